What follows belongs to an exercise in optimizing a design on an open flow for small area; a production flow would make more cautious choices. At most, simulation tests tie the RTL to the original design; equivalence was not proved. Order is by start time. A run may have started before the one above it ended, and the first run may already hold edits. Some runs may be left out. An edit can pass the tests and still lose a function that they never use. For run 1, only the layout was checked, not whether the RTL still works.

## flow/run.sh

```bash
#!/bin/bash
# synth_recipe.tcl (not shown) runs the flow's synth.tcl, then flattens the netlist and writes it again
# the make line also repeats each setting of config.mk as NAME=value (left out here)
make -C /OpenROAD-flow-scripts/flow DESIGN_CONFIG=/design/flow/config.mk WORK_HOME=/design/flow/orfs CLKGATE_MAP_FILE= SYNTH_SCRIPT=/design/flow/synth_recipe.tcl finish
```

## flow/config.mk

```make
export PLATFORM = sky130hd
export DESIGN_NAME = ir_timing_engine
export DESIGN_NICKNAME = ir_timing_engine
export VERILOG_FILES = /design/flow/design.v
export SDC_FILE = /design/flow/constraint.sdc
export NUM_CORES = 4
export LEC_CHECK = 0
export CAP_MARGIN = 20
export CORE_MARGIN = 2
export CORE_UTILIZATION = 40
export SLEW_MARGIN = 20
```

## flow/constraint.sdc

```tcl
create_clock -name core_clock -period 10.0 [get_ports {clk}]
set_input_delay 2.0000 -clock core_clock [delete_from_list [all_inputs] [get_ports {clk}]]
set_output_delay 2.0000 -clock core_clock [all_outputs]
set_load 0.01 [all_outputs]
```

## flow/design.v

```verilog
module ir_classify (
    input  wire [31:0] d,
    input  wire [31:0] cfg_start,
    input  wire [31:0] cfg_short,
    input  wire [31:0] cfg_long,
    input  wire [31:0] cfg_tol,
    output reg  [1:0]  sym
);
    localparam [1:0] SYM_UNREC = 2'd0;
    localparam [1:0] SYM_START = 2'd1;
    localparam [1:0] SYM_ZERO  = 2'd2;
    localparam [1:0] SYM_ONE   = 2'd3;
    wire [32:0] d_plus_tol  = {1'b0, d} + {1'b0, cfg_tol};
    wire [32:0] start_hi    = {1'b0, cfg_start} + {1'b0, cfg_tol};
    wire [32:0] short_hi    = {1'b0, cfg_short} + {1'b0, cfg_tol};
    wire [32:0] long_hi     = {1'b0, cfg_long}  + {1'b0, cfg_tol};
    wire in_start = (d_plus_tol >= {1'b0, cfg_start}) && ({1'b0, d} <= start_hi);
    wire in_short = (d_plus_tol >= {1'b0, cfg_short}) && ({1'b0, d} <= short_hi);
    wire in_long  = (d_plus_tol >= {1'b0, cfg_long})  && ({1'b0, d} <= long_hi);
    always @(*) begin
        if (cfg_start != 32'd0 && in_start)
            sym = SYM_START;
        else if (in_short)
            sym = SYM_ZERO;
        else if (in_long)
            sym = SYM_ONE;
        else
            sym = SYM_UNREC;
    end
endmodule
module ir_config_check (
    input  wire [31:0] cfg_start,
    input  wire [31:0] cfg_short,
    input  wire [31:0] cfg_long,
    input  wire [31:0] cfg_gap,
    input  wire [31:0] cfg_tol,
    input  wire [5:0]  packet_bits,
    output wire        ok
);
    wire [33:0] tol2 = {1'b0, cfg_tol, 1'b0};
    wire [33:0] start_hi = {2'b00, cfg_start} + tol2;
    wire [33:0] short_hi = {2'b00, cfg_short} + tol2;
    wire [33:0] long_hi = {2'b00, cfg_long} + tol2;
    wire [33:0] gap_hi = {2'b00, cfg_gap} + tol2;
    wire ov_short_long = ({2'b00, cfg_long} <= short_hi) && ({2'b00, cfg_short} <= long_hi);
    wire ov_short_gap = ({2'b00, cfg_gap} <= short_hi) && ({2'b00, cfg_short} <= gap_hi);
    wire ov_long_gap = ({2'b00, cfg_gap} <= long_hi) && ({2'b00, cfg_long} <= gap_hi);
    wire ov_start_short = ({2'b00, cfg_short} <= start_hi) && ({2'b00, cfg_start} <= short_hi);
    wire ov_start_long = ({2'b00, cfg_long} <= start_hi) && ({2'b00, cfg_start} <= long_hi);
    wire ov_start_gap = ({2'b00, cfg_gap} <= start_hi) && ({2'b00, cfg_start} <= gap_hi);
    wire has_start = (cfg_start != 32'd0);
    wire bits_ok    = (packet_bits >= 6'd1) && (packet_bits <= 6'd32);
    wire windows_ok = !ov_short_long && !ov_short_gap && !ov_long_gap &&
                      !(has_start && (ov_start_short || ov_start_long || ov_start_gap));
    assign ok = bits_ok && windows_ok;
endmodule
module ir_timing_engine (
    input  wire        clk,
    input  wire        rst,
    input  wire        cmd_valid,
    input  wire [7:0]  cmd,
    input  wire [31:0] op_a,
    input  wire [31:0] op_b,
    output reg         rsp_valid,
    output reg  [3:0]  rsp_status,
    output reg  [31:0] rsp_data,
    output wire        carrier_en,
    output wire        line_level,
    output wire        rx_listen
);
    localparam [3:0] OP_NOP      = 4'h0;
    localparam [3:0] OP_CFGWRITE = 4'h1;
    localparam [3:0] OP_COMMIT   = 4'h2;
    localparam [3:0] OP_ARM      = 4'h3;
    localparam [3:0] OP_TICK     = 4'h4;
    localparam [3:0] OP_QUERY    = 4'h5;
    localparam [3:0] OP_CLASSIFY = 4'h6;
    localparam [3:0] OP_RXSTART  = 4'h7;
    localparam [3:0] OP_RXCHECK  = 4'h8;
    localparam [3:0] OP_RXPULSE  = 4'h9;
    localparam [3:0] ST_OK          = 4'd0;
    localparam [3:0] ST_REARM       = 4'd1;
    localparam [3:0] ST_INVALID_CFG = 4'd2;
    localparam [3:0] ST_LOCKED      = 4'd3;
    localparam [3:0] ST_RX_CONTINUE = 4'd4;
    localparam [3:0] ST_RX_DONE     = 4'd5;
    localparam [3:0] ST_RX_TIMEOUT  = 4'd6;
    localparam [3:0] ST_FAULT       = 4'd7;
    localparam [2:0] FC_ILLEGAL     = 3'd1;
    localparam [2:0] FC_NOT_CFG     = 3'd2;
    localparam [2:0] FC_HALF_DUPLEX = 3'd3;
    localparam [2:0] FC_SEQUENCE    = 3'd4;
    localparam [2:0] CC_HOLD      = 3'd0;
    localparam [2:0] CC_OFF       = 3'd1;
    localparam [2:0] CC_GAP       = 3'd2;
    localparam [2:0] CC_MARK_ZERO = 3'd3;
    localparam [2:0] CC_MARK_ONE  = 3'd4;
    localparam [1:0] RX_IDLE = 2'd0;
    localparam [1:0] RX_HEAD = 2'd1;
    localparam [1:0] RX_WAIT = 2'd2;
    localparam [1:0] SYM_START = 2'd1;
    localparam [1:0] SYM_ZERO  = 2'd2;
    localparam [1:0] SYM_ONE   = 2'd3;
    reg [31:0] cfg_start, cfg_short, cfg_long, cfg_gap, cfg_idle, cfg_tol;
    reg [9:0]  cfg_ctrl;             
    reg        config_valid;
    reg        tx_armed;
    reg        tx_in_gap;
    reg [5:0]  tx_remaining;
    reg [31:0] tx_buffer;
    reg [31:0] tx_last_time;
    reg        carrier;
    reg [1:0]  rx_state;
    reg [31:0] rx_packet;
    reg [5:0]  rx_bits;
    reg [31:0] rx_start_time;
    reg [31:0] rx_timeout;
    reg [31:0] rx_last_accept;
    reg        faulted;
    reg [2:0]  fault_code;
    wire [5:0] packet_bits  = cfg_ctrl[5:0];
    wire       has_checksum = cfg_ctrl[8];
    assign carrier_en = carrier;
    assign line_level = cfg_ctrl[9];
    assign rx_listen  = (rx_state == RX_WAIT);
    wire [3:0] op = cmd[3:0];
    wire [3:0] hi = cmd[7:4];
    reg legal;
    always @(*) begin
        if (op == OP_CFGWRITE)
            legal = (hi <= 4'd6);
        else if (op <= OP_RXPULSE)
            legal = (hi == 4'd0);
        else
            legal = 1'b0;
    end
    wire needs_cfg = (op == OP_ARM) || (op == OP_CLASSIFY) || (op == OP_RXSTART) ||
                     (op == OP_RXCHECK) || (op == OP_RXPULSE);
    wire half_duplex_err = ((op == OP_RXSTART) && tx_armed) ||
                           ((op == OP_ARM) && (rx_state != RX_IDLE));
    wire sequence_err = ((op == OP_RXSTART) && (rx_state != RX_IDLE)) ||
                        ((op == OP_RXCHECK) && (rx_state != RX_HEAD)) ||
                        ((op == OP_RXPULSE) && (rx_state != RX_WAIT));
    wire [1:0] sym;
    ir_classify u_classify (
        .d         (op_a),
        .cfg_start (cfg_start),
        .cfg_short (cfg_short),
        .cfg_long  (cfg_long),
        .cfg_tol   (cfg_tol),
        .sym       (sym)
    );
    wire cfg_ok;
    ir_config_check u_check (
        .cfg_start   (cfg_start),
        .cfg_short   (cfg_short),
        .cfg_long    (cfg_long),
        .cfg_gap     (cfg_gap),
        .cfg_tol     (cfg_tol),
        .packet_bits (packet_bits),
        .ok          (cfg_ok)
    );
    wire [63:0] mask_wide = (64'd1 << packet_bits) - 64'd1;
    wire [31:0] mask      = mask_wide[31:0];
    wire checksum_ok = (rx_packet[1:0] == (rx_packet[3:2] ^ 2'b01));
    wire rx_complete = (!has_checksum || checksum_ok) && (rx_bits == packet_bits);
    wire [31:0] rx_elapsed_start = op_a - rx_start_time;
    wire        rx_expired       = (rx_timeout != 32'd0) && (rx_elapsed_start > rx_timeout);
    wire [31:0] rx_elapsed_accept = op_b - rx_last_accept;
    wire        rx_idle_expired   = (rx_elapsed_accept > cfg_idle);
    wire [5:0]  rx_bits_inc = (rx_bits == 6'd63) ? 6'd63 : rx_bits + 6'd1;
    reg [31:0] phase_duration;
    always @(*) begin
        if (tx_in_gap)
            phase_duration = cfg_gap;
        else if (tx_remaining == packet_bits)
            phase_duration = 32'd0;
        else if (tx_buffer[tx_remaining[4:0]])
            phase_duration = cfg_long;
        else
            phase_duration = cfg_short;
    end
    wire [31:0] tx_elapsed   = op_a - tx_last_time;
    wire        tx_mid_phase = (tx_elapsed < phase_duration);
    wire [5:0]  tx_bit_index = tx_remaining - 6'd1;
    wire        tx_bit       = tx_buffer[tx_bit_index[4:0]];
    wire [31:0] status_word = {5'd0, fault_code, 2'd0, rx_bits, 2'd0, tx_remaining,
                               1'b0, carrier, faulted, rx_state, config_valid,
                               tx_in_gap, tx_armed};
    reg [31:0] query_data;
    always @(*) begin
        case (op_a)
            32'd0:   query_data = status_word;
            32'd1:   query_data = cfg_start;
            32'd2:   query_data = cfg_short;
            32'd3:   query_data = cfg_long;
            32'd4:   query_data = cfg_gap;
            32'd5:   query_data = cfg_idle;
            32'd6:   query_data = cfg_tol;
            32'd7:   query_data = {22'd0, cfg_ctrl};
            32'd8:   query_data = tx_buffer;
            32'd9:   query_data = {26'd0, tx_remaining};
            32'd10:  query_data = tx_last_time;
            32'd11:  query_data = rx_packet;
            32'd12:  query_data = {26'd0, rx_bits};
            32'd13:  query_data = rx_start_time;
            32'd14:  query_data = rx_timeout;
            32'd15:  query_data = rx_last_accept;
            32'd16:  query_data = {29'd0, fault_code};
            default: query_data = 32'd0;
        endcase
    end
    always @(posedge clk) begin
        if (rst) begin
            cfg_start      <= 32'd0;
            cfg_short      <= 32'd0;
            cfg_long       <= 32'd0;
            cfg_gap        <= 32'd0;
            cfg_idle       <= 32'd0;
            cfg_tol        <= 32'd0;
            cfg_ctrl       <= 10'd0;
            config_valid   <= 1'b0;
            tx_armed       <= 1'b0;
            tx_in_gap      <= 1'b0;
            tx_remaining   <= 6'd0;
            tx_buffer      <= 32'd0;
            tx_last_time   <= 32'd0;
            carrier        <= 1'b0;
            rx_state       <= RX_IDLE;
            rx_packet      <= 32'd0;
            rx_bits        <= 6'd0;
            rx_start_time  <= 32'd0;
            rx_timeout     <= 32'd0;
            rx_last_accept <= 32'd0;
            faulted        <= 1'b0;
            fault_code     <= 3'd0;
            rsp_valid      <= 1'b0;
            rsp_status     <= ST_OK;
            rsp_data       <= 32'd0;
        end else begin
            rsp_valid <= cmd_valid;
            if (cmd_valid) begin
                rsp_status <= ST_OK;
                rsp_data   <= 32'd0;
                if (!legal) begin
                    rsp_status <= ST_FAULT;
                    if (faulted) begin
                        rsp_data <= {29'd0, fault_code};
                    end else begin
                        faulted    <= 1'b1;
                        fault_code <= FC_ILLEGAL;
                        carrier    <= 1'b0;
                        rsp_data   <= {29'd0, FC_ILLEGAL};
                    end
                end else if (faulted && op != OP_QUERY) begin
                    rsp_status <= ST_FAULT;
                    if (op == OP_TICK) begin
                        carrier  <= 1'b0;
                        rsp_data <= {29'd0, CC_OFF};
                    end else begin
                        rsp_data <= {29'd0, fault_code};
                    end
                end else if (needs_cfg && !config_valid) begin
                    faulted    <= 1'b1;
                    fault_code <= FC_NOT_CFG;
                    carrier    <= 1'b0;
                    rsp_status <= ST_FAULT;
                    rsp_data   <= {29'd0, FC_NOT_CFG};
                end else if (half_duplex_err) begin
                    faulted    <= 1'b1;
                    fault_code <= FC_HALF_DUPLEX;
                    carrier    <= 1'b0;
                    rsp_status <= ST_FAULT;
                    rsp_data   <= {29'd0, FC_HALF_DUPLEX};
                end else if (sequence_err) begin
                    faulted    <= 1'b1;
                    fault_code <= FC_SEQUENCE;
                    carrier    <= 1'b0;
                    rsp_status <= ST_FAULT;
                    rsp_data   <= {29'd0, FC_SEQUENCE};
                end else begin
                    case (op)
                        OP_NOP: ;
                        OP_CFGWRITE: begin
                            if (config_valid) begin
                                rsp_status <= ST_LOCKED;
                            end else begin
                                case (hi)
                                    4'd0: cfg_start <= op_a;
                                    4'd1: cfg_short <= op_a;
                                    4'd2: cfg_long  <= op_a;
                                    4'd3: cfg_gap   <= op_a;
                                    4'd4: cfg_idle  <= op_a;
                                    4'd5: cfg_tol   <= op_a;
                                    default: cfg_ctrl <= {op_a[9:8], 2'b00, op_a[5:0]};
                                endcase
                            end
                        end
                        OP_COMMIT: begin
                            if (config_valid)
                                rsp_status <= ST_LOCKED;
                            else if (cfg_ok)
                                config_valid <= 1'b1;
                            else
                                rsp_status <= ST_INVALID_CFG;
                        end
                        OP_ARM: begin
                            if (tx_armed) begin
                                rsp_status <= ST_REARM;
                            end else begin
                                tx_buffer    <= op_a;
                                tx_remaining <= packet_bits;
                                tx_in_gap    <= 1'b0;
                                tx_armed     <= 1'b1;
                            end
                        end
                        OP_TICK: begin
                            if (!tx_armed) begin
                                carrier  <= 1'b0;
                                rsp_data <= {28'd0, 1'b0, CC_OFF};
                            end else if (tx_remaining == 6'd0) begin
                                tx_armed <= 1'b0;
                                carrier  <= 1'b0;
                                rsp_data <= {28'd0, 1'b1, CC_OFF};
                            end else if (tx_mid_phase) begin
                                rsp_data <= {28'd0, 1'b0, CC_HOLD};
                            end else if (!tx_in_gap) begin
                                tx_in_gap    <= 1'b1;
                                tx_last_time <= op_a;
                                carrier      <= 1'b0;
                                rsp_data     <= {28'd0, 1'b0, CC_GAP};
                            end else begin
                                tx_in_gap    <= 1'b0;
                                tx_last_time <= op_a;
                                carrier      <= 1'b1;
                                tx_remaining <= tx_bit_index;
                                rsp_data     <= {28'd0, 1'b0,
                                                 tx_bit ? CC_MARK_ONE : CC_MARK_ZERO};
                            end
                        end
                        OP_QUERY: begin
                            rsp_data <= query_data;
                        end
                        OP_CLASSIFY: begin
                            rsp_data <= {30'd0, sym};
                        end
                        OP_RXSTART: begin
                            rx_packet      <= 32'd0;
                            rx_bits        <= 6'd0;
                            rx_start_time  <= op_b;
                            rx_timeout     <= op_a;
                            rx_last_accept <= op_b;
                            rx_state       <= RX_HEAD;
                        end
                        OP_RXCHECK: begin
                            if (rx_complete) begin
                                rx_state   <= RX_IDLE;
                                rsp_status <= ST_RX_DONE;
                                rsp_data   <= rx_packet;
                            end else if (rx_expired) begin
                                rx_state   <= RX_IDLE;
                                rsp_status <= ST_RX_TIMEOUT;
                            end else begin
                                rx_state   <= RX_WAIT;
                                rsp_status <= ST_RX_CONTINUE;
                            end
                        end
                        default: begin  
                            rx_state <= RX_HEAD;
                            case (sym)
                                SYM_START: begin
                                    rx_packet      <= 32'd0;
                                    rx_bits        <= 6'd0;
                                    rx_last_accept <= op_b;
                                    rsp_data       <= {29'd0, 1'b0, sym};
                                end
                                SYM_ZERO, SYM_ONE: begin
                                    rx_packet      <= {rx_packet[30:0], sym[0]} & mask;
                                    rx_bits        <= rx_bits_inc;
                                    rx_last_accept <= op_b;
                                    rsp_data       <= {29'd0, 1'b0, sym};
                                end
                                default: begin
                                    if (rx_idle_expired) begin
                                        rx_packet <= 32'd0;
                                        rx_bits   <= 6'd0;
                                        rsp_data  <= {29'd0, 1'b1, sym};
                                    end else begin
                                        rsp_data  <= {29'd0, 1'b0, sym};
                                    end
                                end
                            endcase
                        end
                    endcase
                end
            end
        end
    end
endmodule
```

==> results.json, run 1 <==
{
  "seq_area_sq_mm": 0.00901,
  "drive_above_1_share_pct": 6.04,
  "start_kind": "primary input",
  "holdPathStages": 2,
  "finalCritPeriodShare_pct": 89.4,
  "crit_path_top_delay_cell": "a31o_2",
  "run_status": "no timing/DRC/antenna violations",
  "hpwl_microns": 202000,
  "worst_ep_required_time_ns": 10.60,
  "synth_ff_type": "dfxtp_1",
  "arrival_ns": 9.54,
  "numClockSinks": 450,
  "grtUsageTotal_pct": 38.0,
  "start_util_pct": 40.2,
  "synth.area.top_cells": "ha_1 (24%), dfxtp_1 (17%), a21oi_1 (8.6%), nand2_1 (6.4%), a21o_1 (4.6%)",
  "grt_pass1_wl_microns": 377000,
  "path_clk_slew_ns": 0.06,
  "dieArea_sq_mm": 0.135,
  "syn_area_per_cell_sq_um": 7.59,
  "fmax_mhz": 112,
  "fin_nets": 8158,
  "cts_buffer_depth": 3,
  "r2r-end": "rx_bits[5]",
  "netlist.area_leader.share_pct": 23.8,
  "drtAntennaViolNets": 0,
  "num_io_pins": 115,
  "die_w_microns": 367,
  "fin_crit_ns": 8.94,
  "ys_seq_elements": 450,
  "maxSlewHeadroom_pct": 19.7,
  "ys_async_sr_fraction_pct": 0,
  "hp-start": "tx_last_time[29]",
  "route.detailed.drc": 0,
  "hp-class": "reg -> reg",
  "slowest_delay_ns": 0.59,
  "synth_top_area_cell": "ha_1",
  "cts_root_buf": "clkbuf_16",
  "cts-resized-gates": 0,
  "syn-num-nets": 8035,
  "drtIter0Drc": 7008,
  "htreeDepth": 2,
  "syn_area_sq_mm": 0.0527,
  "syn_to_final_growth_pct": 11.7,
  "yosysSeqAreaShare_pct": 17.1,
  "place_congestion": 1.07,
  "rsz0062_at_grt": "false",
  "cp_max_fo": 41,
  "rr_startpoint": "cfg_tol[2]",
  "grt_max_degree": 128,
  "vias_per_cell": 6.48,
  "fp.coreArea_sq_mm": 0.131,
  "cp-end-kind": "register",
  "ys_types": 88,
  "vias": 57500,
  "fin_tns_setup_ns": 0,
  "drv_slew": 0,
  "insertion_delay_ns": 0.70,
  "maxCapViolCount": 0,
  "cts_tree": "done",
  "crit_path_frequent_cell": "o21ai_0",
  "synth_edf_count": 0,
  "dr.pass1.iters": 10,
  "overflow": 0,
  "postCtsHoldBufs": 0,
  "antenna_found_initial": 8,
  "timing_hold_violations_final": 0,
  "fill_cells": 13400,
  "portBuffers": 113,
  "grt_pass1_vias": 53800,
  "yosys_warnings": 2,
  "rows": 133,
  "netlist_top_cells_count": "ha_1 (1,001), a21oi_1 (904), nand2_1 (899), dfxtp_1 (450), nor2_1 (410)",
  "crit_type": "in -> reg",
  "min_to": "tx_last_time[29]",
  "setup_viol": 0,
  "synth_most_common_cell": "ha_1",
  "wl_microns": 267000,
  "synthCells": 6948,
  "rr_worst_depth": 23,
  "multiInputGateArea_sq_mm": 0.0414,
  "tightest_slew_ns": 1.19,
  "detail_route.wl_per_cell_microns": 30.1,
  "die_h_microns": 367,
  "cts_buffers": 57,
  "r2r_slack_ns": 1.51,
  "cts_setup_buffers": 0,
  "skew_ns": 0.0275
}
[worst max path at each step]
stage                        from             to  cells after the start
after detailed placement  op_b[0]   rx_packet[0]                     28
after global placement    op_b[0]   rx_packet[0]                     28
after global routing      op_b[0]  rx_packet[23]                     27
final                     op_b[0]   rx_packet[0]                     28
after floorplan           op_b[0]     rx_bits[5]                     28
after CTS                 op_b[0]   rx_packet[0]                     28
[kinds of logic (layout without fill, tap and decap cells)]
kind of cell    after synthesis  count (layout)  share of synthesized area [%]
fa+ha+maj                  1019            1019                           24.3
flops                       450             450                           17.1
other cells                   1               6                        0.00711
buf+inv                     658             824                           4.72
xor+xnor                    337             337                           5.65
simple gates               2168            2168                           19.3
compound gates             2229            2229                           26.8
mux                          86              86                           2.13
[stage by stage]
step | area (sq um) | hold WS [ns] | utilization (%) | cells | setup WS, ns
final | 58900 | 0.469 | 44.9 | 8874 | 1.06
after global routing | 58900 | 0.484 | 44.9 | 8869 | 0.690
after CTS | 58900 | 0.466 | 44.9 | 8869 | 1.20
after detailed placement | 56800 | 0.455 | 43.3 | 8767 | 0.506
after global placement | 56800 | 0.446 | 43.3 | 8767 | 0.530
after floorplan | 52700 | 0.436 | - | 6948 | 2.41
[sequential cells by signal, indices dropped and copies added (netlist names), 8 cells and up]
name	cells
tx_buffer	32
cfg_start	32
rx_last_accept	32
cfg_short	32
cfg_long	32
rsp_data	32
rx_packet	32
tx_last_time	32
cfg_ctrl	8
cfg_tol	32
rx_timeout	32
rx_start_time	32
cfg_idle	32
cfg_gap	32
[per-layer routing]
| layer | part of all wire, % | GRT usage, % |
|---|---|---|
| met2 | 42 | 57.4 |
| met1 | 38 | 46.0 |
| met3 | 11 | 8.80 |
| met4 | 9.7 | 31.1 |
| met5 | 0.027 | 0 |
[layout by cell type (no fill, tap or decap), drive strengths merged, types with 105 or more instances in the layout]
cell type,instances
o21ai,300
inv,379
xor2,147
nand2,899
a21o,320
nand4,158
nor2,410
buf,235
a21oi,905
nor3,105
ha,1001
xnor2,188
dfxtp,450
nand3,116
clkdlybuf4s50,109
nor2b,116
[worst max-delay path, delay by kind of cell]
family                     cells  cell delay (ns)
AOI/OAI and AO/OA             17             4.81
xor gates and xnor gates       1             0.09
adders and majority gates      3             0.84
buffers and inverters          3             0.60
and+or+nand+nor                4             1.19
[cell type report]
type                            count  area share, %
Multi-Input combinational cell   5840           70.2
Sequential cell                   450           15.3
Timing Repair Buffer              344           4.85
Tap cell                         1755           3.73
Clock buffer                       82           2.85
Inverter                          378           2.41
Clock inverter                     20          0.593
Antenna cell                        5         0.0212
Power of run 1 is not shown: the default activity estimate is doubtful for this run.
==> run 2, diff against run 1 <==
==> flow/design.v (replaced) <==
module ir_add #(parameter W = 32, parameter FAST = 0) (
    input  wire [W-1:0] a,
    input  wire [W-1:0] b,
    input  wire         ci,
    output wire [W-1:0] s,
    output wire         co
);
    localparam R  = FAST ? 4 : 2;
    localparam WR = (W + R - 1) / R * R;
    wire [WR-1:0] aa = {{(WR-W){1'b0}}, a};
    wire [WR-1:0] bb = {{(WR-W){1'b0}}, b};
    wire [WR-1:0] p = aa ^ bb;
    wire [WR-1:0] g = aa & bb;
    wire [WR:0]   c;
    assign c[0] = ci;
    genvar i;
    generate
        if (FAST) begin : r4
            for (i = 0; i < WR; i = i + 4) begin : g4
                assign c[i+1] = g[i] | (p[i] & c[i]);
                assign c[i+2] = g[i+1] | (p[i+1] & c[i+1]);
                assign c[i+3] = g[i+2] | (p[i+2] & c[i+2]);
                wire gg = g[i+3] | (p[i+3] & g[i+2]) | (p[i+3] & p[i+2] & g[i+1]) |
                          (p[i+3] & p[i+2] & p[i+1] & g[i]);
                wire pp = &p[i+3:i];
                assign c[i+4] = gg | (pp & c[i]);
            end
        end else begin : r2
            for (i = 0; i < WR; i = i + 2) begin : g2
                assign c[i+1] = g[i] | (p[i] & c[i]);
                assign c[i+2] = g[i+1] | (p[i+1] & g[i]) | (p[i+1] & p[i] & c[i]);
            end
        end
    endgenerate
    assign s  = p[W-1:0] ^ c[W-1:0];
    assign co = c[W];
endmodule
module ir_geq #(parameter W = 32) (
    input  wire [W-1:0] a,
    input  wire [W-1:0] b,
    input  wire         ci,
    output wire         ge
);
    wire [W:0] c;
    assign c[0] = ci;
    genvar i;
    generate
        for (i = 0; i < W; i = i + 1) begin : g1
            assign c[i+1] = (a[i] & ~b[i]) | (c[i] & (a[i] | ~b[i]));
        end
    endgenerate
    assign ge = c[W];
endmodule
module ir_config_check (
    input  wire        cv,
    input  wire [31:0] d,
    input  wire [31:0] cfg_start,
    input  wire [31:0] cfg_short,
    input  wire [31:0] cfg_long,
    input  wire [31:0] cfg_gap,
    input  wire [31:0] cfg_tol,
    input  wire [5:0]  packet_bits,
    output wire        cfg_ok,
    output wire [1:0]  sym
);
    wire [31:0] r3 = cv ? d : cfg_gap;
    wire [32:0] k  = cv ? {1'b0, cfg_tol} : {cfg_tol, 1'b0};
    wire [33:0] h0, h1, h2, h3;
    ir_add #(33) u_h0 (.a({1'b0, cfg_start}), .b(k), .ci(1'b0), .s(h0[32:0]), .co(h0[33]));
    ir_add #(33) u_h1 (.a({1'b0, cfg_short}), .b(k), .ci(1'b0), .s(h1[32:0]), .co(h1[33]));
    ir_add #(33) u_h2 (.a({1'b0, cfg_long}),  .b(k), .ci(1'b0), .s(h2[32:0]), .co(h2[33]));
    ir_add #(33) u_h3 (.a({1'b0, r3}),        .b(k), .ci(1'b0), .s(h3[32:0]), .co(h3[33]));
    wire le01, le02, le03, le10, le12, le13, le20, le21, le23, le30, le31, le32;
    ir_geq #(34) c01 (.a(h0), .b({2'b00, cfg_short}), .ci(1'b1), .ge(le01));
    ir_geq #(34) c02 (.a(h0), .b({2'b00, cfg_long}),  .ci(1'b1), .ge(le02));
    ir_geq #(34) c03 (.a(h0), .b({2'b00, r3}),        .ci(1'b1), .ge(le03));
    ir_geq #(34) c10 (.a(h1), .b({2'b00, cfg_start}), .ci(1'b1), .ge(le10));
    ir_geq #(34) c12 (.a(h1), .b({2'b00, cfg_long}),  .ci(1'b1), .ge(le12));
    ir_geq #(34) c13 (.a(h1), .b({2'b00, r3}),        .ci(1'b1), .ge(le13));
    ir_geq #(34) c20 (.a(h2), .b({2'b00, cfg_start}), .ci(1'b1), .ge(le20));
    ir_geq #(34) c21 (.a(h2), .b({2'b00, cfg_short}), .ci(1'b1), .ge(le21));
    ir_geq #(34) c23 (.a(h2), .b({2'b00, r3}),        .ci(1'b1), .ge(le23));
    ir_geq #(34) c30 (.a(h3), .b({2'b00, cfg_start}), .ci(1'b1), .ge(le30));
    ir_geq #(34) c31 (.a(h3), .b({2'b00, cfg_short}), .ci(1'b1), .ge(le31));
    ir_geq #(34) c32 (.a(h3), .b({2'b00, cfg_long}),  .ci(1'b1), .ge(le32));
    wire ov01 = le01 & le10;
    wire ov02 = le02 & le20;
    wire ov03 = le03 & le30;
    wire ov12 = le12 & le21;
    wire ov13 = le13 & le31;
    wire ov23 = le23 & le32;
    wire has_start = |cfg_start;
    wire bits_ok   = (packet_bits != 6'd0) && (packet_bits <= 6'd32);
    assign cfg_ok = bits_ok & ~ov12 & ~ov13 & ~ov23 &
                    ~(has_start & (ov01 | ov02 | ov03));
    assign sym = (has_start & ov03) ? 2'd1 :
                 ov13               ? 2'd2 :
                 ov23               ? 2'd3 : 2'd0;
endmodule
module ir_timing_engine (
    input  wire        clk,
    input  wire        rst,
    input  wire        cmd_valid,
    input  wire [7:0]  cmd,
    input  wire [31:0] op_a,
    input  wire [31:0] op_b,
    output reg         rsp_valid,
    output wire [3:0]  rsp_status,
    output reg  [31:0] rsp_data,
    output wire        carrier_en,
    output wire        line_level,
    output wire        rx_listen
);
    localparam [1:0] RX_IDLE = 2'd0;
    localparam [1:0] RX_HEAD = 2'd1;
    localparam [1:0] RX_WAIT = 2'd2;
    reg [31:0] cfg_start, cfg_short, cfg_long, cfg_gap, cfg_idle, cfg_tol;
    reg [5:0]  packet_bits;
    reg        has_checksum;
    reg        active_level;
    reg        config_valid;
    reg        tx_armed;
    reg        tx_in_gap;
    reg        tx_first;         
    reg        tx_lastbit;       
    reg [5:0]  tx_remaining;
    reg [31:0] tx_buffer;
    reg [31:0] tx_last_time;
    reg        tx_buffer_set;    
    reg        tx_last_set;      
    reg        carrier;
    reg [1:0]  rx_state;
    reg [31:0] rx_packet;
    reg [5:0]  rx_bits;
    reg [31:0] rx_start_time;
    reg [31:0] rx_timeout;
    reg [31:0] rx_last_accept;
    reg        rx_set;           
    reg        faulted;
    reg [2:0]  fault_code;
    reg [2:0]  rsp_st;
    assign rsp_status = {1'b0, rsp_st};
    assign carrier_en = carrier;
    assign line_level = active_level;
    assign rx_listen  = rx_state[1];
    wire [3:0] op = cmd[3:0];
    wire [3:0] hi = cmd[7:4];
    wire hi0 = (hi == 4'd0);
    wire is_nop = (op == 4'd0);
    wire is_wr  = (op == 4'd1);
    wire is_cmt = (op == 4'd2);
    wire is_arm = (op == 4'd3);
    wire is_tck = (op == 4'd4);
    wire is_qry = (op == 4'd5);
    wire is_cls = (op == 4'd6);
    wire is_rxs = (op == 4'd7);
    wire is_rxc = (op == 4'd8);
    wire is_rxp = (op == 4'd9);
    wire legal = is_wr ? (hi <= 4'd6) : (hi0 & (op <= 4'd9));
    wire rx_idle = (rx_state == RX_IDLE);
    wire rx_head = rx_state[0];
    wire rx_wait = rx_state[1];
    wire needs_cfg = is_arm | is_cls | is_rxs | is_rxc | is_rxp;
    wire ok_pre = legal & (~faulted | is_qry);
    wire c2  = legal & faulted & ~is_qry;
    wire c3  = ok_pre & needs_cfg & ~config_valid;
    wire c4  = ok_pre & config_valid &
               ((is_rxs & tx_armed) | (is_arm & ~rx_idle));
    wire c5  = ok_pre & config_valid & ~c4 &
               ((is_rxs & ~rx_idle) | (is_rxc & ~rx_head) | (is_rxp & ~rx_wait));
    wire body = ok_pre & ~c3 & ~c4 & ~c5;
    wire raise = (~legal & ~faulted) | c3 | c4 | c5;
    wire [2:0] new_code = ~legal ? 3'd1 : c3 ? 3'd2 : c4 ? 3'd3 : 3'd4;
    wire go = cmd_valid & ~rst;
    wire run = go & body;
    wire       cfg_ok;
    wire [1:0] sym;
    ir_config_check u_win (
        .cv          (config_valid),
        .d           (op_a),
        .cfg_start   (cfg_start),
        .cfg_short   (cfg_short),
        .cfg_long    (cfg_long),
        .cfg_gap     (cfg_gap),
        .cfg_tol     (cfg_tol),
        .packet_bits (packet_bits),
        .cfg_ok      (cfg_ok),
        .sym         (sym)
    );
    wire q_in = is_qry & (op_a[31:5] == 27'd0);
    wire [4:0] qs = op_a[4:0];
    wire [16:0] qsel;
    genvar gi;
    generate
        for (gi = 0; gi < 17; gi = gi + 1) begin : g_qsel
            assign qsel[gi] = q_in & (qs == gi);
        end
    endgenerate
    wire tx_bitphase = ~tx_in_gap & ~tx_first;
    wire sel_last  = (qsel[10] | is_tck) & tx_last_set;
    wire sel_rxst  = (qsel[13] | is_rxc) & rx_set;
    wire sel_rxla  = (qsel[15] | is_rxp) & rx_set;
    wire sel_gap   = qsel[4] | (is_tck & tx_in_gap);
    wire sel_long  = qsel[3] | (is_tck & tx_bitphase & tx_lastbit);
    wire sel_short = qsel[2] | (is_tck & tx_bitphase & ~tx_lastbit);
    wire sel_to    = (qsel[14] | is_rxc) & rx_set;
    wire sel_idle  = qsel[5] | is_rxp;
    wire [31:0] q1 = ({32{sel_last}} & tx_last_time) |
                     ({32{sel_rxst}} & rx_start_time) |
                     ({32{sel_rxla}} & rx_last_accept);
    wire [31:0] q2 = ({32{sel_gap}}   & cfg_gap) |
                     ({32{sel_long}}  & cfg_long) |
                     ({32{sel_short}} & cfg_short) |
                     ({32{sel_to}}    & rx_timeout) |
                     ({32{sel_idle}}  & cfg_idle);
    wire [31:0] status_word = {5'd0, fault_code, 2'd0, rx_bits, 2'd0, tx_remaining,
                               1'b0, carrier, faulted, rx_state, config_valid,
                               tx_in_gap, tx_armed};
    wire rx_complete;
    wire sel_pkt = (qsel[11] & rx_set) | (is_rxc & rx_complete);
    wire [31:0] q0 = ({32{qsel[0]}}  & status_word) |
                     ({32{qsel[1]}}  & cfg_start) |
                     ({32{qsel[6]}}  & cfg_tol) |
                     ({32{qsel[7]}}  & {22'd0, active_level, has_checksum, 2'b00, packet_bits}) |
                     ({32{qsel[8] & tx_buffer_set}} & tx_buffer) |
                     ({32{qsel[9]}}  & {26'd0, tx_remaining}) |
                     ({32{sel_pkt}}  & rx_packet) |
                     ({32{qsel[12]}} & {26'd0, rx_bits}) |
                     ({32{qsel[16]}} & {29'd0, fault_code});
    wire [31:0] ex = is_rxp ? op_b : op_a;
    wire [31:0] elapsed;
    wire        unused_co;
    ir_add #(.W(32), .FAST(1)) u_sub (.a(ex), .b(~q1), .ci(1'b1), .s(elapsed), .co(unused_co));
    wire e_ge;
    ir_geq #(32) u_cmp (.a(elapsed), .b(q2), .ci(is_tck), .ge(e_ge));
    wire tx_rem_zero = (tx_remaining == 6'd0);
    wire [5:0] tx_bit_index = tx_remaining - 6'd1;
    wire tx_bit = tx_buffer[tx_bit_index[4:0]];
    wire tk_off   = ~tx_armed;
    wire tk_done  = tx_armed & tx_rem_zero;
    wire tk_act   = tx_armed & ~tx_rem_zero;
    wire tk_hold  = tk_act & ~e_ge;
    wire tk_gap   = tk_act & e_ge & ~tx_in_gap;
    wire tk_mark  = tk_act & e_ge & tx_in_gap;
    wire checksum_ok = (rx_packet[1:0] == (rx_packet[3:2] ^ 2'b01));
    assign rx_complete = (~has_checksum | checksum_ok) & (rx_bits == packet_bits);
    wire rx_expired = (|rx_timeout) & e_ge;
    wire s_start = (sym == 2'd1);
    wire s_bit   = sym[1];
    wire s_unrec = (sym == 2'd0);
    wire rx_idle_clr = s_unrec & e_ge;
    wire [31:0] mask;
    generate
        for (gi = 0; gi < 32; gi = gi + 1) begin : g_mask
            if (gi == 0) begin : m0
                assign mask[gi] = 1'b1;
            end else begin : mn
                assign mask[gi] = packet_bits[5] | (packet_bits[4:0] > gi);
            end
        end
    endgenerate
    wire [5:0] rx_bits_inc = (&rx_bits) ? rx_bits : rx_bits + 6'd1;
    reg [2:0] st_n;
    reg [3:0] dlo;
    always @(*) begin
        st_n = 3'd0;
        dlo  = 4'd0;
        if (~legal) begin
            st_n = 3'd7;
            dlo  = faulted ? {1'b0, fault_code} : 4'd1;
        end else if (c2) begin
            st_n = 3'd7;
            dlo  = is_tck ? 4'd1 : {1'b0, fault_code};
        end else if (raise) begin
            st_n = 3'd7;
            dlo  = {1'b0, new_code};
        end else begin
            case (op)
                4'd1: st_n = config_valid ? 3'd3 : 3'd0;
                4'd2: st_n = config_valid ? 3'd3 : (cfg_ok ? 3'd0 : 3'd2);
                4'd3: st_n = tx_armed ? 3'd1 : 3'd0;
                4'd4: dlo  = tk_off  ? 4'd1 :
                             tk_done ? 4'd9 :
                             tk_hold ? 4'd0 :
                             tk_gap  ? 4'd2 :
                             (tx_bit ? 4'd4 : 4'd3);
                4'd6: dlo  = {2'b00, sym};
                4'd8: st_n = rx_complete ? 3'd5 : (rx_expired ? 3'd6 : 3'd4);
                4'd9: dlo  = {1'b0, rx_idle_clr, sym};
                default: ;
            endcase
        end
    end
    wire [31:0] rsp_n = ({32{is_qry}} & (q0 | q1 | q2)) |
                        ({32{is_rxc}} & q0) |
                        {28'd0, dlo};
    always @(posedge clk) begin
        rsp_valid <= go;
        rsp_st    <= st_n;
        rsp_data  <= (body & (is_qry | is_rxc)) ? rsp_n : {28'd0, dlo};
    end
    wire [31:0] a_m = op_a & {32{~rst}};
    wire cfg_we = run & is_wr & ~config_valid;
    always @(posedge clk) begin
        if (rst | (cfg_we & (hi == 4'd0))) cfg_start <= a_m;
        if (rst | (cfg_we & (hi == 4'd1))) cfg_short <= a_m;
        if (rst | (cfg_we & (hi == 4'd2))) cfg_long  <= a_m;
        if (rst | (cfg_we & (hi == 4'd3))) cfg_gap   <= a_m;
        if (rst | (cfg_we & (hi == 4'd4))) cfg_idle  <= a_m;
        if (rst | (cfg_we & (hi == 4'd5))) cfg_tol   <= a_m;
        if (rst | (cfg_we & (hi == 4'd6))) begin
            packet_bits  <= a_m[5:0];
            has_checksum <= a_m[8];
            active_level <= a_m[9];
        end
    end
    wire do_arm  = run & is_arm & ~tx_armed;
    wire do_tick = run & is_tck;
    wire do_rxs  = run & is_rxs;
    wire do_rxc  = run & is_rxc;
    wire do_rxp  = run & is_rxp;
    wire do_adv  = do_tick & (tk_gap | tk_mark);
    always @(posedge clk) begin
        if (do_arm) tx_buffer <= op_a;
        if (do_adv) tx_last_time <= op_a;
        if (do_rxs) begin
            rx_start_time <= op_b;
            rx_timeout    <= op_a;
        end
        if (do_rxs | (do_rxp & ~s_unrec)) rx_last_accept <= op_b;
    end
    always @(posedge clk) begin
        if (rst) begin
            config_valid  <= 1'b0;
            tx_armed      <= 1'b0;
            tx_in_gap     <= 1'b0;
            tx_first      <= 1'b0;
            tx_lastbit    <= 1'b0;
            tx_remaining  <= 6'd0;
            tx_buffer_set <= 1'b0;
            tx_last_set   <= 1'b0;
            carrier       <= 1'b0;
            rx_state      <= RX_IDLE;
            rx_packet     <= 32'd0;
            rx_bits       <= 6'd0;
            rx_set        <= 1'b0;
            faulted       <= 1'b0;
            fault_code    <= 3'd0;
        end else if (go) begin
            if (raise) begin
                faulted    <= 1'b1;
                fault_code <= new_code;
                carrier    <= 1'b0;
            end
            if (c2 & is_tck)
                carrier <= 1'b0;
            if (run & is_cmt & ~config_valid & cfg_ok)
                config_valid <= 1'b1;
            if (do_arm) begin
                tx_remaining  <= packet_bits;
                tx_in_gap     <= 1'b0;
                tx_first      <= 1'b1;
                tx_armed      <= 1'b1;
                tx_buffer_set <= 1'b1;
            end
            if (do_tick) begin
                if (tk_off)
                    carrier <= 1'b0;
                if (tk_done) begin
                    tx_armed <= 1'b0;
                    carrier  <= 1'b0;
                end
                if (tk_gap) begin
                    tx_in_gap   <= 1'b1;
                    carrier     <= 1'b0;
                    tx_last_set <= 1'b1;
                end
                if (tk_mark) begin
                    tx_in_gap    <= 1'b0;
                    carrier      <= 1'b1;
                    tx_remaining <= tx_bit_index;
                    tx_first     <= 1'b0;
                    tx_lastbit   <= tx_bit;
                end
            end
            if (do_rxs) begin
                rx_packet <= 32'd0;
                rx_bits   <= 6'd0;
                rx_state  <= RX_HEAD;
                rx_set    <= 1'b1;
            end
            if (do_rxc) begin
                if (rx_complete | rx_expired)
                    rx_state <= RX_IDLE;
                else
                    rx_state <= RX_WAIT;
            end
            if (do_rxp) begin
                rx_state <= RX_HEAD;
                if (s_start | rx_idle_clr) begin
                    rx_packet <= 32'd0;
                    rx_bits   <= 6'd0;
                end else if (s_bit) begin
                    rx_packet <= {rx_packet[30:0], sym[0]} & mask;
                    rx_bits   <= rx_bits_inc;
                end
            end
        end
    end
endmodule
--- a/flow/config.mk
+++ b/flow/config.mk
@@ -7,2 +7,3 @@
 export LEC_CHECK = 0
+export ABC_AREA = 1
 export CAP_MARGIN = 20
==> results.json, run 2 <==
{
  "die_w_microns": 293,
  "crit_type": "in -> reg",
  "wl_microns": 129000,
  "mostFrequentLayoutCell": "nand2_1",
  "worst_ep_required_time_ns": 10.29,
  "yosysSeqAreaShare_pct": 38.0,
  "fin_nets": 4744,
  "die_h_microns": 293,
  "dieArea_sq_mm": 0.0859,
  "fin_tns_setup_ns": 0,
  "ys_async_sr_fraction_pct": 0,
  "portBuffers": 113,
  "syn-num-nets": 4569,
  "skew_ns": 0.0414,
  "rsz0062_at_grt": "false",
  "syn_area_sq_mm": 0.0334,
  "place_congestion": 0.985,
  "rr_worst_depth": 44,
  "syn_area_per_cell_sq_um": 7.87,
  "rows": 106,
  "finalCritPeriodShare_pct": 92.5,
  "design_area_sq_mm": 0.0381,
  "startpoint": "op_a[15]",
  "path_clk_slew_ns": 0.07,
  "postLayoutSetupSlackWorst_ns": 0.754,
  "run_status": "no timing/DRC/antenna violations",
  "mostFrequentLayoutCells": "nand2_1 (1,068), inv_1 (721), edfxtp_1 (360)",
  "htreeDepth": 2,
  "drv_slew": 0,
  "yosys_warnings": 1,
  "grt_pass1_vias": 29600,
  "start_util_pct": 40.2,
  "rr_startpoint": "config_valid",
  "postCtsHoldBufs": 0,
  "slowest_delay_ns": 0.57,
  "vias": 31400,
  "netlist_top_cells_count": "nand2_1 (1,069), inv_1 (722), edfxtp_1 (360), o21ai_0 (277), nand3_1 (274)",
  "tightest_slew_ns": 1.12,
  "drtIter0Drc": 3690,
  "grtUsageTotal_pct": 29.5,
  "synth_most_common_cell": "nand2_1",
  "holdPathStages": 2,
  "synth.area.top_cells": "edfxtp_1 (32%), nand2_1 (12%), inv_1 (8.1%), ha_1 (6.0%), dfxtp_1 (5.7%)",
  "syn_to_final_growth_pct": 14.0,
  "maxCapViolCount": 0,
  "arrival_ns": 9.53,
  "drive_above_1_share_pct": 10.4,
  "fmax_mhz": 108,
  "setup_viol": 0,
  "synth_edf_count": 360,
  "hpwl_microns": 99200,
  "crit_path_frequent_cell": "inv_1",
  "insertion_delay_ns": 0.62,
  "route.detailed.drc": 0,
  "overflow": 0,
  "grt_pass1_wl_microns": 191000,
  "synth_ff_type": "edfxtp_1",
  "ys_types": 72,
  "cts_buffers": 50,
  "synth_top_area_cell": "edfxtp_1",
  "cp_max_fo": 21,
  "cts_tree": "done",
  "start_kind": "primary input",
  "fin_crit_ns": 9.25,
  "placed_cell_area_sq_mm": 0.0364,
  "hp-class": "reg -> reg",
  "maxSlewHeadroom_pct": 24.8,
  "numClockSinks": 455,
  "synthCells": 4247,
  "antenna_found_initial": 9,
  "vias_per_cell": 5.67,
  "dr.pass1.iters": 7,
  "grt_max_degree": 57,
  "fp.coreArea_sq_mm": 0.0832,
  "cp-end-kind": "register",
  "crit_path_top_delay_cell": "clkdlybuf4s50_1",
  "drtAntennaViolNets": 0,
  "ys_seq_elements": 455,
  "timing_hold_violations_final": 0,
  "hp-start": "tx_first",
  "whs_ns": 0.488,
  "num_io_pins": 115,
  "cts_buffer_depth": 3,
  "netlist.area_leader.share_pct": 32.3,
  "dp_worst_setup_slack_ns": -0.0863,
  "cts_root_buf": "clkbuf_16",
  "detail_route.wl_per_cell_microns": 23.2
}
[run 2: changes by cell type after synthesis, sizes merged, moves of 130 or more]
cell / delta
a21o: -287
nor2: -239
inv: +380
nand4: -139
nand2: +183
dfxtp: -355
nand3: +192
a21oi: -748
clkbuf: -194
edfxtp: +360
o22ai: +158
xnor2: -182
xor2: -130
ha: -841
[run 2: worst paths after layout]
kind | end | slack (ns)
max reg2reg | rx_last_accept[18] | 0.94
max | tx_last_time[13] | 0.75
min reg2reg | tx_first | 0.49
min | tx_first | 0.49
[run 2: per-stage QoR]
| step | utilization [%] | cells |
|---|---|---|
| finish | 45.8 | 5543 |
| global route | 45.8 | 5541 |
| CTS | 45.8 | 5541 |
| detailed placement | 43.8 | 5450 |
| global placement | 43.8 | 5450 |
| floorplan | - | 4247 |
[run 2: cell type report]
cell class,instances,area [sq um]
diodes,2,5.00
clock buffers,60,1330
clock inverters,31,340
fillers,8150,45100
inverters,764,2870
multi-input cells,2924,17400
flip-flops and latches,455,12700
well taps,1080,1350
repair buffers,227,2040
[run 2: worst max-delay path, delay by kind of cell]
| family | cells | cell delay (ns) |
|---|---|---|
| compound gates | 9 | 1.95 |
| simple gates | 16 | 2.30 |
| buf+inv | 13 | 2.10 |
| fa+ha+maj | 4 | 1.11 |
[run 2: kinds of logic (layout without fill, tap and decap cells)]
logic type,count (synthesis),after routing,share of synthesized area [%]
AOI/OAI and AO/OA,931,931,17.5
xor gates and xnor gates,23,23,0.603
adders and majority gates,247,247,11.2
buffers and inverters,868,1082,10.2
DFF,455,455,38.0
other,1,3,0.0112
and+or+nand+nor,1722,1722,22.4
[run 2: per-layer routing]
metal  global-route usage (%)  vias to the layer above  wire length [microns]
met5                        0                        -                     44
met3                     4.45                      248                  11300
met1                     40.9                    14900                  55000
li1                         -                    14800                      -
met4                     11.4                        6                   5410
met2                     46.4                     1536                  56800
[run 2: repair_timing]
action                     4_1_cts  5_1_grt
setup endpoints to repair        0       85
setup buffers                    0        0
resized for setup                0        5
Power of run 2 is not shown: the default activity estimate is doubtful for this run.
==> run 3, diff against run 2 <==
--- a/flow/config.mk
+++ b/flow/config.mk
@@ -11,2 +11,4 @@
 export CORE_UTILIZATION = 40
+export CTS_BUF_LIST = sky130_fd_sc_hd__clkbuf_8
+export CTS_CLUSTER_SIZE = 24
 export SLEW_MARGIN = 20
==> results.json, run 3 <==
{
  "detail_route.wl_per_cell_microns": 23.1,
  "cp-end-kind": "register",
  "postCtsHoldBufs": 0,
  "ys_types": 72,
  "rr_startpoint": "cfg_tol[1]",
  "drtAntennaViolNets": 0,
  "syn_area_per_cell_sq_um": 7.87,
  "arrival_ns": 9.69,
  "hp-start": "tx_first",
  "syn_to_final_growth_pct": 13.3,
  "fill_cells": 8208,
  "drive_above_1_share_pct": 10.8,
  "synth.area.top_cells": "edfxtp_1 (32%), nand2_1 (12%), inv_1 (8.1%), ha_1 (6.0%), dfxtp_1 (5.7%)",
  "slowest_delay_ns": 0.56,
  "grt.busiest_layer": "met2",
  "netlist_top_cells_count": "nand2_1 (1,069), inv_1 (722), edfxtp_1 (360), o21ai_0 (277), nand3_1 (274)",
  "cts_buffer_depth": 3,
  "grt_max_degree": 57,
  "mostFrequentLayoutCell": "nand2_1",
  "synth_top_area_cell": "edfxtp_1",
  "fmax_mhz": 107,
  "cts-resized-gates": 0,
  "wl_microns": 129000,
  "start_kind": "primary input",
  "use_met3_pct": 4.93,
  "htreeDepth": 3,
  "route.detailed.drc": 0,
  "rsz0062_at_grt": "false",
  "synthCells": 4247,
  "grtUsageTotal_pct": 29.7,
  "vias": 31600,
  "rows": 106,
  "cts_tree": "done",
  "post-route-util_pct": 45.6,
  "crit_type": "in -> reg",
  "maxCapViolCount": 0,
  "drtIter0Drc": 3657,
  "fin_crit_ns": 9.33,
  "path_clk_slew_ns": 0.06,
  "ys_seq_elements": 455,
  "setup_viol": 0,
  "overflow": 0,
  "mostFrequentLayoutCells": "nand2_1 (1,067), inv_1 (746), edfxtp_1 (360)",
  "worst_ep_required_time_ns": 10.35,
  "timing_hold_violations_final": 0,
  "tightest_slew_ns": 1.09,
  "cp_max_fo": 21,
  "ys_async_sr_fraction_pct": 0,
  "maxSlewHeadroom_pct": 26.4,
  "r2r-end": "rx_last_accept[13]",
  "hpwl_microns": 99200,
  "crit_path_frequent_cell": "inv_1",
  "synth_ff_type": "edfxtp_1",
  "antenna_found_initial": 11,
  "cts_root_buf": "clkbuf_8",
  "fp.coreArea_sq_mm": 0.0832,
  "dr.pass1.iters": 6,
  "num_io_pins": 115,
  "insertion_delay_ns": 0.69,
  "rr_worst_depth": 45,
  "die_w_microns": 293,
  "finalCritPeriodShare_pct": 93.3,
  "run_status": "no timing/DRC/antenna violations",
  "syn-num-nets": 4569,
  "cts_buffers": 80,
  "portBuffers": 113,
  "synth_most_common_cell": "nand2_1",
  "dieArea_sq_mm": 0.0859,
  "r2r_slack_ns": 0.96,
  "yosysSeqAreaShare_pct": 38.0,
  "drv_slew": 0,
  "syn_area_sq_mm": 0.0334,
  "use_met1_pct": 40.9,
  "min_to": "tx_first",
  "grt_pass1_vias": 30000,
  "hp-class": "reg -> reg",
  "skew_ns": 0.0476,
  "fin_nets": 4774,
  "vias_per_cell": 5.64,
  "yosys_warnings": 1,
  "netlist.area_leader.share_pct": 32.3,
  "crit_path_top_delay_cell": "clkdlybuf4s50_1",
  "place_congestion": 0.985,
  "start_util_pct": 40.2,
  "use_met2_pct": 46.9,
  "numClockSinks": 455,
  "synth_edf_count": 360,
  "grt_pass1_wl_microns": 192000,
  "cts_setup_buffers": 0,
  "die_h_microns": 293,
  "holdPathStages": 2
}
## run 3: cell families (layout without fill, tap and decap cells)
| group | count (synthesis) | in the layout | share of synthesized area [%] |
|---|---|---|---|
| compound gates | 931 | 931 | 17.5 |
| simple gates | 1722 | 1722 | 22.4 |
| buf+inv | 868 | 1135 | 10.2 |
| xor+xnor | 23 | 23 | 0.603 |
| flops | 455 | 455 | 38.0 |
| fa+ha+maj | 247 | 247 | 11.2 |
| other cells | 1 | 7 | 0.0112 |
## run 3: routing by layer
metal / wire (microns) / vias up / share of wire (%)
met5: 39 / - / 0.030
met4: 5000 / 6 / 3.9
met3: 11600 / 238 / 9.0
met2: 57600 / 1563 / 45
met1: 55100 / 14900 / 43
li1: - / 14800 / -
## run 3: per-stage QoR
stage	setup TNS, ns	hold slack (ns)	instance area, sq um	std cells	setup WS, ns
floorplan	0	0.427	33400	4247	0.261
global placement	0	0.448	36400	5450	0.0511
detailed placement	-2.32	0.469	36400	5450	-0.0863
CTS	0	0.483	37900	5594	0.576
global route	0	0.501	37900	5596	0.0154
finish	0	0.486	37900	5600	0.667
## run 3: area by class of cell
class	count	area, sq um	area share [%]
diodes	6	15.0	0.0396
multi-input cells	2924	17400	46.0
flip-flops and latches	455	12700	33.6
repair buffers	227	2040	5.40
inverters	764	2870	7.59
clock buffers	86	1180	3.12
clock inverters	58	280	0.740
well taps	1080	1350	3.57
## run 3: worst max path at each step
stage	depth (start not counted)	endpoint	slack, ns	start
after floorplan	52	rx_last_accept[0]	0.26	config_valid
after CTS	42	tx_last_time[21]	0.58	op_a[14]
after global placement	42	tx_last_time[10]	0.05	op_a[15]
after detailed placement	42	tx_last_time[10]	-0.09	op_a[14]
final	42	tx_last_time[15]	0.67	op_a[15]
after global routing	42	tx_last_time[15]	0.02	op_a[14]
## run 3: worst max-delay path: cells and delay by family
kind / cells / cell delay [ns]
buffers and inverters: 13 / 2.07
AOI/OAI and AO/OA: 9 / 2.13
and+or+nand+nor: 16 / 2.33
adders and majority gates: 4 / 1.10
Power of run 3 is not shown: the default activity estimate is doubtful for this run.
==> run 4, diff against run 3 <==
--- a/flow/design.v
+++ b/flow/design.v
@@ -55,3 +55,5 @@
     input  wire        cv,
-    input  wire [31:0] d,
+    input  wire        sel_gap,    
+    input  wire        sel_short,  
+    input  wire [31:0] d,          
     input  wire [31:0] cfg_start,
@@ -61,8 +63,11 @@
     input  wire [31:0] cfg_tol,
-    input  wire [5:0]  packet_bits,
-    output wire        cfg_ok,
+    output wire        ov03,
+    output wire        ov13,
+    output wire        ov23,
+    output wire        ov02,
     output wire [1:0]  sym
 );
-    wire [31:0] r3 = cv ? d : cfg_gap;
-    wire [32:0] k  = cv ? {1'b0, cfg_tol} : {cfg_tol, 1'b0};
+    wire [31:0] r3 = sel_gap ? cfg_gap : sel_short ? cfg_short : d;
+    wire [31:0] kt = sel_short ? d : cfg_tol;
+    wire [32:0] k  = cv ? {1'b0, cfg_tol} : {kt, 1'b0};
     wire [33:0] h0, h1, h2, h3;
@@ -72,11 +77,7 @@
     ir_add #(33) u_h3 (.a({1'b0, r3}),        .b(k), .ci(1'b0), .s(h3[32:0]), .co(h3[33]));
-    wire le01, le02, le03, le10, le12, le13, le20, le21, le23, le30, le31, le32;
-    ir_geq #(34) c01 (.a(h0), .b({2'b00, cfg_short}), .ci(1'b1), .ge(le01));
+    wire le02, le03, le13, le20, le23, le30, le31, le32;
     ir_geq #(34) c02 (.a(h0), .b({2'b00, cfg_long}),  .ci(1'b1), .ge(le02));
     ir_geq #(34) c03 (.a(h0), .b({2'b00, r3}),        .ci(1'b1), .ge(le03));
-    ir_geq #(34) c10 (.a(h1), .b({2'b00, cfg_start}), .ci(1'b1), .ge(le10));
-    ir_geq #(34) c12 (.a(h1), .b({2'b00, cfg_long}),  .ci(1'b1), .ge(le12));
     ir_geq #(34) c13 (.a(h1), .b({2'b00, r3}),        .ci(1'b1), .ge(le13));
     ir_geq #(34) c20 (.a(h2), .b({2'b00, cfg_start}), .ci(1'b1), .ge(le20));
-    ir_geq #(34) c21 (.a(h2), .b({2'b00, cfg_short}), .ci(1'b1), .ge(le21));
     ir_geq #(34) c23 (.a(h2), .b({2'b00, r3}),        .ci(1'b1), .ge(le23));
@@ -85,12 +86,7 @@
     ir_geq #(34) c32 (.a(h3), .b({2'b00, cfg_long}),  .ci(1'b1), .ge(le32));
-    wire ov01 = le01 & le10;
-    wire ov02 = le02 & le20;
-    wire ov03 = le03 & le30;
-    wire ov12 = le12 & le21;
-    wire ov13 = le13 & le31;
-    wire ov23 = le23 & le32;
+    assign ov02 = le02 & le20;
+    assign ov03 = le03 & le30;
+    assign ov13 = le13 & le31;
+    assign ov23 = le23 & le32;
     wire has_start = |cfg_start;
-    wire bits_ok   = (packet_bits != 6'd0) && (packet_bits <= 6'd32);
-    assign cfg_ok = bits_ok & ~ov12 & ~ov13 & ~ov23 &
-                    ~(has_start & (ov01 | ov02 | ov03));
     assign sym = (has_start & ov03) ? 2'd1 :
@@ -175,3 +171,5 @@
     wire run = go & body;
-    wire       cfg_ok;
+    wire       cfg_we = run & is_wr & ~config_valid;
+    wire       w_tol  = ~config_valid & is_wr & (hi == 4'd5);
+    wire       ov03, ov13, ov23, ov02;
     wire [1:0] sym;
@@ -179,2 +177,4 @@
         .cv          (config_valid),
+        .sel_gap     (~config_valid & is_cmt),
+        .sel_short   (w_tol),
         .d           (op_a),
@@ -185,6 +185,33 @@
         .cfg_tol     (cfg_tol),
-        .packet_bits (packet_bits),
-        .cfg_ok      (cfg_ok),
+        .ov03        (ov03),
+        .ov13        (ov13),
+        .ov23        (ov23),
+        .ov02        (ov02),
         .sym         (sym)
     );
+    reg ov01_q, ov12_q;
+    always @(posedge clk) begin
+        if (rst) begin
+            ov01_q <= 1'b1;
+            ov12_q <= 1'b1;
+        end else if (cfg_we) begin
+            case (hi)
+                4'd0: ov01_q <= ov13;                  
+                4'd1: begin                            
+                    ov01_q <= ov03;
+                    ov12_q <= ov23;
+                end
+                4'd2: ov12_q <= ov13;                  
+                4'd5: begin                            
+                    ov01_q <= ov03;
+                    ov12_q <= ov23;
+                end
+                default: ;
+            endcase
+        end
+    end
+    wire has_start = |cfg_start;
+    wire bits_ok   = (packet_bits != 6'd0) && (packet_bits <= 6'd32);
+    wire cfg_ok    = bits_ok & ~ov13 & ~ov23 & ~ov12_q &
+                     ~(has_start & (ov01_q | ov02 | ov03));
     wire q_in = is_qry & (op_a[31:5] == 27'd0);
@@ -302,3 +329,2 @@
     wire [31:0] a_m = op_a & {32{~rst}};
-    wire cfg_we = run & is_wr & ~config_valid;
     always @(posedge clk) begin
==> flow/flow/run.sh (new file) <==
#!/bin/bash
# Own layout flow: the standard layout (standard.sh, with its standard
# synthesis unchanged), except that the buffers buffer_ports puts on every
# input and output port are plain sky130_fd_sc_hd__buf_2 cells instead of the
# delay buffers ORFS picks by default. The full make output goes to
# orfs_flow.log in the work folder; ORFS keeps each step's log under orfs/logs.
set -euo pipefail
bash standard.sh finish "BUFFER_PORTS_ARGS=-buffer_cell sky130_fd_sc_hd__buf_2" > orfs_flow.log 2>&1
==> flow/standard.sh (new file) <==
#!/bin/bash
# synth_recipe.tcl (not shown) runs the flow's synth.tcl, then flattens the netlist and writes it again
# the make line also repeats each setting of config.mk as NAME=value (left out here)
make -C /OpenROAD-flow-scripts/flow DESIGN_CONFIG=/design/flow/config.mk WORK_HOME=/design/flow/orfs CLKGATE_MAP_FILE= SYNTH_SCRIPT=/design/flow/synth_recipe.tcl "${@:-finish}"
--- a/flow/config.mk
+++ b/flow/config.mk
@@ -11,3 +11,3 @@
 export CORE_UTILIZATION = 40
-export CTS_BUF_LIST = sky130_fd_sc_hd__clkbuf_8
+export CTS_CLUSTER_DIAMETER = 80
 export CTS_CLUSTER_SIZE = 24
removed: flow/run.sh
==> results.json, run 4 <==
{
  "run_status": "no timing/DRC/antenna violations",
  "maxSlewHeadroom_pct": 21.9,
  "fill_cells": 7920,
  "drtIter0Drc": 3759,
  "cts_buffer_depth": 3,
  "synth_most_common_cell": "nand2_1",
  "portBuffers": 113,
  "die_h_microns": 286,
  "setup_viol": 0,
  "grt_max_degree": 49,
  "crit_path_top_delay_cell": "a31oi_1",
  "synthCells": 3908,
  "yosysSeqAreaShare_pct": 40.1,
  "diodes": 0,
  "numClockSinks": 457,
  "rr_worst_depth": 50,
  "dp_worst_setup_slack_ns": 0.143,
  "die_w_microns": 286,
  "insertion_delay_ns": 0.65,
  "cp_max_fo": 34,
  "yosys_warnings": 1,
  "cp-end-kind": "register",
  "postLayoutSetupSlackWorst_ns": 0.565,
  "fin_nets": 4370,
  "postCtsHoldBufs": 0,
  "timing_hold_violations_final": 0,
  "syn_area_sq_mm": 0.0318,
  "arrival_ns": 10.00,
  "fin_crit_ns": 9.44,
  "dieArea_sq_mm": 0.0817,
  "worst-path-stages": 47,
  "fp.coreArea_sq_mm": 0.0789,
  "holdPathStages": 2,
  "crit_buf_inv": 11,
  "drtAntennaViolNets": 0,
  "crit_type": "in -> reg",
  "finalCritPeriodShare_pct": 94.4,
  "ys_seq_elements": 457,
  "synth_top_area_cell": "edfxtp_1",
  "grt_pass1_vias": 27600,
  "synth_edf_count": 360,
  "netlist.area_leader.share_pct": 34.0,
  "fin_tns_setup_ns": 0,
  "stdcell_count": 5123,
  "seq_area_sq_mm": 0.0128,
  "overflow": 0,
  "drive_above_1_share_pct": 10.9,
  "drv_slew": 0,
  "slowest_delay_ns": 0.64,
  "grtUsageTotal_pct": 29.4,
  "hpwl_microns": 93700,
  "cts_buffers": 30,
  "cts_root_buf": "clkbuf_16",
  "mostFrequentLayoutCell": "nand2_1",
  "place_congestion": 1.01,
  "route.detailed.drc": 0,
  "num_io_pins": 115,
  "dp.cells": 5066,
  "dr.pass1.iters": 6,
  "maxCapViolCount": 0,
  "path_clk_slew_ns": 0.09,
  "wl_microns": 122000,
  "synth.area.top_cells": "edfxtp_1 (34%), nand2_1 (9.8%), inv_1 (6.8%), ha_1 (6.3%), dfxtp_1 (6.1%)",
  "mostFrequentLayoutCells": "nand2_1 (828), inv_1 (575), edfxtp_1 (360)",
  "syn_to_final_growth_pct": 10.8,
  "skew_ns": 0.0297,
  "cts_tree": "done",
  "whs_ns": 0.476,
  "cp_top_family": "simple AND/OR/NAND/NOR gates",
  "worst_ep_required_time_ns": 10.57,
  "ys_types": 67,
  "htreeDepth": 1,
  "syn_area_per_cell_sq_um": 8.13,
  "grt_pass1_wl_microns": 180000,
  "rows": 103,
  "start_kind": "primary input",
  "antenna_found_initial": 5,
  "crit_path_frequent_cell": "nand2_1",
  "netlist_top_cells_count": "nand2_1 (831), inv_1 (578), edfxtp_1 (360), nand3_1 (343), o21ai_0 (248)",
  "synth_ff_type": "edfxtp_1",
  "start_util_pct": 40.3,
  "vias": 29400,
  "tightest_slew_ns": 1.16,
  "fmax_mhz": 106,
  "rsz0062_at_grt": "false",
  "detail_route.wl_per_cell_microns": 23.9,
  "vias_per_cell": 5.73,
  "hp-class": "reg -> reg",
  "ys_async_sr_fraction_pct": 0,
  "multiInputGateArea_sq_mm": 0.0164,
  "syn-num-nets": 4229
}
## run 4: routing by layer
| layer | vias to the layer above | GRT usage [%] | part of all wire [%] |
|---|---|---|---|
| li1 | 13600 | - | - |
| met1 | 13900 | 41.0 | 42 |
| met2 | 1602 | 44.1 | 42 |
| met3 | 254 | 6.80 | 11 |
| met4 | 2 | 11.4 | 4.5 |
| met5 | - | 0 | 0.011 |
## run 4: cells by family after synthesis
kind of cell | synth area share, %
AO/OA/AOI/OAI | 15.9
AND/OR/NAND/NOR | 21.7
other | 0.0118
adder cells (fa/ha/maj) | 11.7
XOR/XNOR | 1.82
buffers and inverters | 8.70
flip-flops | 40.1
## run 4: area by class of cell
| class | instances | share of cell area (%) |
|---|---|---|
| Inverter | 603 | 6.47 |
| Sequential cell | 457 | 36.2 |
| Tap cell | 1050 | 3.73 |
| Timing Repair Buffer | 219 | 4.00 |
| Clock inverter | 20 | 0.672 |
| Clock buffer | 36 | 2.26 |
| Multi-Input combinational cell | 2738 | 46.6 |
## run 4: metrics by stage
step	instance area, sq um	util (%)
after floorplan	31900	-
after global routing	35200	44.6
after CTS	35200	44.6
after global placement	34200	43.3
after detailed placement	34200	43.3
final	35200	44.6
## run 4: worst reg2reg max path: cells and delay by family (launching register included)
kind | cells | cell delay [ns]
AO/OA/AOI/OAI | 15 | 2.94
flip-flops | 1 | 0.33
buffers and inverters | 19 | 1.96
AND/OR/NAND/NOR | 13 | 1.51
adder cells (fa/ha/maj) | 3 | 0.94
## run 4: what timing repair did
item                                    in CTS  in global routing
endpoints found under the setup margin       0                  1
gates resized for setup                      0                  1
setup buffers                                0                  0
## run 4: final timing paths
path,endpoint,from,slack [ns]
setup / recovery,tx_in_gap,op_a[7],0.56
hold / removal,tx_buffer_set,tx_buffer_set,0.48
setup reg to reg,rx_last_accept[30],config_valid,1.99
hold reg to reg,tx_buffer_set,tx_buffer_set,0.48
Power of run 4 is not shown: the default activity estimate is doubtful for this run.
==> run 5, diff against run 4 <==
--- a/flow/design.v
+++ b/flow/design.v
@@ -216,3 +216,3 @@
                      ~(has_start & (ov01_q | ov02 | ov03));
-    wire q_in = is_qry & (op_a[31:5] == 27'd0);
+    wire q_hi = (op_a[31:5] != 27'd0);
     wire [4:0] qs = op_a[4:0];
@@ -222,3 +222,3 @@
         for (gi = 0; gi < 17; gi = gi + 1) begin : g_qsel
-            assign qsel[gi] = q_in & (qs == gi);
+            assign qsel[gi] = is_qry & (qs == gi);
         end
@@ -246,3 +246,4 @@
     wire rx_complete;
-    wire sel_pkt = (qsel[11] & rx_set) | (is_rxc & rx_complete);
+    wire sel_pkt = (qsel[11] & rx_set & ~q_hi) | (is_rxc & rx_complete);
+    wire q_ok = body & is_qry & ~q_hi;
     wire [31:0] q0 = ({32{qsel[0]}}  & status_word) |
@@ -253,3 +254,2 @@
                      ({32{qsel[9]}}  & {26'd0, tx_remaining}) |
-                     ({32{sel_pkt}}  & rx_packet) |
                      ({32{qsel[12]}} & {26'd0, rx_bits}) |
@@ -320,4 +320,4 @@
     end
-    wire [31:0] rsp_n = ({32{is_qry}} & (q0 | q1 | q2)) |
-                        ({32{is_rxc}} & q0) |
+    wire [31:0] rsp_n = ({32{q_ok}} & (q0 | q1 | q2)) |
+                        ({32{sel_pkt & body}} & rx_packet) |
                         {28'd0, dlo};
@@ -326,3 +326,3 @@
         rsp_st    <= st_n;
-        rsp_data  <= (body & (is_qry | is_rxc)) ? rsp_n : {28'd0, dlo};
+        rsp_data  <= rsp_n;
     end
==> results.json, run 5 <==
{
  "syn_area_sq_mm": 0.0316,
  "cts_root_buf": "clkbuf_16",
  "tightest_slew_ns": 1.18,
  "setup_viol": 0,
  "drtIter0Drc": 3292,
  "place_congestion": 0.983,
  "fin_crit_ns": 9.38,
  "fmax_mhz": 107,
  "grt_pass1_wl_microns": 177000,
  "insertion_delay_ns": 0.65,
  "multiInputGateArea_sq_mm": 0.0162,
  "antenna_found_initial": 13,
  "synthCells": 3890,
  "maxCapViolCount": 0,
  "ys_async_sr_fraction_pct": 0,
  "slowest_delay_ns": 0.46,
  "maxSlewHeadroom_pct": 21.0,
  "hp-class": "reg -> reg",
  "syn-num-nets": 4211,
  "synth.area.top_cells": "edfxtp_1 (34%), nand2_1 (10%), inv_1 (6.8%), ha_1 (6.3%), dfxtp_1 (6.1%)",
  "yosysSeqAreaShare_pct": 40.3,
  "cp-end-kind": "register",
  "wl_microns": 120000,
  "grt_max_degree": 63,
  "route.detailed.drc": 0,
  "cts_tree": "done",
  "fill_cells": 7963,
  "htreeDepth": 1,
  "skew_ns": 0.0295,
  "timing_hold_violations_final": 0,
  "netlist_top_cells_count": "nand2_1 (883), inv_1 (571), edfxtp_1 (360), nand3_1 (347), o21ai_0 (243)",
  "grt_pass1_vias": 27600,
  "fin_nets": 4347,
  "syn_to_final_growth_pct": 10.7,
  "die_w_microns": 285,
  "drv_slew": 0,
  "ys_seq_elements": 457,
  "drtAntennaViolNets": 0,
  "die_h_microns": 285,
  "netlist.area_leader.share_pct": 34.2,
  "crit_path_frequent_cell": "inv_1",
  "fp.coreArea_sq_mm": 0.0786,
  "crit_type": "in -> reg",
  "start_kind": "primary input",
  "detail_route.wl_per_cell_microns": 23.5,
  "path_clk_slew_ns": 0.10,
  "seq_area_sq_mm": 0.0128,
  "dr.pass1.iters": 6,
  "finalCritPeriodShare_pct": 93.8,
  "cts_buffers": 31,
  "rows": 103,
  "crit_path_top_delay_cell": "fa_1",
  "mostFrequentLayoutCells": "nand2_1 (880), inv_1 (571), edfxtp_1 (360)",
  "worst_ep_required_time_ns": 10.32,
  "numClockSinks": 457,
  "synth_most_common_cell": "nand2_1",
  "overflow": 0,
  "synth_ff_type": "edfxtp_1",
  "hpwl_microns": 91300,
  "cp_max_fo": 32,
  "start_util_pct": 40.2,
  "grtUsageTotal_pct": 28.8,
  "dp_worst_setup_slack_ns": -0.0658,
  "num_io_pins": 115,
  "synth_top_area_cell": "edfxtp_1",
  "synth_edf_count": 360,
  "vias_per_cell": 5.72,
  "ys_types": 69,
  "run_status": "no timing/DRC/antenna violations",
  "dieArea_sq_mm": 0.0814,
  "vias": 29200,
  "arrival_ns": 9.70,
  "cts_buffer_depth": 3,
  "portBuffers": 113,
  "postLayoutSetupSlackWorst_ns": 0.618,
  "mostFrequentLayoutCell": "nand2_1",
  "rsz0062_at_grt": "false",
  "drive_above_1_share_pct": 9.98,
  "yosys_warnings": 1,
  "syn_area_per_cell_sq_um": 8.13
}
## run 5: cell count changes in the layout (fill, tap and decap cells not counted), moves of 7 or more
| cell | before | now |
|---|---|---|
| nand2_1 | 828 | 880 |
| a21oi_1 | 220 | 188 |
| nor2_1 | 211 | 189 |
| nor4_1 | 14 | 32 |
| nand2_2 | 19 | 7 |
| o21ai_1 | 55 | 67 |
| a22oi_1 | 11 | 2 |
| a31oi_1 | 24 | 17 |
| or2_2 | 63 | 56 |
## run 5: cells by family after synthesis
group           after synthesis  share of synthesized area, %
other cells                   1                        0.0119
mux                           1                        0.0316
flops                       457                          40.3
xor+xnor                     63                          1.74
compound gates              805                          15.3
buf+inv                     710                          8.73
simple gates               1607                          22.1
fa+ha+maj                   246                          11.8
## run 5: path summary, 6_finish.rpt
check	slack, ns	end	cells after the start	startpoint
setup / recovery	0.62	rx_last_accept[10]	49	cmd[5]
hold / removal	0.48	ov12_q	2	ov12_q
setup reg to reg	1.19	rx_last_accept[10]	45	config_valid
hold reg to reg	0.48	ov12_q	2	ov12_q
## run 5: cell type report
type | count | share of cell area [%]
repair buffers | 219 | 4.06
clock inverters | 22 | 0.743
well taps | 1050 | 3.75
inverters | 594 | 6.37
flip-flops and latches | 457 | 36.4
multi-input cells | 2723 | 46.3
diodes | 3 | 0.0214
clock buffers | 35 | 2.32
## run 5: timing repair
action                     in CTS  in global routing
resized for setup               0                  2
setup buffers                   0                  2
setup endpoints to repair       0                 71
hold buffers                    0                  0
## run 5: through the flow
step | setup TNS, ns | util (%) | cell area, sq um | std cells | hold slack (ns)
floorplan | 0 | - | 31600 | 3890 | 0.443
global route | 0 | 44.6 | 35000 | 5103 | 0.501
CTS | 0 | 44.5 | 35000 | 5097 | 0.478
detailed placement | -2.51 | 43.1 | 33900 | 5040 | 0.465
finish | 0 | 44.6 | 35000 | 5103 | 0.482
global placement | -1.98 | 43.1 | 33900 | 5039 | 0.455
## run 5: metal layers
metal	vias to the layer above	global-route usage [%]	part of all wire, %
li1	13600	-	-
met1	13900	40.3	43
met2	1436	44.0	43
met3	244	5.18	9.4
met4	12	11.5	4.5
met5	-	0.116	0.068
## run 5: critical path: cells and delay by family
kind	cells	cell delay [ns]
AO/OA/AOI/OAI	16	3.42
adder cells (fa/ha/maj)	3	1.06
buffers and inverters	17	1.57
AND/OR/NAND/NOR	13	1.55
Power of run 5 is not shown: the default activity estimate is doubtful for this run.
==> run 6, diff against run 5 <==
--- a/flow/config.mk
+++ b/flow/config.mk
@@ -10,3 +10,3 @@
 export CORE_MARGIN = 2
-export CORE_UTILIZATION = 40
+export CORE_UTILIZATION = 75
 export CTS_CLUSTER_DIAMETER = 80
==> results.json, run 6 <==
{
  "yosysSeqAreaShare_pct": 40.3,
  "hp-class": "reg -> reg",
  "syn-num-nets": 4211,
  "r2r-end": "rx_packet[5]",
  "vias_per_cell": 6.93,
  "rr_worst_depth": 47,
  "seq_area_sq_mm": 0.0128,
  "yosys_warnings": 1,
  "start_util_pct": 75.8,
  "holdPathStages": 2,
  "netlist_top_cells_count": "nand2_1 (883), inv_1 (571), edfxtp_1 (360), nand3_1 (347), o21ai_0 (243)",
  "run_status": "no timing/DRC/antenna violations",
  "detail_route.wl_per_cell_microns": 24.8,
  "drtIter0Drc": 6082,
  "synth_edf_count": 360,
  "hp-start": "ov12_q",
  "maxCapViolCount": 0,
  "cts_root_buf": "clkbuf_16",
  "ys_seq_elements": 457,
  "arrival_ns": 10.03,
  "cts_buffers": 25,
  "crit_path_frequent_cell": "inv_1",
  "mostFrequentLayoutCells": "nand2_1 (880), inv_1 (571), edfxtp_1 (360)",
  "fin_crit_ns": 9.51,
  "fp.coreArea_sq_mm": 0.0418,
  "vias": 31500,
  "rsz0062_at_grt": "false",
  "finalCritPeriodShare_pct": 95.1,
  "cts_buffer_depth": 3,
  "hpwl_microns": 83600,
  "maxSlewHeadroom_pct": 19.2,
  "drive_above_1_share_pct": 8.84,
  "synthCells": 3890,
  "timing_hold_violations_final": 0,
  "synth.area.top_cells": "edfxtp_1 (34%), nand2_1 (10%), inv_1 (6.8%), ha_1 (6.3%), dfxtp_1 (6.1%)",
  "fin_nets": 4308,
  "wl_microns": 113000,
  "design_area_sq_mm": 0.0338,
  "drtAntennaViolNets": 0,
  "setup_viol": 0,
  "path_clk_slew_ns": 0.10,
  "drv_slew": 0,
  "num_io_pins": 115,
  "cts_tree": "done",
  "insertion_delay_ns": 0.62,
  "htreeDepth": 1,
  "min_to": "ov12_q",
  "overflow": 0,
  "startpoint": "cmd[5]",
  "crit_path_top_delay_cell": "fa_1",
  "rr_startpoint": "config_valid",
  "r2r_slack_ns": 1.29,
  "ys_types": 69,
  "slowest_delay_ns": 0.54,
  "tightest_slew_ns": 1.20,
  "synth_most_common_cell": "nand2_1",
  "worst_ep_required_time_ns": 10.52,
  "route.detailed.drc": 0,
  "die_w_microns": 209,
  "start_kind": "primary input",
  "dieArea_sq_mm": 0.0438,
  "antenna_found_initial": 4,
  "grtUsageTotal_pct": 50.6,
  "fill_cells": 2689,
  "place_congestion": 1.07,
  "cp_max_fo": 36,
  "portBuffers": 113,
  "multiInputGateArea_sq_mm": 0.0162,
  "numClockSinks": 457,
  "grt_pass1_vias": 30200,
  "fmax_mhz": 105,
  "crit_type": "in -> reg",
  "synth_ff_type": "edfxtp_1",
  "syn_area_sq_mm": 0.0316,
  "syn_to_final_growth_pct": 6.97,
  "cp-end-kind": "register",
  "mostFrequentLayoutCell": "nand2_1",
  "ys_async_sr_fraction_pct": 0,
  "die_h_microns": 209,
  "rows": 75,
  "whs_ns": 0.489,
  "dr.pass1.iters": 9,
  "skew_ns": 0.0326,
  "netlist.area_leader.share_pct": 34.2,
  "grt_max_degree": 57,
  "grt_pass1_wl_microns": 170000,
  "placed_cell_area_sq_mm": 0.0330,
  "syn_area_per_cell_sq_um": 8.13,
  "synth_top_area_cell": "edfxtp_1"
}
[run 6: cell counts after synthesis]
No cell type changed its count.
[run 6: worst max-delay path by stage]
stage / endpoint
final: rx_packet[5]
after global routing: rx_packet[13]
after CTS: rx_last_accept[6]
after detailed placement: rx_last_accept[16]
after global placement: rx_last_accept[6]
after floorplan: rx_last_accept[0]
[run 6: area by class of cell]
class	instances	area share (%)
multi-input cells	2724	48.0
flip-flops and latches	457	37.7
inverters	594	6.59
repair buffers	185	3.46
clock buffers	36	2.00
well taps	539	1.99
clock inverters	9	0.274
diodes	2	0.0148
[run 6: cell families after synthesis]
group	synth area share, %
AND/OR/NAND/NOR	22.1
XOR/XNOR	1.74
adder cells (fa/ha/maj)	11.8
multiplexers	0.0316
other	0.0119
buffers and inverters	8.73
flip-flops	40.3
AO/OA/AOI/OAI	15.3
[run 6: repair_timing]
item | CTS | global route
hold buffers | 0 | 0
setup endpoints to repair | 0 | 76
endpoints found under the hold margin | 0 | 0
setup buffers | 0 | 2
resized for setup | 0 | 6
[run 6: stage by stage]
step / setup WS (ns) / instances / TNS, ns / utilization [%]
2_1_floorplan: 0.467 / 3890 / 0 / -
6_report: 0.489 / 4546 / 0 / 81.0
3_5_place_dp: -0.199 / 4496 / -9.70 / 79.1
4_1_cts: 0.407 / 4541 / 0 / 80.9
3_3_place_gp: 0.0524 / 4495 / 0 / 79.0
5_1_grt: 0.0264 / 4544 / 0 / 81.0
[run 6: layer usage]
layer  share of wire (%)  up-vias  track usage, %
li1                    -    13500               -
met1                  32    14100            63.9
met2                  42     3197            76.1
met3                  17      764            14.6
met4                 8.4        6            34.1
met5               0.030        -               0
[run 6: worst max-delay path: cells and delay by family]
kind / cells / cell delay [ns]
adders and majority gates: 2 / 0.84
buffers and inverters: 16 / 1.85
AOI/OAI and AO/OA: 18 / 3.65
and+or+nand+nor: 13 / 1.68
Power of run 6 is not shown: the default activity estimate is doubtful for this run.
==> run 7, diff against run 6 <==
--- a/flow/design.v
+++ b/flow/design.v
@@ -348,2 +348,7 @@
     wire do_adv  = do_tick & (tk_gap | tk_mark);
+    wire pkt_clr = rst | do_rxs | (do_rxp & (s_start | rx_idle_clr));
+    wire pkt_en  = pkt_clr | (do_rxp & s_bit);
+    always @(posedge clk) begin
+        if (pkt_en) rx_packet <= {rx_packet[30:0], sym[0]} & mask & {32{~pkt_clr}};
+    end
     always @(posedge clk) begin
@@ -369,3 +374,2 @@
             rx_state      <= RX_IDLE;
-            rx_packet     <= 32'd0;
             rx_bits       <= 6'd0;
@@ -412,3 +416,2 @@
             if (do_rxs) begin
-                rx_packet <= 32'd0;
                 rx_bits   <= 6'd0;
@@ -426,6 +429,4 @@
                 if (s_start | rx_idle_clr) begin
-                    rx_packet <= 32'd0;
                     rx_bits   <= 6'd0;
                 end else if (s_bit) begin
-                    rx_packet <= {rx_packet[30:0], sym[0]} & mask;
                     rx_bits   <= rx_bits_inc;
==> results.json, run 7 <==
{
  "syn_area_per_cell_sq_um": 8.45,
  "use_met1_pct": 61.1,
  "ys_seq_elements": 457,
  "hp-class": "reg -> reg",
  "post-route-util_pct": 82.4,
  "use_met3_pct": 16.3,
  "num_io_pins": 115,
  "rr_worst_depth": 46,
  "die_w_microns": 208,
  "use_met2_pct": 77.2,
  "vias": 30600,
  "numClockSinks": 457,
  "vias_per_cell": 7.00,
  "cp-end-kind": "register",
  "syn-num-nets": 4028,
  "placed_cell_area_sq_mm": 0.0327,
  "ys_types": 70,
  "start_util_pct": 76.4,
  "netlist_top_cells_count": "nand2_1 (771), inv_1 (573), edfxtp_1 (392), nand3_1 (276), o21ai_0 (253)",
  "synthCells": 3707,
  "grtUsageTotal_pct": 50.9,
  "cts_buffers": 28,
  "mostFrequentLayoutCells": "nand2_1 (768), inv_1 (573), edfxtp_1 (392)",
  "skew_ns": 0.0425,
  "rows": 74,
  "maxCapViolCount": 0,
  "grt_pass1_vias": 29800,
  "cp_max_fo": 10,
  "synth_top_area_cell": "edfxtp_1",
  "postLayoutSetupSlackWorst_ns": 0.404,
  "drv_slew": 0,
  "drtIter0Drc": 5693,
  "fin_nets": 4140,
  "crit_type": "in -> reg",
  "ys_async_sr_fraction_pct": 0,
  "dp_worst_setup_slack_ns": -0.434,
  "insertion_delay_ns": 0.64,
  "htreeDepth": 1,
  "r2r_slack_ns": 1.51,
  "finalCritPeriodShare_pct": 96.0,
  "min_to": "tx_last_set",
  "synth.area.top_cells": "edfxtp_1 (38%), nand2_1 (9.2%), inv_1 (6.9%), ha_1 (6.4%), fa_1 (5.6%)",
  "netlist.area_leader.share_pct": 37.6,
  "slowest_delay_ns": 0.45,
  "mostFrequentLayoutCell": "nand2_1",
  "grt_pass1_wl_microns": 168000,
  "cts_buffer_depth": 3,
  "drive_above_1_share_pct": 10.2,
  "grt.busiest_layer": "met2",
  "drtAntennaViolNets": 0,
  "fin_crit_ns": 9.60,
  "wl_microns": 113000,
  "antenna_found_initial": 3,
  "fmax_mhz": 104,
  "setup_viol": 0,
  "dieArea_sq_mm": 0.0434,
  "synth_most_common_cell": "nand2_1",
  "overflow": 0,
  "run_status": "no timing/DRC/antenna violations",
  "worst_ep_required_time_ns": 10.36,
  "grt_max_degree": 70,
  "synth_ff_type": "edfxtp_1",
  "tightest_slew_ns": 1.18,
  "timing_hold_violations_final": 0,
  "rr_startpoint": "config_valid",
  "crit_path_top_delay_cell": "nor2_1",
  "path_clk_slew_ns": 0.08,
  "fp.coreArea_sq_mm": 0.0410,
  "hpwl_microns": 82700,
  "design_area_sq_mm": 0.0338,
  "cts_root_buf": "clkbuf_16",
  "syn_to_final_growth_pct": 7.91,
  "cts_tree": "done",
  "yosysSeqAreaShare_pct": 41.7,
  "route.detailed.drc": 0,
  "portBuffers": 113,
  "die_h_microns": 208,
  "yosys_warnings": 1,
  "arrival_ns": 9.96,
  "place_congestion": 1.13,
  "crit_path_frequent_cell": "a31oi_2",
  "holdPathStages": 2,
  "r2r-end": "rx_last_accept[0]",
  "dr.pass1.iters": 12,
  "start_kind": "primary input",
  "synth_edf_count": 392,
  "hp-start": "tx_last_set",
  "detail_route.wl_per_cell_microns": 25.8,
  "maxSlewHeadroom_pct": 20.7,
  "syn_area_sq_mm": 0.0313
}
run 7: cell types whose count changed in the layout (fill, tap and decap cells not counted), moves of 16 or more:
cell / previous run / this run
nand2_1: 880 / 768
nand3_1: 347 / 276
o21ai_1: 67 / 23
dfxtp_1: 96 / 64
edfxtp_1: 360 / 392
a21oi_1: 188 / 163
nor2_1: 188 / 204
run 7: stage by stage:
stage          hold slack, ns  setup TNS (ns)  std cells
2_1_floorplan           0.422               0       3707
4_1_cts                 0.473               0       4365
3_5_place_dp            0.460          -38.07       4313
5_1_grt                 0.486          -0.225       4374
3_3_place_gp            0.448           -1.70       4313
6_report                0.483               0       4375
run 7: worst max path at each step:
stage                             end   start  slack, ns  cells past startpoint
global route             rx_packet[0]  cmd[5]      -0.02                     51
CTS                     rx_packet[25]  cmd[1]       0.18                     50
finish              rx_last_accept[0]  cmd[1]       0.40                     50
global placement        rx_packet[11]  cmd[1]      -0.05                     50
floorplan           rx_last_accept[0]  cmd[1]      0.008                     56
detailed placement       rx_packet[5]  cmd[1]      -0.43                     50
run 7: critical path, delay by kind of cell:
kind | cells | cell delay, ns
AOI/OAI and AO/OA | 17 | 3.50
and+or+nand+nor | 15 | 1.98
buffers and inverters | 15 | 1.45
adders and majority gates | 2 | 0.60
xor gates and xnor gates | 1 | 0.40
run 7: logic make-up (layout without fill, tap and decap cells):
kind of cell,count (synthesis),in the layout,synth area share [%]
AND/OR/NAND/NOR,1478,1482,20.9
XOR/XNOR,68,68,1.90
other,1,3,0.0120
adder cells (fa/ha/maj),249,249,12.0
flip-flops,457,457,41.7
AO/OA/AOI/OAI,766,766,15.0
buffers and inverters,688,818,8.40
run 7: per-layer routing:
metal  vias to the layer above  wire [microns]  share of wire, %
met4                         4           10700               9.5
met1                     13700           35300                31
met5                         -             126              0.11
met2                      3135           48000                43
li1                      12900               -                 -
met3                       861           18800                17
run 7: repair_timing:
action / CTS / global route
hold buffers: 0 / 0
setup buffers: 0 / 4
endpoints found under the setup margin: 0 / 109
gates resized for setup: 0 / 16
run 7: layout make-up:
type / count / area [sq um]
Antenna cell: 2 / 5.00
Clock buffer: 39 / 785
Clock inverter: 13 / 168
Fill cell: 2475 / 7210
Inverter: 593 / 2230
Multi-Input combinational cell: 2566 / 15800
Sequential cell: 457 / 13100
Tap cell: 532 / 666
Timing Repair Buffer: 173 / 1060
Power of run 7 is not shown: the default activity estimate is doubtful for this run.
==> run 8, diff against run 7 <==
==> flow/flow/run.sh (replaced) <==
#!/bin/bash
set -euo pipefail
bash standard.sh finish \
  "BUFFER_PORTS_ARGS=-buffer_cell sky130_fd_sc_hd__buf_2" \
  "CTS_ARGS=-sink_clustering_enable -repair_clock_nets -sink_clustering_size 24 -sink_clustering_max_diameter 80 -dont_use_dummy_load" \
  > orfs_flow.log 2>&1
==> results.json, run 8 <==
{
  "post-route-util_pct": 81.8,
  "syn_area_sq_mm": 0.0313,
  "tightest_slew_ns": 1.16,
  "grt_pass1_wl_microns": 168000,
  "netlist_top_cells_count": "nand2_1 (771), inv_1 (573), edfxtp_1 (392), nand3_1 (276), o21ai_0 (253)",
  "wl_microns": 112000,
  "synthCells": 3707,
  "die_h_microns": 208,
  "detail_route.wl_per_cell_microns": 25.8,
  "ys_async_sr_fraction_pct": 0,
  "hpwl_microns": 82700,
  "timing_hold_violations_final": 0,
  "rows": 74,
  "cts_buffers": 28,
  "htreeDepth": 1,
  "postCtsHoldBufs": 0,
  "whs_ns": 0.480,
  "synth_most_common_cell": "nand2_1",
  "dieArea_sq_mm": 0.0434,
  "portBuffers": 113,
  "yosys_warnings": 1,
  "path_clk_slew_ns": 0.08,
  "numClockSinks": 457,
  "place_congestion": 1.13,
  "hp-class": "reg -> reg",
  "cts_tree": "done",
  "drtIter0Drc": 5281,
  "syn-num-nets": 4028,
  "syn_to_final_growth_pct": 7.13,
  "maxSlewHeadroom_pct": 21.8,
  "worst_ep_required_time_ns": 10.34,
  "synth_edf_count": 392,
  "mostFrequentLayoutCells": "nand2_1 (768), inv_1 (573), edfxtp_1 (392)",
  "arrival_ns": 9.93,
  "grtUsageTotal_pct": 50.8,
  "ys_seq_elements": 457,
  "num_io_pins": 115,
  "cp-end-kind": "register",
  "grt_max_degree": 70,
  "grt_pass1_vias": 29800,
  "syn_area_per_cell_sq_um": 8.45,
  "netlist.area_leader.share_pct": 37.6,
  "drive_above_1_share_pct": 9.88,
  "cts_buffer_depth": 3,
  "vias": 30700,
  "start_util_pct": 76.4,
  "insertion_delay_ns": 0.63,
  "crit_path_top_delay_cell": "fa_1",
  "slowest_delay_ns": 0.58,
  "die_w_microns": 208,
  "overflow": 0,
  "mostFrequentLayoutCell": "nand2_1",
  "vias_per_cell": 7.05,
  "skew_ns": 0.0678,
  "fmax_mhz": 104,
  "run_status": "no timing/DRC/antenna violations",
  "start_kind": "primary input",
  "drtAntennaViolNets": 0,
  "yosysSeqAreaShare_pct": 41.7,
  "placed_cell_area_sq_mm": 0.0327,
  "dr.pass1.iters": 11,
  "route.detailed.drc": 0,
  "finalCritPeriodShare_pct": 95.9,
  "fin_nets": 4139,
  "ys_types": 70,
  "fp.coreArea_sq_mm": 0.0410,
  "crit_type": "in -> reg",
  "synth_top_area_cell": "edfxtp_1",
  "crit_path_frequent_cell": "a31oi_2",
  "antenna_found_initial": 7,
  "fill_cells": 2524,
  "fin_crit_ns": 9.59,
  "design_area_sq_mm": 0.0336,
  "fin_tns_setup_ns": 0,
  "setup_viol": 0,
  "synth_ff_type": "edfxtp_1",
  "rsz0062_at_grt": "false",
  "cts_root_buf": "clkbuf_16",
  "cp_max_fo": 8,
  "drv_slew": 0,
  "maxCapViolCount": 0,
  "synth.area.top_cells": "edfxtp_1 (38%), nand2_1 (9.2%), inv_1 (6.9%), ha_1 (6.4%), fa_1 (5.6%)"
}
==> run 8: cell families after synthesis <==
kind of cell	share of synthesized area (%)
other	0.0120
AND/OR/NAND/NOR	20.9
adder cells (fa/ha/maj)	12.0
AO/OA/AOI/OAI	15.0
XOR/XNOR	1.90
buffers and inverters	8.40
flip-flops	41.7
==> run 8: cell type report <==
cell class              instances  area [sq um]  area share, %
inverters                     593          2230           6.63
well taps                     532           666           1.98
clock buffers                  28           701           2.09
diodes                          4          10.0         0.0298
flip-flops and latches        457         13100           39.0
multi-input cells            2566         15800           47.2
repair buffers                172          1060           3.15
==> run 8: routing by layer <==
layer  global-route usage, %  routed length, microns  up-vias
li1                        -                       -    12900
met1                    61.7                   35200    13700
met2                    77.0                   47500     3147
met3                    16.1                   18700      880
met4                    36.5                   10700       14
met5                       0                     194        -
==> run 8: what timing repair did <==
action / CTS / global route
setup buffers: 0 / 2
gates resized for setup: 0 / 18
setup endpoints to repair: 0 / 108
==> run 8: path summary, 6_finish.rpt <==
check	start	endpoint	slack, ns	cells after the start
worst max-delay path	cmd[5]	rx_packet[0]	0.41	51
worst min-delay path	tx_last_set	tx_last_set	0.48	2
worst max register to register	config_valid	rx_packet[0]	1.56	48
worst min register to register	tx_last_set	tx_last_set	0.48	2
==> run 8: stage by stage <==
stage / worst slack [ns] / instances
2_1_floorplan: 0.00793 / 3707
3_3_place_gp: -0.0526 / 4313
3_5_place_dp: -0.434 / 4313
4_1_cts: 0.125 / 4341
5_1_grt: 0.00612 / 4349
6_report: 0.413 / 4352
==> run 8: critical path, delay by kind of cell <==
| family | cells | cell delay (ns) |
|---|---|---|
| and+or+nand+nor | 19 | 2.44 |
| buffers and inverters | 14 | 1.22 |
| AOI/OAI and AO/OA | 15 | 3.02 |
| adders and majority gates | 3 | 1.20 |
Power of run 8 is not shown: the default activity estimate is doubtful for this run.
==> run 9, diff against run 8 <==
--- a/flow/design.v
+++ b/flow/design.v
@@ -256,8 +256,8 @@
                      ({32{qsel[16]}} & {29'd0, fault_code});
-    wire [31:0] ex = is_rxp ? op_b : op_a;
-    wire [31:0] elapsed;
+    wire [31:0] ex_n = is_rxp ? ~op_b : ~op_a;
+    wire [31:0] elapsed_n;
     wire        unused_co;
-    ir_add #(.W(32), .FAST(1)) u_sub (.a(ex), .b(~q1), .ci(1'b1), .s(elapsed), .co(unused_co));
+    ir_add #(.W(32), .FAST(1)) u_sub (.a(q1), .b(ex_n), .ci(1'b0), .s(elapsed_n), .co(unused_co));
     wire e_ge;
-    ir_geq #(32) u_cmp (.a(elapsed), .b(q2), .ci(is_tck), .ge(e_ge));
+    ir_geq #(32) u_cmp (.a(~elapsed_n), .b(q2), .ci(is_tck), .ge(e_ge));
     wire tx_rem_zero = (tx_remaining == 6'd0);
==> results.json, run 9 <==
{
  "insertion_delay_ns": 0.62,
  "ys_types": 67,
  "finalCritPeriodShare_pct": 95.2,
  "skew_ns": 0.0588,
  "fp.coreArea_sq_mm": 0.0409,
  "slowest_delay_ns": 0.47,
  "grt_pass1_vias": 29000,
  "rsz0062_at_grt": "false",
  "cp_top_family": "compound AO/OA/AOI/OAI gates",
  "dr.pass1.iters": 9,
  "stdcell_count": 4326,
  "hp-class": "reg -> reg",
  "worst_ep_required_time_ns": 10.35,
  "dp_worst_setup_slack_ns": -0.473,
  "place_congestion": 1.09,
  "vias_per_cell": 6.99,
  "syn_to_final_growth_pct": 7.11,
  "tightest_slew_ns": 1.16,
  "cts_buffer_depth": 3,
  "run_status": "no timing/DRC/antenna violations",
  "ys_async_sr_fraction_pct": 0,
  "rows": 74,
  "drive_above_1_share_pct": 10.2,
  "cts_tree": "done",
  "die_w_microns": 208,
  "crit_path_top_delay_cell": "fa_1",
  "path_clk_slew_ns": 0.09,
  "synth_top_area_cell": "edfxtp_1",
  "arrival_ns": 9.87,
  "fill_cells": 2626,
  "yosys_warnings": 1,
  "synth_edf_count": 392,
  "drv_slew": 0,
  "synth_ff_type": "edfxtp_1",
  "synth_most_common_cell": "nand2_1",
  "mostFrequentLayoutCell": "nand2_1",
  "maxCapViolCount": 0,
  "syn-num-nets": 4001,
  "syn_area_per_cell_sq_um": 8.46,
  "crit_buf_inv": 17,
  "dp.cells": 4289,
  "drtIter0Drc": 5355,
  "synthCells": 3681,
  "r2r_slack_ns": 1.09,
  "portBuffers": 113,
  "numClockSinks": 457,
  "vias": 30200,
  "fmax_mhz": 105,
  "seq_area_sq_mm": 0.0131,
  "fin_crit_ns": 9.52,
  "setup_viol": 0,
  "postLayoutSetupSlackWorst_ns": 0.476,
  "synth.area.top_cells": "edfxtp_1 (38%), nand2_1 (9.9%), inv_1 (6.5%), ha_1 (6.4%), fa_1 (5.6%)",
  "syn_area_sq_mm": 0.0311,
  "die_h_microns": 208,
  "start_kind": "primary input",
  "grtUsageTotal_pct": 49.6,
  "yosysSeqAreaShare_pct": 42.0,
  "netlist.area_leader.share_pct": 37.8,
  "num_io_pins": 115,
  "post-route-util_pct": 81.5,
  "grt_max_degree": 69,
  "route.detailed.drc": 0,
  "dieArea_sq_mm": 0.0431,
  "cp_max_fo": 37,
  "hpwl_microns": 80600,
  "multiInputGateArea_sq_mm": 0.0157,
  "detail_route.wl_per_cell_microns": 25.4,
  "cts_buffers": 27,
  "netlist_top_cells_count": "nand2_1 (820), inv_1 (535), edfxtp_1 (392), nand3_1 (295), o21ai_0 (252)",
  "overflow": 0,
  "whs_ns": 0.467,
  "crit_type": "in -> reg",
  "cts_root_buf": "clkbuf_16",
  "grt_pass1_wl_microns": 164000,
  "cp-end-kind": "register",
  "fin_nets": 4112,
  "drtAntennaViolNets": 0,
  "mostFrequentLayoutCells": "nand2_1 (816), inv_1 (535), edfxtp_1 (392)",
  "antenna_found_initial": 8,
  "wl_microns": 110000,
  "htreeDepth": 1,
  "ys_seq_elements": 457,
  "start_util_pct": 76.1,
  "timing_hold_violations_final": 0,
  "maxSlewHeadroom_pct": 22.0
}
==> run 9: cell count changes after synthesis, sizes merged, moves of 7 or more <==
cell    change
a22o        -7
nand2      +45
o22ai      -19
nor2       -12
nand3      +19
inv        -38
or2         -9
o211ai      -8
==> run 9: tightest hold or removal path, cell delays in order, from the launching register on <==
cell and delay, ns:
dfxtp_1 0.31, inv_1 0.05, a21oi_1 0.05
==> run 9: final cells by class <==
class	count	share of cell area, %
diodes	4	0.0300
clock buffers	27	2.03
inverters	554	6.24
multi-input cells	2577	47.2
flip-flops and latches	457	39.2
well taps	532	2.00
repair buffers	175	3.29
==> run 9: logic make-up (layout without fill, tap and decap cells) <==
kind of cell    count (synthesis)  count (layout)  synth area share (%)
compound gates                737             737                  14.4
xor+xnor                       68              68                  1.91
flops                         457             457                  42.0
buf+inv                       650             756                  8.15
other cells                     1               5                0.0120
fa+ha+maj                     246             246                  12.0
simple gates                 1522            1525                  21.5
==> run 9: per-stage QoR <==
stage	setup TNS [ns]	area (sq um)
after global placement	-1.98	32400
final	0	33300
after CTS	0	33200
after global routing	0	33300
after floorplan	0	31100
after detailed placement	-34.93	32500
==> run 9: path summary, 6_finish.rpt <==
path | from | end | cells past startpoint
worst max-delay path | cmd[3] | rx_packet[12] | 52
worst min-delay path | tx_last_set | tx_last_set | 2
worst max register to register | config_valid | rx_packet[12] | 50
worst min register to register | tx_last_set | tx_last_set | 2
==> run 9: per-layer routing <==
layer | global-route usage, % | vias up | routed length [microns]
met1 | 62.1 | 13600 | 35100
met5 | 0 | - | 56
met2 | 74.9 | 3016 | 46300
met3 | 14.4 | 795 | 18100
met4 | 33.6 | 8 | 10200
li1 | - | 12800 | -
==> run 9: repair_timing <==
item,in CTS,in global routing
resized for setup,0,18
hold buffers,0,0
setup endpoints to repair,0,107
setup buffers,0,2
Power of run 9 is not shown: the default activity estimate is doubtful for this run.
==> run 10, diff against run 9 <==
==> flow/flow/run.sh (replaced) <==
#!/bin/bash
set -euo pipefail
bash standard.sh finish \
  "BUFFER_PORTS_ARGS=-buffer_cell sky130_fd_sc_hd__buf_2" \
  "CTS_ARGS=-sink_clustering_enable -repair_clock_nets -sink_clustering_size 16 -sink_clustering_max_diameter 60 -dont_use_dummy_load -sink_clustering_buffer sky130_fd_sc_hd__clkbuf_8" \
  > orfs_flow.log 2>&1
==> results.json, run 10 <==
{
  "place_congestion": 1.09,
  "netlist_top_cells_count": "nand2_1 (820), inv_1 (535), edfxtp_1 (392), nand3_1 (295), o21ai_0 (252)",
  "syn-num-nets": 4001,
  "netlist.area_leader.share_pct": 37.8,
  "timing_hold_violations_final": 0,
  "antenna_found_initial": 7,
  "postCtsHoldBufs": 0,
  "tightest_slew_ns": 1.30,
  "wl_microns": 110000,
  "synth_edf_count": 392,
  "placed_cell_area_sq_mm": 0.0325,
  "synth_top_area_cell": "edfxtp_1",
  "rr_worst_depth": 49,
  "portBuffers": 113,
  "worst-path-stages": 52,
  "r2r_slack_ns": 0.99,
  "syn_area_sq_mm": 0.0311,
  "overflow": 0,
  "syn_to_final_growth_pct": 6.98,
  "fill_cells": 2647,
  "maxSlewHeadroom_pct": 12.5,
  "die_h_microns": 208,
  "hp-class": "reg -> reg",
  "crit_path_top_delay_cell": "fa_1",
  "arrival_ns": 9.85,
  "hpwl_microns": 80600,
  "cp_max_fo": 20,
  "grtUsageTotal_pct": 49.9,
  "die_w_microns": 208,
  "drtAntennaViolNets": 0,
  "ys_seq_elements": 457,
  "setup_viol": 0,
  "path_clk_slew_ns": 0.11,
  "cts_root_buf": "clkbuf_16",
  "synth.area.top_cells": "edfxtp_1 (38%), nand2_1 (9.9%), inv_1 (6.5%), ha_1 (6.4%), fa_1 (5.6%)",
  "crit_path_frequent_cell": "inv_1",
  "grt_max_degree": 69,
  "start_util_pct": 76.1,
  "rsz0062_at_grt": "false",
  "min_to": "tx_last_set",
  "dieArea_sq_mm": 0.0431,
  "stdcell_count": 4343,
  "ys_types": 67,
  "yosys_warnings": 1,
  "syn_area_per_cell_sq_um": 8.46,
  "synth_ff_type": "edfxtp_1",
  "numClockSinks": 457,
  "drive_above_1_share_pct": 10.5,
  "run_status": "no timing/DRC/antenna violations",
  "slowest_delay_ns": 0.46,
  "num_io_pins": 115,
  "dr.pass1.iters": 9,
  "fin_tns_setup_ns": 0,
  "fin_crit_ns": 9.57,
  "crit_type": "in -> reg",
  "fin_nets": 4127,
  "detail_route.wl_per_cell_microns": 25.3,
  "dp.cells": 4289,
  "cp-end-kind": "register",
  "insertion_delay_ns": 0.59,
  "vias_per_cell": 6.96,
  "yosysSeqAreaShare_pct": 42.0,
  "drtIter0Drc": 5459,
  "finalCritPeriodShare_pct": 95.7,
  "mostFrequentLayoutCell": "nand2_1",
  "grt_pass1_vias": 29200,
  "rr_startpoint": "config_valid",
  "synth_most_common_cell": "nand2_1",
  "hp-start": "tx_last_set",
  "rows": 74,
  "vias": 30200,
  "route.detailed.drc": 0,
  "maxCapViolCount": 0,
  "grt_pass1_wl_microns": 165000,
  "mostFrequentLayoutCells": "nand2_1 (816), inv_1 (535), edfxtp_1 (392)",
  "cts_buffer_depth": 3,
  "synthCells": 3681,
  "htreeDepth": 2,
  "ys_async_sr_fraction_pct": 0,
  "cp_top_family": "compound AO/OA/AOI/OAI gates",
  "worst_ep_required_time_ns": 10.28,
  "fmax_mhz": 104,
  "design_area_sq_mm": 0.0333,
  "r2r-end": "rx_packet[12]",
  "holdPathStages": 2,
  "cts_tree": "done",
  "fp.coreArea_sq_mm": 0.0409,
  "skew_ns": 0.0583,
  "startpoint": "cmd[3]",
  "start_kind": "primary input",
  "drv_slew": 0,
  "cts_buffers": 42,
  "crit_buf_inv": 20
}
==> run 10: cell types whose count changed in the layout (fill, tap and decap cells not counted), sizes merged <==
cell	delta
clkbuf	+15
diode	+2
==> run 10: logic make-up (layout without fill, tap and decap cells) <==
kind of cell	Yosys count	after routing	share of synthesized area (%)
fa+ha+maj	246	246	12.0
simple gates	1522	1525	21.5
buf+inv	650	771	8.15
compound gates	737	737	14.4
xor+xnor	68	68	1.91
flops	457	457	42.0
other cells	1	7	0.0120
==> run 10: layout make-up <==
type	instances	area (sq um)	area share [%]
Antenna cell	6	15.0	0.0451
Clock buffer	42	634	1.91
Inverter	554	2080	6.25
Multi-Input combinational cell	2577	15700	47.2
Sequential cell	457	13100	39.3
Tap cell	532	666	2.00
Timing Repair Buffer	175	1100	3.30
==> run 10: worst max-delay path by stage <==
stage,endpoint,slack (ns)
after CTS,rx_packet[7],0.04
after detailed placement,rx_packet[7],-0.47
after floorplan,rx_last_accept[0],0.009
after global routing,rx_packet[12],0.02
after global placement,rx_packet[7],-0.06
final,rx_packet[12],0.43
==> run 10: metrics by stage <==
step                worst slack [ns]  utilization (%)  hold WS [ns]
detailed placement            -0.473             79.4         0.451
floorplan                    0.00885                -         0.422
global placement             -0.0643             79.3         0.443
finish                         0.428             81.4         0.469
global route                  0.0230             81.3         0.488
CTS                           0.0406             80.9         0.465
==> run 10: worst reg2reg max path: cells and delay by family (launching register included) <==
| kind | cells | cell delay, ns |
|---|---|---|
| DFF | 1 | 0.79 |
| and+or+nand+nor | 14 | 1.51 |
| AOI/OAI and AO/OA | 16 | 3.39 |
| buffers and inverters | 16 | 1.90 |
| adders and majority gates | 3 | 1.11 |
==> run 10: per-layer routing <==
| metal | global-route usage [%] | share of wire [%] | vias up |
|---|---|---|---|
| met5 | 0 | 0.038 | - |
| met4 | 35.2 | 8.8 | 4 |
| met3 | 15.4 | 17 | 756 |
| met2 | 74.7 | 42 | 3039 |
| met1 | 61.9 | 32 | 13600 |
| li1 | - | - | 12800 |
==> run 10: what timing repair did <==
action	CTS	global route
gates resized for setup	0	19
endpoints found under the setup margin	0	107
setup buffers	0	2
Power of run 10 is not shown: the default activity estimate is doubtful for this run.
==> run 11, diff against run 10 <==
--- a/flow/design.v
+++ b/flow/design.v
@@ -56,3 +56,3 @@
     input  wire        sel_gap,    
-    input  wire        sel_short,  
+    input  wire        tol_wr,     
     input  wire [31:0] d,          
@@ -63,33 +63,53 @@
     input  wire [31:0] cfg_tol,
-    output wire        ov03,
-    output wire        ov13,
-    output wire        ov23,
-    output wire        ov02,
+    output wire        in_start,   
+    output wire        in_short,
+    output wire        in_long,
+    output wire        p01,        
+    output wire        p02,        
+    output wire        p12,        
     output wire [1:0]  sym
 );
-    wire [31:0] r3 = sel_gap ? cfg_gap : sel_short ? cfg_short : d;
-    wire [31:0] kt = sel_short ? d : cfg_tol;
+    wire [31:0] c  = sel_gap ? cfg_gap : d;
+    wire [31:0] kt = tol_wr ? d : cfg_tol;
     wire [32:0] k  = cv ? {1'b0, cfg_tol} : {kt, 1'b0};
-    wire [33:0] h0, h1, h2, h3;
-    ir_add #(33) u_h0 (.a({1'b0, cfg_start}), .b(k), .ci(1'b0), .s(h0[32:0]), .co(h0[33]));
-    ir_add #(33) u_h1 (.a({1'b0, cfg_short}), .b(k), .ci(1'b0), .s(h1[32:0]), .co(h1[33]));
-    ir_add #(33) u_h2 (.a({1'b0, cfg_long}),  .b(k), .ci(1'b0), .s(h2[32:0]), .co(h2[33]));
-    ir_add #(33) u_h3 (.a({1'b0, r3}),        .b(k), .ci(1'b0), .s(h3[32:0]), .co(h3[33]));
-    wire le02, le03, le13, le20, le23, le30, le31, le32;
-    ir_geq #(34) c02 (.a(h0), .b({2'b00, cfg_long}),  .ci(1'b1), .ge(le02));
-    ir_geq #(34) c03 (.a(h0), .b({2'b00, r3}),        .ci(1'b1), .ge(le03));
-    ir_geq #(34) c13 (.a(h1), .b({2'b00, r3}),        .ci(1'b1), .ge(le13));
-    ir_geq #(34) c20 (.a(h2), .b({2'b00, cfg_start}), .ci(1'b1), .ge(le20));
-    ir_geq #(34) c23 (.a(h2), .b({2'b00, r3}),        .ci(1'b1), .ge(le23));
-    ir_geq #(34) c30 (.a(h3), .b({2'b00, cfg_start}), .ci(1'b1), .ge(le30));
-    ir_geq #(34) c31 (.a(h3), .b({2'b00, cfg_short}), .ci(1'b1), .ge(le31));
-    ir_geq #(34) c32 (.a(h3), .b({2'b00, cfg_long}),  .ci(1'b1), .ge(le32));
-    assign ov02 = le02 & le20;
-    assign ov03 = le03 & le30;
-    assign ov13 = le13 & le31;
-    assign ov23 = le23 & le32;
+    wire [31:0] a0_in = tol_wr ? cfg_start : c;
+    wire [31:0] a1_in = tol_wr ? cfg_short : c;
+    wire [33:0] k1 = tol_wr ? {1'b0, k} : ~{1'b0, k};
+    wire [33:0] a0, a1, a2;
+    ir_add #(34) u_a0 (.a({2'b00, a0_in}),     .b({1'b0, k}), .ci(1'b0), .s(a0), .co());
+    ir_add #(34) u_a1 (.a({2'b00, a1_in}),     .b(k1),        .ci(1'b0), .s(a1), .co());
+    ir_add #(34) u_a2 (.a({2'b00, cfg_long}),  .b({1'b0, k}), .ci(1'b0), .s(a2), .co());
+    wire c0_start, c0_short, c0_long;
+    ir_geq #(32) g0s (.a(a0[31:0]), .b(cfg_start), .ci(1'b1), .ge(c0_start));
+    ir_geq #(32) g0h (.a(a0[31:0]), .b(cfg_short), .ci(1'b1), .ge(c0_short));
+    ir_geq #(32) g0l (.a(a0[31:0]), .b(cfg_long),  .ci(1'b1), .ge(c0_long));
+    wire a0_big = a0[33] | a0[32];
+    wire le0_start = a0_big | c0_start;
+    wire le0_short = a0_big | c0_short;
+    wire le0_long  = a0_big | c0_long;
+    wire c1_start, c1_short, c1_long;
+    ir_geq #(32) g1s (.a(a1[31:0]), .b(cfg_start), .ci(1'b1), .ge(c1_start));
+    ir_geq #(32) g1h (.a(a1[31:0]), .b(cfg_short), .ci(1'b1), .ge(c1_short));
+    ir_geq #(32) g1l (.a(a1[31:0]), .b(cfg_long),  .ci(1'b1), .ge(c1_long));
+    wire a1_big = tol_wr ? (a1[33] | a1[32]) : (~a1[33] & a1[32]);
+    wire a1_neg = ~tol_wr & a1[33];
+    wire le1_start = ~a1_neg & (a1_big | c1_start);
+    wire le1_short = ~a1_neg & (a1_big | c1_short);
+    wire le1_long  = ~a1_neg & (a1_big | c1_long);
+    wire c2_start, c2_short;
+    ir_geq #(32) g2s (.a(a2[31:0]), .b(cfg_start), .ci(1'b1), .ge(c2_start));
+    ir_geq #(32) g2h (.a(a2[31:0]), .b(cfg_short), .ci(1'b1), .ge(c2_short));
+    wire a2_big = a2[33] | a2[32];
+    wire le2_start = a2_big | c2_start;
+    wire le2_short = a2_big | c2_short;
+    assign in_start = le0_start & ~le1_start;
+    assign in_short = le0_short & ~le1_short;
+    assign in_long  = le0_long  & ~le1_long;
+    assign p01 = le0_short & le1_start;
+    assign p02 = le0_long  & le2_start;
+    assign p12 = le1_long  & le2_short;
     wire has_start = |cfg_start;
-    assign sym = (has_start & ov03) ? 2'd1 :
-                 ov13               ? 2'd2 :
-                 ov23               ? 2'd3 : 2'd0;
+    assign sym = (has_start & in_start) ? 2'd1 :
+                 in_short               ? 2'd2 :
+                 in_long                ? 2'd3 : 2'd0;
 endmodule
@@ -173,3 +193,3 @@
     wire       w_tol  = ~config_valid & is_wr & (hi == 4'd5);
-    wire       ov03, ov13, ov23, ov02;
+    wire       in_start, in_short, in_long, p01, p02, p12;
     wire [1:0] sym;
@@ -178,3 +198,3 @@
         .sel_gap     (~config_valid & is_cmt),
-        .sel_short   (w_tol),
+        .tol_wr      (w_tol),
         .d           (op_a),
@@ -185,9 +205,11 @@
         .cfg_tol     (cfg_tol),
-        .ov03        (ov03),
-        .ov13        (ov13),
-        .ov23        (ov23),
-        .ov02        (ov02),
+        .in_start    (in_start),
+        .in_short    (in_short),
+        .in_long     (in_long),
+        .p01         (p01),
+        .p02         (p02),
+        .p12         (p12),
         .sym         (sym)
     );
-    reg ov01_q, ov12_q;
+    reg ov01_q, ov02_q, ov12_q;
     always @(posedge clk) begin
@@ -195,2 +217,3 @@
             ov01_q <= 1'b1;
+            ov02_q <= 1'b1;
             ov12_q <= 1'b1;
@@ -198,11 +221,18 @@
             case (hi)
-                4'd0: ov01_q <= ov13;                  
+                4'd0: begin                            
+                    ov01_q <= in_short;
+                    ov02_q <= in_long;
+                end
                 4'd1: begin                            
-                    ov01_q <= ov03;
-                    ov12_q <= ov23;
+                    ov01_q <= in_start;
+                    ov12_q <= in_long;
+                end
+                4'd2: begin                            
+                    ov02_q <= in_start;
+                    ov12_q <= in_short;
                 end
-                4'd2: ov12_q <= ov13;                  
                 4'd5: begin                            
-                    ov01_q <= ov03;
-                    ov12_q <= ov23;
+                    ov01_q <= p01;
+                    ov02_q <= p02;
+                    ov12_q <= p12;
                 end
@@ -214,4 +244,4 @@
     wire bits_ok   = (packet_bits != 6'd0) && (packet_bits <= 6'd32);
-    wire cfg_ok    = bits_ok & ~ov13 & ~ov23 & ~ov12_q &
-                     ~(has_start & (ov01_q | ov02 | ov03));
+    wire cfg_ok    = bits_ok & ~in_short & ~in_long & ~ov12_q &
+                     ~(has_start & (ov01_q | ov02_q | in_start));
     wire q_hi = (op_a[31:5] != 27'd0);
==> flow/flow/run.sh (replaced) <==
#!/bin/bash
set -euo pipefail
bash standard.sh finish \
  "BUFFER_PORTS_ARGS=-buffer_cell sky130_fd_sc_hd__buf_2" \
  "CTS_ARGS=-sink_clustering_enable -repair_clock_nets -sink_clustering_size 24 -sink_clustering_max_diameter 80 -dont_use_dummy_load" \
  > orfs_flow.log 2>&1
==> results.json, run 11 <==
{
  "syn_area_sq_mm": 0.0310,
  "insertion_delay_ns": 0.64,
  "mostFrequentLayoutCells": "nand2_1 (681), inv_1 (618), edfxtp_1 (392)",
  "hp-class": "reg -> reg",
  "drtAntennaViolNets": 0,
  "crit_path_frequent_cell": "nand2_1",
  "drive_above_1_share_pct": 10.8,
  "fill_cells": 2682,
  "portBuffers": 113,
  "grt_max_degree": 66,
  "ys_types": 76,
  "slowest_delay_ns": 0.47,
  "grt_pass1_vias": 28900,
  "synth_most_common_cell": "nand2_1",
  "tightest_slew_ns": 1.13,
  "die_h_microns": 207,
  "synth_ff_type": "edfxtp_1",
  "antenna_found_initial": 4,
  "hpwl_microns": 80700,
  "place_congestion": 1.14,
  "synth.area.top_cells": "edfxtp_1 (38%), nand2_1 (8.3%), inv_1 (7.5%), ha_1 (5.0%), fa_1 (4.6%)",
  "cts_buffer_depth": 3,
  "start_kind": "primary input",
  "start_util_pct": 76.0,
  "vias": 29900,
  "htreeDepth": 1,
  "drv_slew": 0,
  "detail_route.wl_per_cell_microns": 25.9,
  "diodes": 0,
  "synth_top_area_cell": "edfxtp_1",
  "syn_to_final_growth_pct": 6.01,
  "fin_nets": 4003,
  "ys_seq_elements": 458,
  "fin_tns_setup_ns": 0,
  "cts_root_buf": "clkbuf_16",
  "worst_ep_required_time_ns": 10.22,
  "synth_edf_count": 392,
  "wl_microns": 111000,
  "netlist.area_leader.share_pct": 38.0,
  "syn_area_per_cell_sq_um": 8.51,
  "skew_ns": 0.0763,
  "fmax_mhz": 105,
  "holdPathStages": 2,
  "maxCapViolCount": 0,
  "rsz0062_at_grt": "false",
  "cts_tree": "done",
  "timing_hold_violations_final": 0,
  "netlist_top_cells_count": "nand2_1 (684), inv_1 (618), edfxtp_1 (392), o21ai_0 (260), a21oi_1 (217)",
  "synthCells": 3645,
  "crit_path_top_delay_cell": "fa_1",
  "rr_worst_depth": 45,
  "cp_max_fo": 32,
  "overflow": 0,
  "finalCritPeriodShare_pct": 95.5,
  "setup_viol": 0,
  "yosys_warnings": 1,
  "arrival_ns": 9.76,
  "grtUsageTotal_pct": 50.7,
  "fin_crit_ns": 9.55,
  "maxSlewHeadroom_pct": 24.6,
  "crit_type": "in -> reg",
  "rows": 74,
  "cp-end-kind": "register",
  "numClockSinks": 458,
  "yosysSeqAreaShare_pct": 42.2,
  "die_w_microns": 207,
  "num_io_pins": 115,
  "syn-num-nets": 3914,
  "ys_async_sr_fraction_pct": 0,
  "mostFrequentLayoutCell": "nand2_1",
  "vias_per_cell": 7.01,
  "route.detailed.drc": 0,
  "grt_pass1_wl_microns": 167000,
  "cts_buffers": 28,
  "dieArea_sq_mm": 0.0430,
  "drtIter0Drc": 5747,
  "run_status": "no timing/DRC/antenna violations",
  "dr.pass1.iters": 12,
  "path_clk_slew_ns": 0.09,
  "fp.coreArea_sq_mm": 0.0408
}
-- run 11: changes by cell type in the layout (fill, tap and decap cells not counted), moves of 22 or more --
| cell | previous run | this run |
|---|---|---|
| nand3_1 | 295 | 171 |
| xnor2_1 | 50 | 20 |
| o22ai_1 | 101 | 160 |
| clkbuf_16 | 6 | 28 |
| inv_1 | 535 | 618 |
| nand2_1 | 816 | 681 |
| nor2_1 | 173 | 211 |
| clkbuf_8 | 37 | 0 |
| ha_1 | 158 | 123 |
| a21oi_1 | 168 | 216 |
-- run 11: timing repair --
action | in CTS | in global routing
hold endpoints to repair | 0 | 0
hold buffers | 0 | 0
resized for setup | 0 | 1
setup buffers | 0 | 4
endpoints found under the setup margin | 0 | 3
-- run 11: worst paths after layout --
path,to,slack (ns),start
setup / recovery,rx_packet[1],0.45,cmd[2]
hold / removal,rsp_data[19],0.47,rx_packet[19]
setup reg to reg,rx_packet[1],1.70,config_valid
hold reg to reg,rsp_data[19],0.47,rx_packet[19]
-- run 11: kinds of logic (layout without fill, tap and decap cells) --
| family | Yosys count | count (layout) | synth area share [%] |
|---|---|---|---|
| AOI/OAI and AO/OA | 886 | 886 | 17.5 |
| xor gates and xnor gates | 38 | 38 | 1.07 |
| adders and majority gates | 194 | 194 | 9.54 |
| buffers and inverters | 749 | 836 | 9.67 |
| DFF | 458 | 458 | 42.2 |
| muxes | 1 | 1 | 0.0323 |
| other | 1 | 1 | 0.0121 |
| and+or+nand+nor | 1318 | 1318 | 20.0 |
-- run 11: worst max-delay path: cells and delay by family --
kind | cells | cell delay (ns)
AOI/OAI and AO/OA | 13 | 2.39
buffers and inverters | 9 | 1.38
and+or+nand+nor | 30 | 3.00
adders and majority gates | 2 | 0.93
-- run 11: per-stage QoR --
step           utilization [%]  hold WS (ns)  setup slack (ns)  std cells  cell area (sq um)
2_1_floorplan                -         0.436             0.294       3645              31000
3_3_place_gp              78.7         0.461             0.488       4232              32100
3_5_place_dp              78.7         0.470             0.215       4232              32100
4_1_cts                   80.4         0.455             0.730       4260              32800
5_1_grt                   80.5         0.482           0.00394       4264              32900
6_report                  80.5         0.469             0.455       4264              32900
-- run 11: per-layer routing --
layer | vias up | global-route usage [%] | share of wire (%)
met4 | 4 | 30.7 | 7.9
li1 | 12700 | - | -
met2 | 3105 | 74.0 | 42
met3 | 660 | 16.0 | 18
met5 | - | 0 | 0.020
met1 | 13400 | 66.6 | 32
-- run 11: cell type report --
type / count / area (sq um) / area share (%)
multi-input combinational: 2438 / 15000 / 45.8
clock buffer: 28 / 701 / 2.13
tap: 532 / 666 / 2.02
inverter: 648 / 2430 / 7.41
sequential: 458 / 13100 / 39.8
timing repair buffer: 160 / 943 / 2.87
Power of run 11 is not shown: the default activity estimate is doubtful for this run.
==> run 12, diff against run 11 <==
--- a/flow/design.v
+++ b/flow/design.v
@@ -63,2 +63,6 @@
     input  wire [31:0] cfg_tol,
+    input  wire        e_sel,      
+    input  wire [31:0] e_x,        
+    input  wire [31:0] e_y,        
+    output wire [31:0] elapsed,    
     output wire        in_start,   
@@ -80,3 +84,6 @@
     ir_add #(34) u_a1 (.a({2'b00, a1_in}),     .b(k1),        .ci(1'b0), .s(a1), .co());
-    ir_add #(34) u_a2 (.a({2'b00, cfg_long}),  .b({1'b0, k}), .ci(1'b0), .s(a2), .co());
+    wire [31:0] a2_in = e_sel ? e_x : cfg_long;
+    wire [32:0] k2    = e_sel ? {1'b0, ~e_y} : k;
+    ir_add #(34) u_a2 (.a({2'b00, a2_in}), .b({1'b0, k2}), .ci(e_sel), .s(a2), .co());
+    assign elapsed = a2[31:0];
     wire c0_start, c0_short, c0_long;
@@ -194,2 +201,4 @@
     wire       in_start, in_short, in_long, p01, p02, p12;
+    wire [31:0] elapsed;
+    wire [31:0] q1;             
     wire [1:0] sym;
@@ -205,2 +214,6 @@
         .cfg_tol     (cfg_tol),
+        .e_sel       (is_tck | is_rxc | is_rxp),
+        .e_x         (is_rxp ? op_b : op_a),
+        .e_y         (q1),
+        .elapsed     (elapsed),
         .in_start    (in_start),
@@ -264,3 +277,3 @@
     wire sel_idle  = qsel[5] | is_rxp;
-    wire [31:0] q1 = ({32{sel_last}} & tx_last_time) |
+    assign      q1 = ({32{sel_last}} & tx_last_time) |
                      ({32{sel_rxst}} & rx_start_time) |
@@ -286,8 +299,4 @@
                      ({32{qsel[16]}} & {29'd0, fault_code});
-    wire [31:0] ex_n = is_rxp ? ~op_b : ~op_a;
-    wire [31:0] elapsed_n;
-    wire        unused_co;
-    ir_add #(.W(32), .FAST(1)) u_sub (.a(q1), .b(ex_n), .ci(1'b0), .s(elapsed_n), .co(unused_co));
     wire e_ge;
-    ir_geq #(32) u_cmp (.a(~elapsed_n), .b(q2), .ci(is_tck), .ge(e_ge));
+    ir_geq #(32) u_cmp (.a(elapsed), .b(q2), .ci(is_tck), .ge(e_ge));
     wire tx_rem_zero = (tx_remaining == 6'd0);
==> results.json, run 12 <==
{
  "fin_nets": 4042,
  "mostFrequentLayoutCells": "nand2_1 (849), inv_1 (615), edfxtp_1 (392)",
  "synth_edf_count": 392,
  "synth.area.top_cells": "edfxtp_1 (39%), nand2_1 (11%), inv_1 (7.7%), dfxtp_1 (4.4%), o21ai_0 (4.4%)",
  "cts_setup_buffers": 0,
  "htreeDepth": 1,
  "wl_microns": 114000,
  "start_kind": "primary input",
  "grtUsageTotal_pct": 54.5,
  "fmax_mhz": 104,
  "cts_root_buf": "clkbuf_16",
  "grt_pass1_wl_microns": 171000,
  "cts_buffer_depth": 3,
  "holdPathStages": 2,
  "num_io_pins": 115,
  "route.detailed.drc": 0,
  "fin_tns_setup_ns": 0,
  "overflow": 0,
  "setup_viol": 0,
  "arrival_ns": 9.81,
  "crit_type": "in -> reg",
  "die_w_microns": 204,
  "rsz0062_at_grt": "false",
  "crit_path_top_delay_cell": "fa_1",
  "tightest_slew_ns": 1.32,
  "grt_pass1_vias": 29800,
  "portBuffers": 113,
  "drtIter0Drc": 6349,
  "antenna_found_initial": 13,
  "synth_top_area_cell": "edfxtp_1",
  "netlist.area_leader.share_pct": 39.1,
  "yosysSeqAreaShare_pct": 43.5,
  "dieArea_sq_mm": 0.0417,
  "detail_route.wl_per_cell_microns": 26.1,
  "synth_ff_type": "edfxtp_1",
  "start_util_pct": 75.9,
  "worst_ep_required_time_ns": 10.23,
  "hp-class": "reg -> reg",
  "dp_worst_setup_slack_ns": 0.204,
  "netlist_top_cells_count": "nand2_1 (851), inv_1 (618), edfxtp_1 (392), o21ai_0 (264), nand3_1 (225)",
  "drv_slew": 0,
  "drive_above_1_share_pct": 8.98,
  "ys_seq_elements": 458,
  "timing_hold_violations_final": 0,
  "synth_most_common_cell": "nand2_1",
  "syn-num-nets": 3954,
  "skew_ns": 0.0590,
  "postLayoutSetupSlackWorst_ns": 0.422,
  "rr_worst_depth": 44,
  "syn_to_final_growth_pct": 6.89,
  "maxCapViolCount": 0,
  "numClockSinks": 458,
  "rows": 73,
  "maxSlewHeadroom_pct": 11.2,
  "mostFrequentLayoutCell": "nand2_1",
  "place_congestion": 1.13,
  "yosys_warnings": 1,
  "cp_max_fo": 19,
  "cts_tree": "done",
  "cp-end-kind": "register",
  "run_status": "no timing/DRC/antenna violations",
  "fp.coreArea_sq_mm": 0.0396,
  "syn_area_per_cell_sq_um": 8.06,
  "vias": 31100,
  "ys_types": 69,
  "finalCritPeriodShare_pct": 95.8,
  "drtAntennaViolNets": 0,
  "slowest_delay_ns": 0.47,
  "grt_max_degree": 55,
  "syn_area_sq_mm": 0.0301,
  "hpwl_microns": 81100,
  "path_clk_slew_ns": 0.10,
  "dr.pass1.iters": 10,
  "synthCells": 3734,
  "ys_async_sr_fraction_pct": 0,
  "fin_crit_ns": 9.58,
  "cts_buffers": 28,
  "insertion_delay_ns": 0.63,
  "die_h_microns": 204,
  "vias_per_cell": 7.13
}
## run 12: per-layer routing
layer | part of all wire (%) | global-route usage, % | vias up
met5 | 0.083 | 0 | -
met1 | 31 | 65.9 | 13800
li1 | - | - | 12900
met2 | 41 | 78.5 | 3354
met3 | 18 | 22.9 | 999
met4 | 9.7 | 38.6 | 14
## run 12: per-stage QoR
stage,instance area [sq um],hold WS (ns),cells,util (%)
6_report,32200,0.481,4355,81.1
5_1_grt,32100,0.488,4345,81.1
4_1_cts,32100,0.478,4343,81.0
3_5_place_dp,31400,0.436,4315,79.2
2_1_floorplan,30100,0.422,3734,-
3_3_place_gp,31400,0.448,4314,79.2
## run 12: kinds of logic after synthesis
group | Yosys count | share of synthesized area, %
compound gates | 866 | 17.5
xor+xnor | 19 | 0.553
fa+ha+maj | 146 | 7.26
buf+inv | 749 | 9.53
flops | 458 | 43.5
other cells | 1 | 0.0125
simple gates | 1495 | 21.6
## run 12: cell type report
type,count,area (sq um)
multi-input cells,2527,14300
flip-flops and latches,458,13100
fillers,2621,7480
inverters,634,2380
repair buffers,173,1030
clock buffers,28,701
well taps,525,657
diodes,10,25.0
## run 12: critical path: cells and delay by family
kind                       cells  cell delay, ns
AOI/OAI and AO/OA             15            3.18
buffers and inverters         14            1.89
adders and majority gates      3            1.11
and+or+nand+nor               18            1.59
## run 12: repair_timing
action                                 CTS  global route
endpoints found under the hold margin    0             0
hold buffers                             0             0
setup endpoints to repair                0            37
gates resized for setup                  0             4
## run 12: path summary, 6_finish.rpt
check / startpoint / endpoint / slack, ns
min: rx_packet[31] / rsp_data[31] / 0.48
min reg2reg: rx_packet[31] / rsp_data[31] / 0.48
max: cmd[1] / rx_last_accept[23] / 0.42
max reg2reg: config_valid / rx_last_accept[23] / 1.47
Power of run 12 is not shown: the default activity estimate is doubtful for this run.
==> run 13, diff against run 12 <==
--- a/flow/design.v
+++ b/flow/design.v
@@ -66,3 +66,5 @@
     input  wire [31:0] e_y,        
-    output wire [31:0] elapsed,    
+    input  wire [31:0] e_z,        
+    input  wire        e_ci,       
+    output wire        e_ge,
     output wire        in_start,   
@@ -87,3 +89,2 @@
     ir_add #(34) u_a2 (.a({2'b00, a2_in}), .b({1'b0, k2}), .ci(e_sel), .s(a2), .co());
-    assign elapsed = a2[31:0];
     wire c0_start, c0_short, c0_long;
@@ -105,8 +106,9 @@
     wire le1_long  = ~a1_neg & (a1_big | c1_long);
-    wire c2_start, c2_short;
+    wire c2_start, c2_z;
     ir_geq #(32) g2s (.a(a2[31:0]), .b(cfg_start), .ci(1'b1), .ge(c2_start));
-    ir_geq #(32) g2h (.a(a2[31:0]), .b(cfg_short), .ci(1'b1), .ge(c2_short));
+    ir_geq #(32) g2z (.a(a2[31:0]), .b(e_z),       .ci(e_ci), .ge(c2_z));
     wire a2_big = a2[33] | a2[32];
     wire le2_start = a2_big | c2_start;
-    wire le2_short = a2_big | c2_short;
+    wire le2_short = a2_big | c2_z;
+    assign e_ge = c2_z;
     assign in_start = le0_start & ~le1_start;
@@ -201,4 +203,4 @@
     wire       in_start, in_short, in_long, p01, p02, p12;
-    wire [31:0] elapsed;
-    wire [31:0] q1;             
+    wire        e_ge;
+    wire [31:0] q1, q2;         
     wire [1:0] sym;
@@ -217,3 +219,5 @@
         .e_y         (q1),
-        .elapsed     (elapsed),
+        .e_z         (q2),
+        .e_ci        (~(is_rxc | is_rxp)),
+        .e_ge        (e_ge),
         .in_start    (in_start),
@@ -274,3 +278,3 @@
     wire sel_long  = qsel[3] | (is_tck & tx_bitphase & tx_lastbit);
-    wire sel_short = qsel[2] | (is_tck & tx_bitphase & ~tx_lastbit);
+    wire sel_short = qsel[2] | (is_tck & tx_bitphase & ~tx_lastbit) | w_tol;
     wire sel_to    = (qsel[14] | is_rxc) & rx_set;
@@ -280,3 +284,3 @@
                      ({32{sel_rxla}} & rx_last_accept);
-    wire [31:0] q2 = ({32{sel_gap}}   & cfg_gap) |
+    assign      q2 = ({32{sel_gap}}   & cfg_gap) |
                      ({32{sel_long}}  & cfg_long) |
@@ -299,4 +303,2 @@
                      ({32{qsel[16]}} & {29'd0, fault_code});
-    wire e_ge;
-    ir_geq #(32) u_cmp (.a(elapsed), .b(q2), .ci(is_tck), .ge(e_ge));
     wire tx_rem_zero = (tx_remaining == 6'd0);
==> results.json, run 13 <==
{
  "run_status": "no timing/DRC/antenna violations",
  "ys_types": 65,
  "r2r-end": "rx_packet[26]",
  "crit_path_top_delay_cell": "buf_4",
  "post-route-util_pct": 81.2,
  "slowest_delay_ns": 0.45,
  "rows": 72,
  "grtUsageTotal_pct": 54.1,
  "ys_async_sr_fraction_pct": 0,
  "tightest_slew_ns": 1.25,
  "whs_ns": 0.456,
  "yosys.area_share.simple_pct": 20.9,
  "dr.pass1.iters": 13,
  "multiInputGateArea_sq_mm": 0.0139,
  "postCtsHoldBufs": 0,
  "wl_met3_microns": 21400,
  "cts_tree": "done",
  "synth_top_area_cell": "edfxtp_1",
  "crit_path_end": "rx_packet[26]",
  "top_layer": "met5",
  "mostFrequentLayoutCells": "nand2_1 (795), inv_1 (547), edfxtp_1 (392)",
  "synthAdderAreaFrac_pct": 7.42,
  "fp.coreArea_sq_mm": 0.0387,
  "dr_wl_met2_microns": 45100,
  "rr_worst_depth": 43,
  "cts_buffer_depth": 3,
  "worst_ep_required_time_ns": 10.36,
  "insertion_delay_ns": 0.62,
  "seq_area_sq_mm": 0.0131,
  "arrival_ns": 9.95,
  "drtIter0Drc": 5845,
  "antenna_found_initial": 10,
  "synth.area.top_cells": "edfxtp_1 (40%), nand2_1 (10%), inv_1 (7.0%), dfxtp_1 (4.5%), o21ai_0 (4.4%)",
  "fmax_mhz": 104,
  "drv_slew": 0,
  "grt_max_degree": 58,
  "synthCells": 3565,
  "synth_edf_count": 392,
  "fin_crit_ns": 9.59,
  "detail_route.wl_per_cell_microns": 26.9,
  "startpoint": "cmd[7]",
  "hpwl_microns": 78400,
  "numClockSinks": 458,
  "fin_tns_setup_ns": 0,
  "cts-resized-gates": 0,
  "overflow": 0,
  "maxCapViolCount": 0,
  "htreeDepth": 1,
  "route.detailed.drc": 0,
  "crit_type": "in -> reg",
  "yosysSeqAreaShare_pct": 44.5,
  "die_w_microns": 202,
  "syn-num-nets": 3785,
  "synth_ff_type": "edfxtp_1",
  "drtAntennaViolNets": 0,
  "finalCritPeriodShare_pct": 95.9,
  "crit_path_frequent_cell": "a31o_1",
  "vias": 30100,
  "maxSlewHeadroom_pct": 15.9,
  "vias_per_cell": 7.23,
  "num_io_pins": 115,
  "cts_setup_buffers": 0,
  "path_clk_slew_ns": 0.10,
  "synth_most_common_cell": "nand2_1",
  "r2r_slack_ns": 0.78,
  "ys_seq_elements": 458,
  "syn_area_per_cell_sq_um": 8.26,
  "hp-class": "reg -> reg",
  "muxShareOfSynthArea_pct": 0,
  "synth_comb_area_leader": "simple AND/OR/NAND/NOR gates",
  "rsz0062_at_grt": "false",
  "netlist.area_leader.share_pct": 40.0,
  "netlist_top_cells_count": "nand2_1 (796), inv_1 (549), edfxtp_1 (392), o21ai_0 (260), nand3_1 (219)",
  "fin_nets": 3864,
  "die_h_microns": 202,
  "synth_compound_area_share_pct": 17.3,
  "portBuffers": 113,
  "timing_hold_violations_final": 0,
  "setup_viol": 0,
  "wl_microns": 112000,
  "place_congestion": 1.14,
  "rr_startpoint": "config_valid",
  "syn_to_final_growth_pct": 6.80,
  "mostFrequentLayoutCell": "nand2_1",
  "grt_pass1_vias": 29000,
  "grt_pass1_wl_microns": 167000,
  "synth_xor_area_share_pct": 1.01,
  "cp_max_fo": 31,
  "cts_buffers": 27,
  "fill_cells": 2517,
  "wl_met1_microns": 34700,
  "syn_area_sq_mm": 0.0294,
  "start_util_pct": 76.0,
  "drive_above_1_share_pct": 8.79,
  "skew_ns": 0.0669,
  "start_kind": "primary input",
  "cts_root_buf": "clkbuf_16",
  "dieArea_sq_mm": 0.0409,
  "cp-end-kind": "register",
  "yosys_warnings": 1
}
## run 13: cell count changes after synthesis, moves of 8 or more
cell      before  now
inv_1        618  549
or2_2         40   24
xnor2_1        7   19
nor3_1        41   29
a21oi_1      218  200
a32o_1        16    0
nand2_1      851  796
nand4_1       24   32
o21bai_2       8    0
o22ai_1      164  134
a221oi_1      28   36
## run 13: logic make-up after synthesis
| family | count (synthesis) |
|---|---|
| buffers and inverters | 682 |
| adder cells (fa/ha/maj) | 146 |
| AND/OR/NAND/NOR | 1412 |
| flip-flops | 458 |
| other | 1 |
| AO/OA/AOI/OAI | 832 |
| XOR/XNOR | 34 |
## run 13: how the worst min path moves through the flow
stage                             start            to  cells after the start
after global placement      tx_last_set   tx_last_set                      2
final                     rx_packet[31]  rsp_data[31]                      2
after global routing             ov12_q        ov12_q                      2
after detailed placement  rx_packet[31]  rsp_data[31]                      2
after CTS                   tx_last_set   tx_last_set                      2
after floorplan           rx_packet[31]  rsp_data[31]                      2
## run 13: cell type report
| cell class | count | share of cell area [%] |
|---|---|---|
| multi-input cells | 2425 | 44.2 |
| flip-flops and latches | 458 | 41.6 |
| inverters | 564 | 6.75 |
| repair buffers | 168 | 3.20 |
| clock buffers | 27 | 2.15 |
| well taps | 518 | 2.06 |
| diodes | 6 | 0.0477 |
## run 13: per-stage QoR
step                      setup slack, ns  instances  cell area (sq um)
after floorplan                     0.254       3565              29400
after global placement              0.516       4133              30800
after detailed placement            0.203       4133              30800
after CTS                           0.787       4160              31400
after global routing               0.0532       4160              31400
final                               0.405       4166              31400
## run 13: critical path: cells and delay by family
family	cells	cell delay (ns)
AO/OA/AOI/OAI	14	3.09
AND/OR/NAND/NOR	20	2.50
buffers and inverters	9	1.44
adder cells (fa/ha/maj)	2	0.45
XOR/XNOR	1	0.40
## run 13: per-layer routing
metal,vias to the layer above,GRT usage [%]
met5,-,0
li1,12400,-
met4,10,37.0
met3,992,23.0
met1,13400,66.8
met2,3334,77.3
Power of run 13 is not shown: the default activity estimate is doubtful for this run.

what the ideal ports hide:
No port has a modelled driver above. Below, the same layouts with a new extraction and two added sets of constraints.
Step 1: set_driving_cell puts a clkbuf_16 on clk and a buf_2 on each other input, an assumption about the parent block.
Step 2 times the ports against the registers' clock, not the clock port: input delays grow and output delays shrink by t, the midpoint of the rising clock arrivals with the driver on.
Slacks: ideal ports / drivers / drivers and shift; pairs: ideal ports / drivers.
run	t, ns	slack for setup (ns)	worst hold slack (ns)	worst setup path after step 2	worst slew at a driven data input, ns
run 1	0.766	1.055 / 1.111 / 0.346	0.469 / 0.469 / 0.469	input to register	0.05
run 2	0.661	0.754 / 0.783 / 0.122	0.488 / 0.488 / 0.488	input to register	0.11
run 3	0.728	0.667 / 0.665 / -0.063	0.486 / 0.486 / 0.486	input to register	0.11
run 4	0.701	0.565 / 0.608 / -0.093	0.476 / 0.476 / 0.476	input to register	0.08
run 5	0.702	0.618 / 0.666 / -0.035	0.482 / 0.482 / 0.482	input to register	0.13
run 6	0.668	0.489 / 0.530 / -0.138	0.489 / 0.489 / 0.489	input to register	0.04
run 7	0.679	0.404 / 0.445 / -0.234	0.483 / 0.483 / 0.483	input to register	0.12
run 8	0.662	0.413 / 0.454 / -0.209	0.480 / 0.480 / 0.480	input to register	0.10
run 9	0.658	0.476 / 0.520 / -0.139	0.467 / 0.467 / 0.467	input to register	0.08
run 10	0.621	0.428 / 0.467 / -0.154	0.469 / 0.469 / 0.469	input to register	0.09
run 11	0.662	0.455 / 0.494 / -0.168	0.469 / 0.469 / 0.469	input to register	0.05
run 12	0.655	0.422 / 0.459 / -0.197	0.481 / 0.481 / 0.481	input to register	0.04
run 13	0.649	0.405 / 0.444 / -0.206	0.456 / 0.456 / 0.456	input to register	0.06
Met with ideal ports but missed after step 2: setup timing in 11 of these runs. For run 3, which loses most, drivers alone change the setup slack by -0.002 ns; drivers and shift together by -0.730 ns.
